This design comes from an exercise in tuning for small area, a short achievable clock period and few clock cycles on the open sky130 flow, not from production work.
The RTL was checked by simulation tests, not by an equivalence proof against the original design.
Runs are listed by start time; runs that overlapped did not see each other's results, and the first one shown may already differ from the original design.
Not every run is shown, and edits may drop behaviour that the tests do not exercise.
Power is estimated from default activity; no workload was simulated.

[design/flow/design.v]
module zappy_codec (
    input  wire        clk,
    input  wire        rst,
    input  wire        host_we,
    input  wire [7:0]  host_addr,
    input  wire [63:0] host_wdata,
    output reg  [63:0] host_rdata,
    output wire        irq,
    output reg         mem_req,
    output reg         mem_we,
    output reg  [63:0] mem_addr,
    output reg  [7:0]  mem_wdata,
    input  wire        mem_ready,
    input  wire [7:0]  mem_rdata,
    input  wire        mem_err
);
    localparam [55:0] HW_ID = 56'h5A415050590001;
    localparam [7:0] OP_PUT_UV  = 8'h01;
    localparam [7:0] OP_PUT_V   = 8'h02;
    localparam [7:0] OP_GET_UV  = 8'h03;
    localparam [7:0] OP_GET_V   = 8'h04;
    localparam [7:0] OP_MAXLEN  = 8'h10;
    localparam [7:0] OP_ENCODE  = 8'h11;
    localparam [7:0] OP_DECLEN  = 8'h20;
    localparam [7:0] OP_DECODE  = 8'h21;
    localparam [7:0] E_OK        = 8'h00;
    localparam [7:0] E_CORRUPT   = 8'h01;
    localparam [7:0] E_TOO_LARGE = 8'h02;
    localparam [7:0] E_DST_SMALL = 8'h04;
    localparam [7:0] E_VTRUNC    = 8'h05;
    localparam [7:0] E_VOVF      = 8'h06;
    localparam [7:0] E_BAD_CMD   = 8'h07;
    localparam [7:0] E_UNSUPP    = 8'h08;
    localparam [7:0] E_BAD_RANGE = 8'h09;
    localparam [7:0] E_OVERLAP   = 8'h0A;
    localparam [7:0] E_BUS_ERROR = 8'h0B;
    localparam [3:0] S_IDLE    = 4'd0;
    localparam [3:0] S_START   = 4'd1;
    localparam [3:0] S_VRD     = 4'd2;    
    localparam [3:0] S_HDR     = 4'd3;    
    localparam [3:0] S_BODY    = 4'd4;    
    localparam [3:0] S_TAG     = 4'd5;    
    localparam [3:0] S_LITCHK  = 4'd6;
    localparam [3:0] S_LITRD   = 4'd7;
    localparam [3:0] S_LITWR   = 4'd8;
    localparam [3:0] S_OFF     = 4'd9;    
    localparam [3:0] S_CPYRD   = 4'd10;
    localparam [3:0] S_CPYWR   = 4'd11;
    localparam [1:0] V_HDR = 2'd0;
    localparam [1:0] V_TAG = 2'd1;
    localparam [1:0] V_OFF = 2'd2;
    reg        irq_en;
    reg [7:0]  cmd_last;
    reg        busy;
    reg        done;
    reg [7:0]  err;
    reg [63:0] src_base, src_len, dst_base, dst_cap;
    reg [63:0] result, value, vbuf0;
    reg [15:0] vbuf1;
    reg [7:0]  vcount;
    reg [3:0]  state;
    reg [1:0]  vkind;
    reg [63:0] vx;        
    reg [3:0]  vi;        
    reg [63:0] s;         
    reg [63:0] d;         
    reg [63:0] blen;      
    reg [63:0] k;         
    reg [63:0] m;         
    reg [7:0]  bbuf;      
    assign irq = done & irq_en;
    wire wr_ok = host_we && (host_addr[2:0] == 3'b000);
    always @(*) begin
        host_rdata = 64'd0;
        if (host_addr[2:0] == 3'b000) begin
            case (host_addr[7:3])
                5'h00: host_rdata = {HW_ID, 8'h00};
                5'h01: host_rdata = {63'd0, irq_en};
                5'h02: host_rdata = {56'd0, cmd_last};
                5'h03: host_rdata = {48'd0, err, 6'd0, done, busy};
                5'h04: host_rdata = src_base;
                5'h05: host_rdata = src_len;
                5'h06: host_rdata = dst_base;
                5'h07: host_rdata = dst_cap;
                5'h08: host_rdata = result;
                5'h09: host_rdata = value;
                5'h0A: host_rdata = vbuf0;
                5'h0B: host_rdata = {48'd0, vbuf1};
                5'h0C: host_rdata = {56'd0, vcount};
                default: host_rdata = 64'd0;
            endcase
        end
    end
    reg [63:0] enc_x;
    reg [3:0]  enc_n;
    reg [79:0] enc_b;
    reg [69:0] enc_xe;
    integer ei;
    always @(*) begin
        if (cmd_last == OP_PUT_V)
            enc_x = {value[62:0], 1'b0} ^ {64{value[63]}};
        else
            enc_x = value;
        enc_xe = {6'd0, enc_x};
        enc_n = 4'd1;
        for (ei = 1; ei < 10; ei = ei + 1)
            if ((enc_x >> (7 * ei)) != 64'd0)
                enc_n = ei[3:0] + 4'd1;
        enc_b = 80'd0;
        for (ei = 0; ei < 10; ei = ei + 1)
            if (ei < enc_n)
                enc_b[8*ei +: 8] = {(ei + 1 < enc_n), enc_xe[7*ei +: 7]};
    end
    reg [63:0] dec_x;
    reg [3:0]  dec_c;
    reg [1:0]  dec_st;    
    reg        dec_stop;
    reg [3:0]  dec_avail;
    reg [7:0]  dec_byte;
    reg [79:0] dec_buf;
    integer di;
    always @(*) begin
        dec_buf   = {vbuf1, vbuf0};
        dec_avail = (vcount > 8'd10) ? 4'd10 : vcount[3:0];
        dec_x     = 64'd0;
        dec_c     = 4'd0;
        dec_st    = 2'd1;
        dec_stop  = 1'b0;
        for (di = 0; di < 10; di = di + 1) begin
            dec_byte = dec_buf[8*di +: 8];
            if (!dec_stop) begin
                if (di[3:0] == dec_avail) begin
                    dec_st   = 2'd1;
                    dec_stop = 1'b1;
                end else if (di == 9 && dec_byte > 8'd1) begin
                    dec_st   = 2'd2;
                    dec_stop = 1'b1;
                end else begin
                    dec_x = dec_x | ({57'd0, dec_byte[6:0]} << (7 * di));
                    if (!dec_byte[7]) begin
                        dec_st   = 2'd0;
                        dec_c    = di[3:0] + 4'd1;
                        dec_stop = 1'b1;
                    end
                end
            end
        end
    end
    wire [63:0] dec_val = (cmd_last == OP_GET_V) ? ((dec_x >> 1) ^ {64{dec_x[0]}}) : dec_x;
    wire [64:0] src_end = {1'b0, src_base} + {1'b0, src_len};
    wire [64:0] dst_end = {1'b0, dst_base} + {1'b0, dst_cap};
    wire src_valid = (src_len == 64'd0) || (src_end <= 65'h1_0000_0000_0000_0000);
    wire dst_valid = (dst_cap == 64'd0) || (dst_end <= 65'h1_0000_0000_0000_0000);
    wire overlap   = (src_len != 64'd0) && (dst_cap != 64'd0) &&
                     ({1'b0, src_base} < dst_end) && ({1'b0, dst_base} < src_end);
    wire [64:0] maxlen = {1'b0, src_len} + 65'd10;
    wire at_end = (s == src_len);
    always @(*) begin
        mem_req   = 1'b0;
        mem_we    = 1'b0;
        mem_addr  = src_base + s;
        mem_wdata = bbuf;
        case (state)
            S_VRD:   begin mem_req = !at_end; mem_addr = src_base + s; end
            S_LITRD: begin mem_req = 1'b1;    mem_addr = src_base + s; end
            S_CPYRD: begin mem_req = 1'b1;    mem_addr = dst_base + d - m; end
            S_LITWR, S_CPYWR: begin
                mem_req  = 1'b1;
                mem_we   = 1'b1;
                mem_addr = dst_base + d;
            end
            default: ;
        endcase
    end
    wire [7:0] wr_byte  = mem_rdata;
    wire       mem_done = mem_req && mem_ready;
    always @(posedge clk) begin
        if (rst) begin
            irq_en   <= 1'b0;
            cmd_last <= 8'd0;
            busy     <= 1'b0;
            done     <= 1'b0;
            err      <= E_OK;
            src_base <= 64'd0;
            src_len  <= 64'd0;
            dst_base <= 64'd0;
            dst_cap  <= 64'd0;
            result   <= 64'd0;
            value    <= 64'd0;
            vbuf0    <= 64'd0;
            vbuf1    <= 16'd0;
            vcount   <= 8'd0;
            state    <= S_IDLE;
        end else begin
            if (wr_ok && host_addr[7:3] == 5'h01)
                irq_en <= host_wdata[0];
            if (wr_ok && host_addr[7:3] == 5'h03 && host_wdata[1])
                done <= 1'b0;
            if (wr_ok && !busy) begin
                case (host_addr[7:3])
                    5'h02: begin
                        cmd_last <= host_wdata[7:0];
                        busy     <= 1'b1;
                        done     <= 1'b0;
                        err      <= E_OK;
                        state    <= S_START;
                    end
                    5'h04: src_base <= host_wdata;
                    5'h05: src_len  <= host_wdata;
                    5'h06: dst_base <= host_wdata;
                    5'h07: dst_cap  <= host_wdata;
                    5'h09: value    <= host_wdata;
                    5'h0A: vbuf0    <= host_wdata;
                    5'h0B: vbuf1    <= host_wdata[15:0];
                    5'h0C: vcount   <= host_wdata[7:0];
                    default: ;
                endcase
            end
            case (state)
                S_IDLE: ;
                S_START: begin
                    case (cmd_last)
                        OP_PUT_UV, OP_PUT_V: begin
                            vbuf0 <= enc_b[63:0];
                            vbuf1 <= enc_b[79:64];
                            finish({60'd0, enc_n});
                        end
                        OP_GET_UV, OP_GET_V: begin
                            if (dec_st == 2'd0) begin
                                value <= dec_val;
                                finish({60'd0, dec_c});
                            end else begin
                                value <= 64'd0;
                                raise((dec_st == 2'd1) ? E_VTRUNC : E_VOVF);
                            end
                        end
                        OP_MAXLEN:
                            finish(maxlen[64] ? 64'hFFFF_FFFF_FFFF_FFFF : maxlen[63:0]);
                        OP_ENCODE:
                            raise(E_UNSUPP);
                        OP_DECLEN: begin
                            if (!src_valid)
                                raise(E_BAD_RANGE);
                            else
                                start_varint(64'd0, V_HDR);
                        end
                        OP_DECODE: begin
                            if (!src_valid || !dst_valid)
                                raise(E_BAD_RANGE);
                            else if (overlap)
                                raise(E_OVERLAP);
                            else
                                start_varint(64'd0, V_HDR);
                        end
                        default:
                            raise(E_BAD_CMD);
                    endcase
                end
                S_VRD: begin
                    if (at_end) begin
                        varint_fail;
                    end else if (mem_done) begin
                        if (mem_err) begin
                            raise(E_BUS_ERROR);
                        end else if (vi == 4'd9 && mem_rdata > 8'd1) begin
                            varint_fail;
                        end else begin
                            vx <= vx | ({57'd0, mem_rdata[6:0]} << (7 * vi));
                            vi <= vi + 4'd1;
                            s  <= s + 64'd1;
                            if (!mem_rdata[7]) begin
                                case (vkind)
                                    V_HDR:   state <= S_HDR;
                                    V_TAG:   state <= S_TAG;
                                    default: state <= S_OFF;
                                endcase
                            end
                        end
                    end
                end
                S_HDR: begin
                    blen <= vx;
                    if (cmd_last == OP_DECLEN) begin
                        if (vx[63]) begin
                            value <= 64'd0;
                            raise(E_TOO_LARGE);
                        end else begin
                            value <= {60'd0, vi};
                            finish(vx);
                        end
                    end else begin
                        if (vx[63])
                            raise(E_TOO_LARGE);
                        else if (vx > dst_cap)
                            raise(E_DST_SMALL);
                        else begin
                            d     <= 64'd0;
                            state <= S_BODY;
                        end
                    end
                end
                S_BODY: begin
                    if (s == src_len) begin
                        if (d == blen)
                            finish(blen);
                        else
                            raise(E_CORRUPT);
                    end else begin
                        start_varint(s, V_TAG);
                    end
                end
                S_TAG: begin
                    k <= {1'b0, vx[63:1]} + 64'd1;
                    if (vx[0])
                        start_varint(s, V_OFF);
                    else
                        state <= S_LITCHK;
                end
                S_LITCHK: begin
                    if (k > blen - d || k > src_len - s)
                        raise(E_CORRUPT);
                    else
                        state <= S_LITRD;
                end
                S_LITRD: begin
                    if (mem_done) begin
                        if (mem_err) begin
                            raise(E_BUS_ERROR);
                        end else begin
                            bbuf  <= wr_byte;
                            s     <= s + 64'd1;
                            state <= S_LITWR;
                        end
                    end
                end
                S_OFF: begin
                    m <= vx;
                    if (vx == 64'd0 || vx > d || k > blen - d)
                        raise(E_CORRUPT);
                    else
                        state <= S_CPYRD;
                end
                S_CPYRD: begin
                    if (mem_done) begin
                        if (mem_err) begin
                            raise(E_BUS_ERROR);
                        end else begin
                            bbuf  <= wr_byte;
                            state <= S_CPYWR;
                        end
                    end
                end
                S_LITWR, S_CPYWR: begin
                    if (mem_done) begin
                        if (mem_err) begin
                            raise(E_BUS_ERROR);
                        end else begin
                            d <= d + 64'd1;
                            k <= k - 64'd1;
                            if (k == 64'd1)
                                state <= S_BODY;
                            else
                                state <= (state == S_LITWR) ? S_LITRD : S_CPYRD;
                        end
                    end
                end
                default: state <= S_IDLE;
            endcase
        end
    end
    task finish(input [63:0] r);
        begin
            result <= r;
            err    <= E_OK;
            busy   <= 1'b0;
            done   <= 1'b1;
            state  <= S_IDLE;
        end
    endtask
    task raise(input [7:0] code);
        begin
            result <= 64'd0;
            err    <= code;
            busy   <= 1'b0;
            done   <= 1'b1;
            state  <= S_IDLE;
        end
    endtask
    task varint_fail;
        begin
            if (vkind == V_HDR && cmd_last == OP_DECLEN)
                value <= 64'd0;
            raise(E_CORRUPT);
        end
    endtask
    task start_varint(input [63:0] pos, input [1:0] kind);
        begin
            s     <= pos;
            vx    <= 64'd0;
            vi    <= 4'd0;
            vkind <= kind;
            state <= S_VRD;
        end
    endtask
endmodule
[design/flow/run.sh]
#!/bin/bash
# synth_recipe.tcl (not shown) runs the flow's synth.tcl, then flattens the netlist and writes it again
# the make line also repeats each setting of config.mk as NAME=value (left out here)
make -C /OpenROAD-flow-scripts/flow DESIGN_CONFIG=/design/flow/config.mk WORK_HOME=/design/flow/orfs CLKGATE_MAP_FILE= SYNTH_SCRIPT=/design/flow/synth_recipe.tcl finish
[design/flow/config.mk]
export PLATFORM = sky130hd
export DESIGN_NAME = zappy_codec
export DESIGN_NICKNAME = zappy_codec
export VERILOG_FILES = /design/flow/design.v
export SDC_FILE = /design/flow/constraint.sdc
export NUM_CORES = 4
export LEC_CHECK = 0
export CAP_MARGIN = 20
export CORE_MARGIN = 2
export CORE_UTILIZATION = 40
export SLEW_MARGIN = 20
[design/flow/constraint.sdc]
create_clock -name core_clock -period 12.0 [get_ports {clk}]
set_input_delay 2.4000 -clock core_clock [delete_from_list [all_inputs] [get_ports {clk}]]
set_output_delay 2.4000 -clock core_clock [all_outputs]
set_load 0.01 [all_outputs]
==> notes.md, run 1 <==
Status: complete, no violations
Layout Cells excl Fill: 13.2k
Worst Hold Depth: 2
Seq/Total Area, Yosys: 26.7%
Asr flop ratio synth: 0%
Die Y-Extent: 456 um
Port bufs: 223
Initial DRC Count: 11.8k
Syn avg cell area: 7.92 um2
Die width: 456 um
Clock skew: 0.0480 ns
Startpoint types: flop
Post-synthesis mux area share: 1.47%
Largest net degree at the start of global routing: 115
Vias in the first global route: 79.3k
Area of the multi-input gates: 0.0566 mm2
Vias: 86.1k
Clock latency on the worst-skew pair: 0.83 ns
Number of nets in the layout: 11.3k
Slew HR: 9.13%
Post-CTS Setup Repair Bufs: 0
Largest family of logic cells by synthesized area: compound AO/OA/AOI/OAI gates
F_max: 0.0872 GHz
Top area cells in the synthesized netlist: edfxtp_1, ha_1, dfxtp_1, a21oi_1, nand2_1
Placed Area: 0.0873 mm2
DRC viols: 0
Post-Route WL: 434 mm
RSZ-0062 raised after global routing: no
Antenna-violating nets left: 0
Final setup TNS: 0 ns
Cell Count Post-Placement: 12.9k
Avg WL per Cell: 33.0 um
Slew @ Worst Pin: 1.36 ns
Post-synth EDFFs: 398
Initial antenna violation count: 30
Post-synth top area cell: edfxtp_1
WS Path Type: reg -> out
GRT overflow: 0
Share of post-route cells with drive strength above 1: 5.66%
Post-cts repair resize count: 0
Complex-gate fraction of the synthesized area: 25.7%
Gate Count Post-Synth: 10.3k
Drt first pass iters: 9
# hold bufs at CTS: 0
Pwr dens: 78.0 mW/mm2
Required time of the critical path: 9.60 ns
Inserted Clock Buffers: 113
Simple-Gate Fraction of Synth Area: 19.8%
Clock Pin Slew Worst Setup and Hold Paths: 0.06 ns
CTS root buffer: clkbuf_16
#FFs+latches synth: 893
Ys Warns: 1
Area share of the leading cell type in the synthesized netlist: 14.6%
Max Cap Violations: 0
CP Data Arrival Time: 9.07 ns
Total GRT Usage: 39.9%
Core Rows: 166
Adder-cell area share of the yosys netlist: 12.9%
Die ar.: 0.208 mm2
Main synth FF type: dfxtp_1
P&R area growth vs syn: 11.4%
Max clock buf depth: 3
Total Power: 0.00712 W
Max VDD drop: 0.110 mV
Final worst path period share: 95.6%
Final Hold Fails: 0
GPL Wtd Cong: 1.05
Setup crit end kind: primary output
Final min period: 11.47 ns
Syn Nets: 11.3k
Lkg Pwr: 36.3 nW
First-pass GRT wire length: 602 mm
Sink Count: 893
Hold Path Class: reg -> reg
Fin area: 0.0912 mm2
Mapped Area: 0.0819 mm2
Dpl hpwl: 345 mm
Boundary pin count: 224
CTS H-Tree Depth: 3
Worst Reg2Reg Path Length in Cells: 32
Starting density of the core: 40.2%
Post-synthesis xor/xnor area fraction: 8.74%
Worst-path fanout max: 6
Via/cell ratio: 6.54
Register Area: 0.0219 mm2
Core Util, Final: 44.7%
Max-slew violation count: 0
Fill count: 20.6k
Final Setup Violations: 0
Cell variety after synth: 113
CTS tree: built
Core ar.: 0.204 mm2
==> path summary, 6_finish.rpt <==
kind	startpoint	end	slack [ns]
worst min register to register	result[57]$_SDFFE_PP0P_	result[57]$_SDFFE_PP0P_	0.47
worst min-delay path	result[57]$_SDFFE_PP0P_	result[57]$_SDFFE_PP0P_	0.47
worst max register to register	d[0]$_SDFFCE_PP0P_	result[55]$_SDFFE_PP0P_	1.80
worst max-delay path	d[0]$_SDFFCE_PP0P_	mem_addr[55]	0.53
==> cells in the mapped netlist, types with 50 or more instances <==
| cell | number |
|---|---|
| nand2b_1 | 97 |
| clkbuf_1 | 466 |
| a21o_1 | 393 |
| xnor2_1 | 494 |
| a21oi_1 | 1056 |
| o21bai_1 | 87 |
| dfxtp_1 | 495 |
| inv_1 | 461 |
| o21ai_0 | 487 |
| o21a_1 | 62 |
| edfxtp_1 | 398 |
| mux2i_1 | 100 |
| and2_1 | 52 |
| a221o_1 | 60 |
| xor2_1 | 321 |
| a221oi_1 | 82 |
| and3_1 | 96 |
| nor3_1 | 197 |
| a211oi_1 | 69 |
| a221oi_2 | 50 |
| a31oi_1 | 131 |
| a22oi_1 | 186 |
| nand3_1 | 210 |
| nor2_1 | 773 |
| nand4_1 | 234 |
| o22ai_1 | 93 |
| nand2_1 | 1338 |
| ha_1 | 833 |
| nor4_1 | 177 |
| nor2b_1 | 119 |
==> cells by family (layout without fill, tap and decap cells) <==
family | Yosys count | count (layout)
simple gates | 3483 | 3483
xor+xnor | 816 | 816
other cells | 0 | 28
fa+ha+maj | 840 | 840
flops | 893 | 893
mux | 118 | 118
buf+inv | 992 | 1101
compound gates | 3192 | 3192
==> cells in the final DEF (no fill, tap or decap), types with 321 or more instances in the layout <==
master,synthesis,layout
dfxtp_1,495,494
o21ai_0,487,485
a21o_1,393,393
xor2_1,321,321
xnor2_1,494,493
nor2_1,773,753
a21oi_1,1056,1055
nand2_1,1338,1323
edfxtp_1,398,398
inv_1,461,460
ha_1,833,833
==> per-layer routing <==
layer	vias up	share of wire, %	GRT usage (%)
met2	5080	42	60.6
met4	14	9.0	29.3
li1	38200	-	-
met1	41500	38	48.9
met5	-	0.11	0.436
met3	1223	10	10.1
==> power by group <==
part           switching [W]  total [W]  internal, W
combinational       0.000240   0.000346     0.000106
clock                0.00159    0.00361      0.00202
sequential        0.00000581    0.00316      0.00315
total                0.00184    0.00712      0.00528
==> area by class of cell <==
type	count	area share [%]
sequential	893	24.0
clock inverter	58	0.686
inverter	461	1.90
tap	2688	3.69
clock buffer	152	3.41
multi-input combinational	8449	62.1
timing repair buffer	430	4.21
antenna	28	0.0768
==> critical path, stage by stage (launching register included) <==
cell and delay [ns]:
edfxtp_1 0.51, ha_1 0.29, fa_1 0.41, a21o_1 0.20
a21oi_1 0.24, nor2b_1 0.10, o31a_1 0.33, a41oi_1 0.30
o21ai_0 0.18, a21o_1 0.21, a21oi_1 0.16, xnor2_1 0.17
ha_1 0.34, a2111oi_0 0.42, o21ai_0 0.16, a22o_1 0.24
o21a_1 0.30, a21oi_1 0.37, o21a_1 0.30, o21ai_0 0.36
a311o_1 0.46, nand3_1 0.14, a31oi_1 0.17, a41oi_1 0.32
xor2_1 0.65, o21ai_0 0.19, a22o_1 0.23, clkdlybuf4s50_1 0.49
==> metrics by stage <==
| step | setup WS, ns | hold WS [ns] |
|---|---|---|
| after floorplan | 2.48 | 0.442 |
| after global placement | 1.47 | 0.451 |
| after detailed placement | 1.52 | 0.453 |
| after CTS | 0.634 | 0.463 |
| after global routing | 0.121 | 0.480 |
| final | 0.532 | 0.467 |
Testbench counts, summed over its fixed seeds: cycles 165,557.
==> inputs of run 2 (changes only) <==
==> design/flow/design.v (replaced) <==
module zappy_codec (
    input  wire        clk,
    input  wire        rst,
    input  wire        host_we,
    input  wire [7:0]  host_addr,
    input  wire [63:0] host_wdata,
    output reg  [63:0] host_rdata,
    output wire        irq,
    output reg         mem_req,
    output reg         mem_we,
    output reg  [63:0] mem_addr,
    output reg  [7:0]  mem_wdata,
    input  wire        mem_ready,
    input  wire [7:0]  mem_rdata,
    input  wire        mem_err
);
    localparam [55:0] HW_ID = 56'h5A415050590001;
    localparam [7:0] OP_PUT_UV  = 8'h01;
    localparam [7:0] OP_PUT_V   = 8'h02;
    localparam [7:0] OP_GET_UV  = 8'h03;
    localparam [7:0] OP_GET_V   = 8'h04;
    localparam [7:0] OP_MAXLEN  = 8'h10;
    localparam [7:0] OP_ENCODE  = 8'h11;
    localparam [7:0] OP_DECLEN  = 8'h20;
    localparam [7:0] OP_DECODE  = 8'h21;
    localparam [7:0] E_OK        = 8'h00;
    localparam [7:0] E_CORRUPT   = 8'h01;
    localparam [7:0] E_TOO_LARGE = 8'h02;
    localparam [7:0] E_DST_SMALL = 8'h04;
    localparam [7:0] E_VTRUNC    = 8'h05;
    localparam [7:0] E_VOVF      = 8'h06;
    localparam [7:0] E_BAD_CMD   = 8'h07;
    localparam [7:0] E_UNSUPP    = 8'h08;
    localparam [7:0] E_BAD_RANGE = 8'h09;
    localparam [7:0] E_OVERLAP   = 8'h0A;
    localparam [7:0] E_BUS_ERROR = 8'h0B;
    localparam [3:0] S_IDLE  = 4'd0;
    localparam [3:0] S_START = 4'd1;    
    localparam [3:0] S_VRD   = 4'd2;    
    localparam [3:0] S_HDR   = 4'd3;    
    localparam [3:0] S_LCHK  = 4'd4;    
    localparam [3:0] S_LRD   = 4'd5;    
    localparam [3:0] S_WRB   = 4'd6;    
    localparam [3:0] S_CPY   = 4'd7;    
    localparam [3:0] S_CWR   = 4'd8;    
    localparam [3:0] S_CRD   = 4'd9;    
    localparam [3:0] S_LS2   = 4'd10;   
    localparam [3:0] S_END   = 4'd11;   
    localparam [1:0] V_HDR = 2'd0;
    localparam [1:0] V_TAG = 2'd1;      
    localparam [1:0] V_OFF = 2'd2;      
    reg        irq_en;
    reg [7:0]  cmd_last;
    reg        busy;
    reg        done;
    reg [7:0]  err;
    reg [63:0] src_base, src_len, dst_base, dst_cap;
    reg [63:0] result, value, vbuf0;
    reg [15:0] vbuf1;
    reg [7:0]  vcount;
    reg [3:0]  state;
    reg [1:0]  vkind;
    reg [3:0]  vi;        
    reg [63:0] vx;        
    reg [63:0] sp;        
    reg [63:0] srem;      
    reg [63:0] dp;        
    reg [63:0] orem;      
    reg [62:0] k;         
    reg [63:0] hist;      
    reg [15:0] d16;       
    reg        dbig;      
    reg [2:0]  sc;        
    reg        kcv_q, kco_q;
    assign irq = done & irq_en;
    wire wr_ok = host_we && (host_addr[2:0] == 3'b000);
    always @(*) begin
        host_rdata = 64'd0;
        if (host_addr[2:0] == 3'b000) begin
            case (host_addr[7:3])
                5'h00: host_rdata = {HW_ID, 8'h00};
                5'h01: host_rdata = {63'd0, irq_en};
                5'h02: host_rdata = {56'd0, cmd_last};
                5'h03: host_rdata = {48'd0, err, 6'd0, done, busy};
                5'h04: host_rdata = src_base;
                5'h05: host_rdata = src_len;
                5'h06: host_rdata = dst_base;
                5'h07: host_rdata = dst_cap;
                5'h08: host_rdata = result;
                5'h09: host_rdata = value;
                5'h0A: host_rdata = vbuf0;
                5'h0B: host_rdata = {48'd0, vbuf1};
                5'h0C: host_rdata = {56'd0, vcount};
                default: host_rdata = 64'd0;
            endcase
        end
    end
    wire [63:0] enc_x = (cmd_last == OP_PUT_V) ? ({value[62:0], 1'b0} ^ {64{value[63]}}) : value;
    wire [69:0] enc_xe = {6'd0, enc_x};
    reg  [9:0]  enc_more;     
    reg  [3:0]  enc_n;
    reg  [79:0] enc_b;
    integer ei;
    always @(*) begin
        enc_more[9] = 1'b0;
        for (ei = 8; ei >= 0; ei = ei - 1)
            enc_more[ei] = enc_more[ei + 1] | (enc_xe[7*(ei+1) +: 7] != 7'd0);
        enc_n = 4'd1;
        for (ei = 0; ei < 9; ei = ei + 1)
            if (enc_more[ei]) enc_n = ei[3:0] + 4'd2;
        enc_b = 80'd0;
        for (ei = 0; ei < 10; ei = ei + 1) begin
            enc_b[8*ei +: 7] = enc_xe[7*ei +: 7];
            enc_b[8*ei + 7]  = enc_more[ei];
        end
    end
    wire [79:0] dec_buf   = {vbuf1, vbuf0};
    wire [3:0]  dec_avail = (vcount > 8'd10) ? 4'd10 : vcount[3:0];
    reg  [9:0]  dec_reach, dec_in, dec_end;
    reg  [63:0] dec_x;
    reg  [3:0]  dec_c;
    reg         dec_trunc, dec_ovf;
    integer di;
    always @(*) begin
        dec_reach[0] = 1'b1;
        for (di = 1; di < 10; di = di + 1)
            dec_reach[di] = dec_reach[di - 1] & dec_buf[8*di - 1];
        for (di = 0; di < 10; di = di + 1)
            dec_in[di] = (dec_avail > di[3:0]);
        dec_trunc = 1'b0;
        for (di = 0; di < 10; di = di + 1)
            dec_trunc = dec_trunc | (dec_reach[di] & !dec_in[di]);
        dec_ovf = dec_reach[9] & dec_in[9] & (dec_buf[79:73] != 7'd0);
        for (di = 0; di < 9; di = di + 1)
            dec_x[7*di +: 7] = dec_buf[8*di +: 7] & {7{dec_reach[di]}};
        dec_x[63] = dec_buf[72] & dec_reach[9];
        for (di = 0; di < 9; di = di + 1)
            dec_end[di] = dec_reach[di] & !dec_buf[8*di + 7];
        dec_end[9] = dec_reach[9];
        dec_c = 4'd0;
        for (di = 0; di < 10; di = di + 1)
            if (dec_end[di]) dec_c = dec_c | (di[3:0] + 4'd1);
    end
    wire dec_ok = !dec_trunc && !dec_ovf;
    wire [63:0] dec_val = (cmd_last == OP_GET_V) ? ((dec_x >> 1) ^ {64{dec_x[0]}}) : dec_x;
    function [8:0] add8;      
        input [7:0] a;
        input [7:0] b;
        input       ci;
        integer j;
        reg c;
        begin
            c = ci;
            for (j = 0; j < 8; j = j + 1) begin
                add8[j] = a[j] ^ b[j] ^ c;
                c = (a[j] & b[j]) | (c & (a[j] ^ b[j]));
            end
            add8[8] = c;
        end
    endfunction
    function lt8;             
        input [7:0] a;
        input [7:0] b;
        input       li;
        integer j;
        reg l;
        begin
            l = li;
            for (j = 0; j < 8; j = j + 1)
                l = (~a[j] & b[j]) | (~(a[j] ^ b[j]) & l);
            lt8 = l;
        end
    endfunction
    function [63:0] inc64;
        input [63:0] a;
        integer j, q;
        reg [7:0] blk;      
        reg [7:0] cin;      
        reg       c;
        begin
            for (q = 0; q < 8; q = q + 1)
                blk[q] = &a[8*q +: 8];
            cin[0] = 1'b1;
            for (q = 1; q < 8; q = q + 1)
                cin[q] = cin[q - 1] & blk[q - 1];
            for (q = 0; q < 8; q = q + 1) begin
                c = cin[q];
                for (j = 0; j < 8; j = j + 1) begin
                    inc64[8*q + j] = a[8*q + j] ^ c;
                    c = c & a[8*q + j];
                end
            end
        end
    endfunction
    function [63:0] dec64;
        input [63:0] a;
        begin
            dec64 = ~inc64(~a);
        end
    endfunction
    wire        is_maxlen = (cmd_last == OP_MAXLEN);
    wire [63:0] a1 = is_maxlen ? 64'd10 : src_base;
    reg  [7:1]  c1r, c2r, l1r, l2r;
    wire [8:0]  s1 [0:7];
    wire [8:0]  s2 [0:7];
    wire [7:0]  l1o, l2o;
    genvar gs;
    generate
        for (gs = 0; gs < 8; gs = gs + 1) begin : g_win
            wire ci1 = (gs == 0) ? 1'b0 : c1r[gs];
            wire ci2 = (gs == 0) ? 1'b0 : c2r[gs];
            wire li1 = (gs == 0) ? 1'b0 : l1r[gs];
            wire li2 = (gs == 0) ? 1'b0 : l2r[gs];
            assign s1[gs]  = add8(a1[8*gs +: 8], src_len[8*gs +: 8], ci1);
            assign s2[gs]  = add8(dst_base[8*gs +: 8], dst_cap[8*gs +: 8], ci2);
            assign l1o[gs] = lt8(src_base[8*gs +: 8], s2[gs][7:0], li1);
            assign l2o[gs] = lt8(dst_base[8*gs +: 8], s1[gs][7:0], li2);
        end
    endgenerate
    wire [63:0] sum1, sum2;
    generate
        for (gs = 0; gs < 8; gs = gs + 1) begin : g_sum
            assign sum1[8*gs +: 8] = s1[gs][7:0];
            assign sum2[8*gs +: 8] = s2[gs][7:0];
        end
    endgenerate
    wire        cout1 = s1[7][8];
    wire        cout2 = s2[7][8];
    wire src_valid = (src_len == 64'd0) || !cout1 || (sum1 == 64'd0);
    wire dst_valid = (dst_cap == 64'd0) || !cout2 || (sum2 == 64'd0);
    wire overlap   = (src_len != 64'd0) && (dst_cap != 64'd0) &&
                     (cout2 || l1o[7]) && (cout1 || l2o[7]);
    wire settled   = (sc == 3'd7);
    reg  [7:1]  hlr;
    wire [7:0]  hlo;
    generate
        for (gs = 0; gs < 8; gs = gs + 1) begin : g_hdr
            wire li = (gs == 0) ? 1'b0 : hlr[gs];
            assign hlo[gs] = lt8(dst_cap[8*gs +: 8], vx[8*gs +: 8], li);
        end
    endgenerate
    wire [63:0] kx = {1'b0, k};
    reg  [7:2]  kor, ksr;
    wire [7:1]  koo, kso;
    assign koo[1] = (kx[15:0] < orem[15:0]);
    assign kso[1] = (kx[15:0] < srem[15:0]);
    generate
        for (gs = 2; gs < 8; gs = gs + 1) begin : g_kc
            assign koo[gs] = lt8(kx[8*gs +: 8], orem[8*gs +: 8], kor[gs]);
            assign kso[gs] = lt8(kx[8*gs +: 8], srem[8*gs +: 8], ksr[gs]);
        end
    endgenerate
    wire k_hi0    = (k[62:16] == 47'd0);
    wire kc_valid = k_hi0 | settled;
    wire kc_o_ok  = k_hi0 ? ((orem[63:16] != 48'd0) | koo[1]) : koo[7];
    wire kc_s_ok  = k_hi0 ? ((srem[63:16] != 48'd0) | kso[1]) : kso[7];
    wire [63:0] sa = (state == S_LS2) ? vx : dp;
    wire [63:0] sb = (state == S_LS2 || state == S_END) ? dst_base : vx;
    wire [16:0] sd0 = {1'b0, sa[15:0]} - {1'b0, sb[15:0]};
    reg  [7:2]  bsr;                  
    wire [8:0]  sd [2:7];
    generate
        for (gs = 2; gs < 8; gs = gs + 1) begin : g_sub
            assign sd[gs] = add8(sa[8*gs +: 8], ~sb[8*gs +: 8], bsr[gs]);
        end
    endgenerate
    wire [63:0] diff = {sd[7][7:0], sd[6][7:0], sd[5][7:0], sd[4][7:0],
                        sd[3][7:0], sd[2][7:0], sd0[15:0]};
    wire [7:2]  bsn  = {sd[6][8], sd[5][8], sd[4][8], sd[3][8], sd[2][8], !sd0[16]};
    wire        sub_ok  = (bsr == bsn);
    wire        sub_neg = !sd[7][8];
    reg [63:0] vx_merged;
    integer gi;
    always @(*) begin
        vx_merged = vx;
        for (gi = 0; gi < 9; gi = gi + 1) begin
            if (vi == gi[3:0])
                vx_merged[7*gi +: 7] = mem_rdata[6:0];
            else if (vi < gi[3:0])
                vx_merged[7*gi +: 7] = 7'd0;
        end
        if (vi == 4'd9)
            vx_merged[63] = mem_rdata[0];
        else
            vx_merged[63] = 1'b0;
    end
    wire m_hi4    = (vx[63:4] == 60'd0);
    wire m_hi16   = (vx[63:16] == 48'd0);
    wire m_short  = m_hi4 && (vx[3:0] != 4'd0) && (vx[3:0] <= 4'd8);
    wire m_zero   = m_hi4 && (vx[3:0] == 4'd0);
    wire mle_d_s  = dbig || (d16[15:4] != 12'd0) || (vx[3:0] <= d16[3:0]);
    wire mle_d_16 = dbig || (vx[15:0] <= d16);
    wire cpy_ok   = kcv_q && kco_q && m_short && mle_d_s;
    wire [2:0]  hsel  = (state == S_WRB) ? 3'd0 : (vx[2:0] - 3'd1);
    wire [7:0]  hbyte = hist[8*hsel +: 8];
    wire src_acc = (state == S_VRD) || (state == S_LCHK) || (state == S_LRD);
    wire srem_z  = (srem == 64'd0);
    wire orem_z  = (orem == 64'd0);
    wire k_z     = (k == 63'd0);
    always @(*) begin
        mem_req   = 1'b0;
        mem_we    = 1'b0;
        mem_addr  = src_acc ? sp : ((state == S_CRD) ? vx : dp);
        mem_wdata = hbyte;
        case (state)
            S_VRD, S_LCHK: mem_req = !srem_z;
            S_LRD, S_CRD:  mem_req = 1'b1;
            S_WRB, S_CWR:  begin mem_req = 1'b1;   mem_we = 1'b1; end
            S_CPY:         begin mem_req = cpy_ok; mem_we = 1'b1; end
            default: ;
        endcase
    end
    wire        mem_done = mem_req && mem_ready;
    wire [63:0] ptr_inc  = inc64(mem_addr);
    wire [63:0] cnt_dec  = dec64(src_acc ? srem : orem);
    wire [63:0] k_dec64  = dec64(kx);
    wire [62:0] k_dec    = k_dec64[62:0];
    wire [63:0] d16_inc  = inc64({48'd0, d16});
    always @(posedge clk) begin
        c1r <= {s1[6][8], s1[5][8], s1[4][8], s1[3][8], s1[2][8], s1[1][8], s1[0][8]};
        c2r <= {s2[6][8], s2[5][8], s2[4][8], s2[3][8], s2[2][8], s2[1][8], s2[0][8]};
        l1r <= l1o[6:0];
        l2r <= l2o[6:0];
        hlr <= hlo[6:0];
        kor <= koo[6:1];
        ksr <= kso[6:1];
        bsr <= bsn;
        kcv_q <= kc_valid;
        kco_q <= kc_o_ok;
        if (sc != 3'd7)
            sc <= sc + 3'd1;
        if (mem_done && (state == S_LCHK || state == S_LRD || state == S_CRD ||
                         state == S_CPY || state == S_CWR))
            hist <= {hist[55:0], (state == S_CPY || state == S_CWR) ? hbyte : mem_rdata};
        if (rst) begin
            irq_en   <= 1'b0;
            cmd_last <= 8'd0;
            busy     <= 1'b0;
            done     <= 1'b0;
            err      <= E_OK;
            src_base <= 64'd0;
            src_len  <= 64'd0;
            dst_base <= 64'd0;
            dst_cap  <= 64'd0;
            result   <= 64'd0;
            value    <= 64'd0;
            vbuf0    <= 64'd0;
            vbuf1    <= 16'd0;
            vcount   <= 8'd0;
            state    <= S_IDLE;
        end else begin
            if (wr_ok && host_addr[7:3] == 5'h01)
                irq_en <= host_wdata[0];
            if (wr_ok && host_addr[7:3] == 5'h03 && host_wdata[1])
                done <= 1'b0;
            if (wr_ok && !busy) begin
                case (host_addr[7:3])
                    5'h02: begin
                        cmd_last <= host_wdata[7:0];
                        busy     <= 1'b1;
                        done     <= 1'b0;
                        err      <= E_OK;
                        sc       <= 3'd0;
                        state    <= S_START;
                    end
                    5'h04: src_base <= host_wdata;
                    5'h05: src_len  <= host_wdata;
                    5'h06: dst_base <= host_wdata;
                    5'h07: dst_cap  <= host_wdata;
                    5'h09: value    <= host_wdata;
                    5'h0A: vbuf0    <= host_wdata;
                    5'h0B: vbuf1    <= host_wdata[15:0];
                    5'h0C: vcount   <= host_wdata[7:0];
                    default: ;
                endcase
            end
            case (state)
                S_IDLE: ;
                S_START: begin
                    sp    <= src_base;
                    srem  <= src_len;
                    dp    <= dst_base;
                    vi    <= 4'd0;
                    vkind <= V_HDR;
                    case (cmd_last)
                        OP_PUT_UV, OP_PUT_V: begin
                            vbuf0 <= enc_b[63:0];
                            vbuf1 <= enc_b[79:64];
                            finish({60'd0, enc_n});
                        end
                        OP_GET_UV, OP_GET_V: begin
                            if (dec_ok) begin
                                value <= dec_val;
                                finish({60'd0, dec_c});
                            end else begin
                                value <= 64'd0;
                                raise(dec_trunc ? E_VTRUNC : E_VOVF);
                            end
                        end
                        OP_MAXLEN:
                            if (settled)
                                finish(cout1 ? 64'hFFFF_FFFF_FFFF_FFFF : sum1);
                        OP_ENCODE:
                            raise(E_UNSUPP);
                        OP_DECLEN: begin
                            if (settled) begin
                                if (!src_valid)
                                    raise(E_BAD_RANGE);
                                else
                                    state <= S_VRD;
                            end
                        end
                        OP_DECODE: begin
                            if (settled) begin
                                if (!src_valid || !dst_valid)
                                    raise(E_BAD_RANGE);
                                else if (overlap)
                                    raise(E_OVERLAP);
                                else
                                    state <= S_VRD;
                            end
                        end
                        default:
                            raise(E_BAD_CMD);
                    endcase
                end
                S_VRD: begin
                    if (srem_z) begin
                        if (vkind == V_TAG && vi == 4'd0) begin
                            if (orem_z)
                                state <= S_END;
                            else
                                raise(E_CORRUPT);
                        end else begin
                            varint_fail;
                        end
                    end else if (mem_ready) begin
                        if (mem_err) begin
                            raise(E_BUS_ERROR);
                        end else if (vi == 4'd9 && mem_rdata[7:1] != 7'd0) begin
                            varint_fail;
                        end else begin
                            vx   <= vx_merged;
                            vi   <= vi + 4'd1;
                            sp   <= ptr_inc;
                            srem <= cnt_dec;
                            if (!mem_rdata[7]) begin
                                sc <= 3'd0;
                                case (vkind)
                                    V_HDR: state <= S_HDR;
                                    V_TAG: begin
                                        vi <= 4'd0;
                                        k  <= vx_merged[63:1];
                                        if (vx_merged[0])
                                            vkind <= V_OFF;
                                        else
                                            state <= S_LCHK;
                                    end
                                    default: begin
                                        vi    <= 4'd0;
                                        state <= S_CPY;
                                    end
                                endcase
                            end
                        end
                    end
                end
                S_HDR: begin
                    orem <= vx;
                    d16  <= 16'd0;
                    dbig <= 1'b0;
                    if (cmd_last == OP_DECLEN) begin
                        if (vx[63]) begin
                            value <= 64'd0;
                            raise(E_TOO_LARGE);
                        end else begin
                            value <= {60'd0, vi};
                            finish(vx);
                        end
                    end else if (vx[63]) begin
                        raise(E_TOO_LARGE);
                    end else if (settled) begin
                        if (hlo[7])
                            raise(E_DST_SMALL);
                        else begin
                            vi    <= 4'd0;
                            vkind <= V_TAG;
                            state <= S_VRD;
                        end
                    end
                end
                S_LCHK: begin
                    if (kc_valid) begin
                        if (!kc_o_ok || !kc_s_ok)
                            raise(E_CORRUPT);
                        else if (mem_ready) begin
                            if (mem_err)
                                raise(E_BUS_ERROR);
                            else begin
                                sp    <= ptr_inc;
                                srem  <= cnt_dec;
                                state <= S_WRB;
                            end
                        end
                    end
                end
                S_LRD: begin
                    if (mem_ready) begin
                        if (mem_err)
                            raise(E_BUS_ERROR);
                        else begin
                            sp    <= ptr_inc;
                            srem  <= cnt_dec;
                            state <= S_WRB;
                        end
                    end
                end
                S_CRD: begin
                    if (mem_ready) begin
                        if (mem_err)
                            raise(E_BUS_ERROR);
                        else begin
                            vx    <= ptr_inc;
                            state <= S_WRB;
                        end
                    end
                end
                S_WRB, S_CWR: begin
                    if (mem_ready) begin
                        if (mem_err)
                            raise(E_BUS_ERROR);
                        else begin
                            wrote;
                            if (!k_z)
                                state <= (state == S_CWR) ? S_CWR :
                                         (vkind == V_OFF) ? S_CRD : S_LRD;
                        end
                    end
                end
                S_CPY: begin
                    if (kcv_q) begin
                        if (!kco_q || m_zero) begin
                            raise(E_CORRUPT);
                        end else if (m_short) begin
                            if (!mle_d_s)
                                raise(E_CORRUPT);
                            else if (mem_ready) begin
                                if (mem_err)
                                    raise(E_BUS_ERROR);
                                else begin
                                    wrote;
                                    if (!k_z)
                                        state <= S_CWR;
                                end
                            end
                        end else if (sub_ok) begin
                            if (sub_neg)
                                raise(E_CORRUPT);
                            else if (m_hi16) begin
                                if (!mle_d_16)
                                    raise(E_CORRUPT);
                                else begin
                                    vx    <= diff;
                                    state <= S_CRD;
                                end
                            end else if (!dbig) begin
                                raise(E_CORRUPT);
                            end else begin
                                vx    <= diff;
                                state <= S_LS2;
                            end
                        end
                    end
                end
                S_LS2: begin
                    if (sub_ok) begin
                        if (sub_neg)
                            raise(E_CORRUPT);
                        else
                            state <= S_CRD;
                    end
                end
                S_END: begin
                    if (sub_ok)
                        finish(diff);
                end
                default: state <= S_IDLE;
            endcase
        end
    end
    task wrote;
        begin
            dp   <= ptr_inc;
            orem <= cnt_dec;
            k    <= k_dec;
            if (!dbig) begin
                d16 <= d16_inc[15:0];
                if (d16 == 16'hFFFF)
                    dbig <= 1'b1;
            end
            if (k_z) begin
                vkind <= V_TAG;
                state <= S_VRD;
            end
        end
    endtask
    task finish(input [63:0] r);
        begin
            result <= r;
            err    <= E_OK;
            busy   <= 1'b0;
            done   <= 1'b1;
            state  <= S_IDLE;
        end
    endtask
    task raise(input [7:0] code);
        begin
            result <= 64'd0;
            err    <= code;
            busy   <= 1'b0;
            done   <= 1'b1;
            state  <= S_IDLE;
        end
    endtask
    task varint_fail;
        begin
            if (vkind == V_HDR && cmd_last == OP_DECLEN)
                value <= 64'd0;
            raise(E_CORRUPT);
        end
    endtask
endmodule
--- a/design/flow/config.mk
+++ b/design/flow/config.mk
@@ -8,4 +8,5 @@
 export CAP_MARGIN = 20
 export CORE_MARGIN = 2
 export CORE_UTILIZATION = 40
+export SETUP_SLACK_MARGIN = 5
 export SLEW_MARGIN = 20
==> notes.md, run 2 <==
Status: complete, no violations
Post-synth top area cell: edfxtp_1
F_max: 0.140 GHz (+61%)
Syn avg cell area: 8.70 um2 (+9.8%)
Seq/Total Area, Yosys: 35.9% (+9.2 points)
Dpl hpwl: 242 mm (-30%)
Antenna-violating nets left: 0 (unchanged)
Initial antenna violation count: 13 (-57%)
Max clock buf depth: 3 (unchanged)
GPL Wtd Cong: 1.02 (-2.4%)
Share of post-route cells with drive strength above 1: 9.09% (+3.4 points)
Via/cell ratio: 6.41 (-2.0%)
Total Power: 0.00803 W (+13%)
Hold wc startpoint: hist[53]$_DFFE_PP_
CP Data Arrival Time: 4.73 ns (-4.34 ns)
Vias: 67.6k (-21%)
Final min period: 7.13 ns (-4.34 ns)
Largest net degree at the start of global routing: 103 (-10%)
Clock skew: 0.0713 ns (+0.0232 ns)
WS Path Type: in -> out
Area share of the leading cell type in the synthesized netlist: 20.1% (+5.5 points)
Worst-path fanout max: 16 (+10)
Hold Path Class: reg -> reg
Final Hold Fails: 0 (unchanged)
Critical R2R Launch: cmd_last[2]$_SDFFE_PP0P_
Inserted Clock Buffers: 119 (+5.3%)
Post-synth EDFFs: 470 (+18%)
Core Rows: 153 (-7.8%)
Count leader, synth: nand2_1
DRC viols: 0 (unchanged)
Core ar.: 0.174 mm2 (-15%)
#FFs+latches synth: 1023 (+15%)
First-pass GRT wire length: 469 mm (-22%)
Port bufs: 223 (unchanged)
Boundary pin count: 224 (unchanged)
Drt first pass iters: 10 (+1)
Clock Pin Slew Worst Setup and Hold Paths: 0.06 ns (about the same)
Avg WL per Cell: 31.9 um (-3.2%)
Post-synth top cells: nand2_1, a21oi_1, inv_1
Max Cap Violations: 0 (unchanged)
Starting density of the core: 40.3% (+0.16 points)
Max VDD drop: 0.118 mV (+7.3%)
Number of nets in the layout: 8915 (-21%)
Cell variety after synth: 94 (-17%)
P&R area growth vs syn: 16.5%
Mapped Area: 0.0701 mm2 (-14%)
Total GRT Usage: 36.1% (-3.9 points)
Top area cells in the synthesized netlist: edfxtp_1, dfxtp_1, ha_1, nand2_1, a21oi_1
RSZ-0062 raised after global routing: yes
Most frequent cells in the layout: nand2_1, a21oi_1, inv_1, dfxtp_1, ha_1
Pwr dens: 98.3 mW/mm2 (+26%)
Asr flop ratio synth: 0% (unchanged)
Die Y-Extent: 423 um (-7.4%)
CTS root buffer: clkbuf_16
Startpoint types: input port
# hold bufs at CTS: 0 (unchanged)
Vias in the first global route: 62.6k (-21%)
Worst Hold Depth: 0 (-2)
CTS tree: built
Slew HR: 12.6% (+3.5 points)
Ys Warns: 1 (unchanged)
Lkg Pwr: 31.3 nW (-14%)
Worst Reg2Reg Path Length in Cells: 25 (-22%)
Final worst path period share: 59.4% (-36 points)
Die width: 423 um (-7.4%)
Initial DRC Count: 10.8k (-8.0%)
Post-Route WL: 337 mm (-22%)
Required time of the critical path: 9.60 ns (about the same)
Max-slew violation count: 0 (unchanged)
Final setup TNS: 0 ns (unchanged)
Die ar.: 0.179 mm2 (-14%)
CTS H-Tree Depth: 3 (unchanged)
Gate Count Post-Synth: 8062 (-22%)
Clock latency on the worst-skew pair: 0.81 ns (-0.02 ns)
Setup crit start: host_addr[7]
Slew @ Worst Pin: 1.31 ns (-0.0575 ns)
Commonest non-fill, non-tap cell in the layout: nand2_1
GRT overflow: 0 (unchanged)
Setup crit end kind: primary output
Sink Count: 1023 (+15%)
Syn Nets: 8852 (-21%)
Main synth FF type: dfxtp_1
Final Setup Violations: 0 (unchanged)
## run 2: routing by layer
metal / vias to the layer above / wire (um) / GRT usage [%]
met2: 4700 / 137000 / 51.3
met5: - / 72 / 0
li1: 29200 / - / -
met4: 12 / 23000 / 20.2
met3: 898 / 42000 / 8.84
met1: 32900 / 135000 / 49.7
## run 2: area by class of cell
cell class                      instances  area (um2)
Clock inverter                         73        1050
Multi-Input combinational cell       5924       42000
Tap cell                             2325        2910
Antenna cell                            5        12.5
Inverter                              576        2170
Timing Repair Buffer                  481        5070
Fill cell                           16700       92300
Sequential cell                      1023       25200
Clock buffer                          150        3270
## run 2: what timing repair did
item                                   4_1_cts  5_1_grt
gates resized for setup                    280       66
cloned                                      28        9
setup buffers                               57       29
setup endpoints to repair                  242      174
pin swaps                                   72       29
endpoints found under the hold margin        0        0
## run 2: logic make-up after synthesis
logic type,synth area share (%)
buffers and inverters,6.18
flip-flops,35.9
multiplexers,5.19
AND/OR/NAND/NOR,14.9
AO/OA/AOI/OAI,21.1
XOR/XNOR,2.26
adder cells (fa/ha/maj),14.4
## run 2: worst max-delay path: stages
cell and delay (ns):
clkdlybuf4s15_2 0.28, nand3b_1 0.14, buf_4 0.20, nor3_4 0.07, buf_12 0.17, clkbuf_16 0.22, a222oi_1 0.62, a31oi_1 0.24
dlygate4sd2_1 0.36
## run 2: report_power, final
group | switching (W) | total [W] | leakage, nW | internal (W)
Combinational | 0.000192 | 0.000281 | 20.2 | 0.0000893
Sequential | 0.0000145 | 0.00364 | 9.01 | 0.00362
Clock | 0.00169 | 0.00411 | 2.09 | 0.00242
Total | 0.00190 | 0.00803 | 31.3 | 0.00614
## run 2: final timing paths
check | end | slack, ns
max | host_rdata[18] | 4.87
min | hist[61]$_DFFE_PP_ | 0.44
max reg2reg | result[2]$_SDFFE_PP0P_ | 5.14
min reg2reg | hist[61]$_DFFE_PP_ | 0.44
## run 2: through the flow
stage	instance area, um2	hold WS, ns	setup WS, ns	utilization (%)	cells
5_1_grt	81700	0.447	4.89	47.0	10600
2_1_floorplan	70200	0.426	4.20	-	8062
4_1_cts	81000	0.444	4.88	46.5	10500
3_5_place_dp	74600	0.431	3.07	42.9	10200
6_report	81700	0.444	4.87	47.0	10600
3_3_place_gp	74600	0.429	3.18	42.9	10200
Testbench counts for the RTL of run 2, summed over its fixed seeds: cycles 123,631.
==> inputs of run 3 (changes only) <==
--- a/design/flow/design.v
+++ b/design/flow/design.v
@@ -46,6 +46,7 @@
     localparam [3:0] S_CRD   = 4'd9;    
     localparam [3:0] S_LS2   = 4'd10;   
     localparam [3:0] S_END   = 4'd11;   
+    localparam [3:0] S_LSUB  = 4'd12;   
     localparam [1:0] V_HDR = 2'd0;
     localparam [1:0] V_TAG = 2'd1;      
     localparam [1:0] V_OFF = 2'd2;      
@@ -231,6 +232,11 @@
     wire overlap   = (src_len != 64'd0) && (dst_cap != 64'd0) &&
                      (cout2 || l1o[7]) && (cout1 || l2o[7]);
     wire settled   = (sc == 3'd7);
+    wire win_ok = (c1r == {s1[6][8], s1[5][8], s1[4][8], s1[3][8], s1[2][8], s1[1][8], s1[0][8]}) &&
+                  (c2r == {s2[6][8], s2[5][8], s2[4][8], s2[3][8], s2[2][8], s2[1][8], s2[0][8]}) &&
+                  (l1r == l1o[6:0]) && (l2r == l2o[6:0]);
+    reg  win_ok_q, hdr_ok_q, sub_ok_q;
+    wire win_done = (sc != 3'd0) && win_ok_q;
     reg  [7:1]  hlr;
     wire [7:0]  hlo;
     generate
@@ -254,8 +260,9 @@
     wire kc_valid = k_hi0 | settled;
     wire kc_o_ok  = k_hi0 ? ((orem[63:16] != 48'd0) | koo[1]) : koo[7];
     wire kc_s_ok  = k_hi0 ? ((srem[63:16] != 48'd0) | kso[1]) : kso[7];
-    wire [63:0] sa = (state == S_LS2) ? vx : dp;
-    wire [63:0] sb = (state == S_LS2 || state == S_END) ? dst_base : vx;
+    reg         sa_vx, sb_db;         
+    wire [63:0] sa = sa_vx ? vx : dp;
+    wire [63:0] sb = sb_db ? dst_base : vx;
     wire [16:0] sd0 = {1'b0, sa[15:0]} - {1'b0, sb[15:0]};
     reg  [7:2]  bsr;                  
     wire [8:0]  sd [2:7];
@@ -267,8 +274,8 @@
     wire [63:0] diff = {sd[7][7:0], sd[6][7:0], sd[5][7:0], sd[4][7:0],
                         sd[3][7:0], sd[2][7:0], sd0[15:0]};
     wire [7:2]  bsn  = {sd[6][8], sd[5][8], sd[4][8], sd[3][8], sd[2][8], !sd0[16]};
-    wire        sub_ok  = (bsr == bsn);
     wire        sub_neg = !sd[7][8];
+    wire        sub_done = (sc != 3'd0) && sub_ok_q;
     reg [63:0] vx_merged;
     integer gi;
     always @(*) begin
@@ -325,6 +332,9 @@
         kor <= koo[6:1];
         ksr <= kso[6:1];
         bsr <= bsn;
+        win_ok_q <= win_ok;
+        hdr_ok_q <= (hlr == hlo[6:0]);
+        sub_ok_q <= (bsr == bsn);
         kcv_q <= kc_valid;
         kco_q <= kc_o_ok;
         if (sc != 3'd7)
@@ -398,12 +408,12 @@
                             end
                         end
                         OP_MAXLEN:
-                            if (settled)
+                            if (win_done)
                                 finish(cout1 ? 64'hFFFF_FFFF_FFFF_FFFF : sum1);
                         OP_ENCODE:
                             raise(E_UNSUPP);
                         OP_DECLEN: begin
-                            if (settled) begin
+                            if (win_done) begin
                                 if (!src_valid)
                                     raise(E_BAD_RANGE);
                                 else
@@ -411,7 +421,7 @@
                             end
                         end
                         OP_DECODE: begin
-                            if (settled) begin
+                            if (win_done) begin
                                 if (!src_valid || !dst_valid)
                                     raise(E_BAD_RANGE);
                                 else if (overlap)
@@ -427,8 +437,12 @@
                 S_VRD: begin
                     if (srem_z) begin
                         if (vkind == V_TAG && vi == 4'd0) begin
-                            if (orem_z)
+                            if (orem_z) begin
+                                sa_vx <= 1'b0;
+                                sb_db <= 1'b1;
+                                sc    <= 3'd0;
                                 state <= S_END;
+                            end
                             else
                                 raise(E_CORRUPT);
                         end else begin
@@ -445,7 +459,9 @@
                             sp   <= ptr_inc;
                             srem <= cnt_dec;
                             if (!mem_rdata[7]) begin
-                                sc <= 3'd0;
+                                sc    <= 3'd0;
+                                sa_vx <= 1'b0;
+                                sb_db <= 1'b0;
                                 case (vkind)
                                     V_HDR: state <= S_HDR;
                                     V_TAG: begin
@@ -479,7 +495,7 @@
                         end
                     end else if (vx[63]) begin
                         raise(E_TOO_LARGE);
-                    end else if (settled) begin
+                    end else if ((sc != 3'd0) && hdr_ok_q) begin
                         if (hlo[7])
                             raise(E_DST_SMALL);
                         else begin
@@ -553,27 +569,43 @@
                                         state <= S_CWR;
                                 end
                             end
-                        end else if (sub_ok) begin
-                            if (sub_neg)
-                                raise(E_CORRUPT);
-                            else if (m_hi16) begin
-                                if (!mle_d_16)
-                                    raise(E_CORRUPT);
-                                else begin
-                                    vx    <= diff;
-                                    state <= S_CRD;
-                                end
-                            end else if (!dbig) begin
+                        end else if (m_hi16) begin
+                            if (!mle_d_16)
                                 raise(E_CORRUPT);
+                            else if (!sd0[16]) begin
+                                vx    <= {dp[63:16], sd0[15:0]};
+                                state <= S_CRD;
                             end else begin
-                                vx    <= diff;
+                                sc    <= 3'd0;
+                                state <= S_LSUB;
+                            end
+                        end else if (!dbig) begin
+                            raise(E_CORRUPT);
+                        end else begin
+                            sc    <= 3'd0;
+                            state <= S_LSUB;
+                        end
+                    end
+                end
+                S_LSUB: begin
+                    if (settled) begin
+                        if (sub_neg)
+                            raise(E_CORRUPT);
+                        else begin
+                            vx <= diff;
+                            if (m_hi16)
+                                state <= S_CRD;
+                            else begin
+                                sa_vx <= 1'b1;
+                                sb_db <= 1'b1;
+                                sc    <= 3'd0;
                                 state <= S_LS2;
                             end
                         end
                     end
                 end
                 S_LS2: begin
-                    if (sub_ok) begin
+                    if (settled) begin
                         if (sub_neg)
                             raise(E_CORRUPT);
                         else
@@ -581,7 +613,7 @@
                     end
                 end
                 S_END: begin
-                    if (sub_ok)
+                    if (sub_done)
                         finish(diff);
                 end
                 default: state <= S_IDLE;
==> notes.md, run 3 <==
Max clock buf depth: 3 (unchanged)
Core ar.: 0.178 mm2 (+2.5%)
Final Hold Fails: 0 (unchanged)
Hold Path Class: reg -> reg
Dpl hpwl: 274 mm (+14%)
Lkg Pwr: 30.4 nW (-2.7%)
Seq/Total Area, Yosys: 35.2% (-0.67 points)
Largest family of logic cells by synthesized area: compound AO/OA/AOI/OAI gates
Die Y-Extent: 428 um (+1.2%)
Max VDD drop: 0.122 mV (+3.6%)
Ys Warns: 1 (unchanged)
CP max stage cell: clkdlybuf4s50_1
Cell variety after synth: 100 (+6.4%)
Antenna-violating nets left: 0 (unchanged)
CTS tree: built
Post-synth top cells: nand2_1, a21oi_1, nor2_1
Avg WL per Cell: 33.8 um (+6.0%)
Simple-Gate Fraction of Synth Area: 15.4% (+0.51 points)
First-pass GRT wire length: 499 mm (+6.5%)
Hold_ws: 0.439 ns (-0.00538 ns)
Setup crit end kind: primary output
Gate Count Post-Synth: 8263 (+2.5%)
Total GRT Usage: 38.4% (+2.3 points)
Post-synth top area cell: edfxtp_1
Post-synthesis xor/xnor area fraction: 2.50% (+0.24 points)
Post-synthesis mux area share: 5.69% (+0.49 points)
Core Rows: 155 (+1.3%)
GRT overflow: 0 (unchanged)
Count leader, synth: nand2_1
Final worst path period share: 58.9% (-0.55 points)
Syn Nets: 9055 (+2.3%)
Sink Count: 1028 (+0.49%)
Die ar.: 0.183 mm2 (+2.4%)
GPL Wtd Cong: 1.02 (-0.78%)
CP bufs+invs: 3 (-2)
Clock latency on the worst-skew pair: 0.83 ns (+0.02 ns)
Pwr dens: 97.9 mW/mm2 (-0.35%)
Syn avg cell area: 8.69 um2 (about the same)
Adder-cell area share of the yosys netlist: 14.1% (-0.30 points)
Vias in the first global route: 63.6k (+1.5%)
Startpoint types: input port
Largest net degree at the start of global routing: 184 (+79%)
Post-synth EDFFs: 472 (+0.43%)
WS Path Type: in -> out
Drt first pass iters: 8 (-2)
Inserted Clock Buffers: 130 (+9.2%)
DRC viols: 0 (unchanged)
Boundary pin count: 224 (unchanged)
Final min period: 7.07 ns (-0.0655 ns)
RSZ-0062 raised after global routing: yes
Slew HR: 18.4% (+5.7 points)
Required time of the critical path: 9.60 ns (about the same)
Final setup TNS: 0 ns (unchanged)
Status: complete, no violations
Final Setup Violations: 0 (unchanged)
Post-Route WL: 363 mm (+7.8%)
CTS H-Tree Depth: 4 (+1)
Initial DRC Count: 10.1k (-6.5%)
R2r setup slk: 5.07 ns (-0.07 ns)
Vias: 68.7k (+1.5%)
Main synth FF type: dfxtp_1
P&R area growth vs syn: 14.6%
Max Cap Violations: 0 (unchanged)
Clock skew: 0.0526 ns (-0.0187 ns)
Most frequent cells in the layout: nand2_1, a21oi_1, nor2_1, inv_1, dfxtp_1
Initial antenna violation count: 13 (unchanged)
Starting density of the core: 40.3% (-0.052 points)
Die width: 428 um (+1.2%)
#FFs+latches synth: 1028 (+0.49%)
Via/cell ratio: 6.40 (-0.11%)
Slew @ Worst Pin: 1.21 ns (-0.0925 ns)
Number of nets in the layout: 9054 (+1.6%)
Complex-gate fraction of the synthesized area: 20.9% (-0.21 points)
Share of post-route cells with drive strength above 1: 8.69% (-0.40 points)
Asr flop ratio synth: 0% (unchanged)
Max-slew violation count: 0 (unchanged)
Top area cells in the synthesized netlist: edfxtp_1, dfxtp_1, ha_1, nand2_1, a21oi_1
Critical Path Max Stage Delay: 0.59 ns (-0.03 ns)
Commonest non-fill, non-tap cell in the layout: nand2_1
CP Cell Sequence: clkdlybuf4s15_2 -> nor2_2 -> nand2_4 -> buf_4 -> nor2_4 -> a222oi_1 -> a31oi_4 -> clkdlybuf4s50_1
Clock Pin Slew Worst Setup and Hold Paths: 0.06 ns (about the same)
F_max: 0.142 GHz (+0.93%)
CP Data Arrival Time: 4.67 ns (-0.06 ns)
Worst path top cell family by delay: buffers and inverters
Area share of the leading cell type in the synthesized netlist: 19.7% (-0.39 points)
Port bufs: 223 (unchanged)
Worst-path fanout max: 12 (-4)
Mapped Area: 0.0718 mm2 (+2.4%)
CTS root buffer: clkbuf_16
==> run 3: cell types whose count changed after synthesis, moves of 24 or more <==
cell	delta
o221ai_1	-60
nor2_1	+53
mux2_2	+50
a211oi_1	-49
buf_2	+37
o2bb2ai_1	+35
a221oi_1	+33
a21o_1	-30
or3_1	+30
a22o_1	-28
nand3_1	+27
inv_1	-24
==> run 3: worst paths after layout <==
check / startpoint / endpoint / cells after the start
worst max register to register: dst_base[0]$_SDFFE_PP0P_ / result[11]$_SDFFE_PP0P_ / 19
worst min-delay path: hist[30]$_DFFE_PP_ / hist[38]$_DFFE_PP_ / 0
worst max-delay path: host_addr[5] / host_rdata[16] / 8
worst min register to register: hist[30]$_DFFE_PP_ / hist[38]$_DFFE_PP_ / 0
==> run 3: cell families (layout without fill, tap and decap cells) <==
logic type      count (synthesis)  count (layout)
simple gates                 2472            2477
flops                        1028            1028
compound gates               2329            2329
mux                           396             396
buf+inv                      1126            1225
xor+xnor                      205             205
fa+ha+maj                     707             707
other cells                     0               9
==> run 3: power by group <==
group / leakage, nW / switching [W] / internal, W
sequential: 8.64 / 0.0000230 / 0.00364
combinational: 19.7 / 0.000220 / 0.0000939
clock: 2.10 / 0.00172 / 0.00236
total: 30.4 / 0.00196 / 0.00610
==> run 3: worst reg2reg max path: stages, from the launching register on <==
cell and delay (ns):
dfxtp_1 0.78, ha_1 0.29, fa_1 0.17, inv_1 0.05
fa_1 0.45, fa_1 0.42, fa_1 0.40, fa_1 0.39
fa_1 0.51, nand4_1 0.48, or4_1 0.76, nor4_4 0.43
a311o_1 0.32, a21oi_1 0.13, nand2b_1 0.19, o2111a_2 0.31
a21oi_4 0.15, buf_12 0.16, buf_16 0.28, o2bb2ai_1 0.19
==> run 3: per-stage QoR <==
| stage | total power, W | setup slack (ns) | utilization [%] | cell area, um2 | std cells |
|---|---|---|---|---|---|
| 3_3_place_gp | 0.00402 | 3.26 | 42.8 | 76300 | 10400 |
| 4_1_cts | 0.00805 | 4.73 | 45.8 | 81700 | 10700 |
| 5_1_grt | 0.00821 | 4.92 | 46.1 | 82300 | 10700 |
| 3_5_place_dp | 0.00402 | 3.26 | 42.8 | 76300 | 10400 |
| 6_report | 0.00806 | 4.93 | 46.1 | 82300 | 10700 |
| 2_1_floorplan | 0.00386 | 5.07 | - | 71800 | 8263 |
==> run 3: final cells by class <==
class	instances	area, um2
clock buffer	173	3570
multi-input combinational	6114	43300
sequential	1028	25300
antenna	9	22.5
tap	2355	2950
fill	17400	96100
clock inverter	64	699
inverter	552	2080
timing repair buffer	436	4370
==> run 3: metal layers <==
layer,part of all wire [%],vias to the layer above,GRT usage [%]
met1,43,33900,55.9
li1,-,29900,-
met2,40,4308,52.4
met5,0.0041,-,0
met4,5.1,2,16.8
met3,12,667,10.4
==> run 3: what timing repair did <==
item | 4_1_cts | 5_1_grt
setup endpoints to repair | 195 | 186
hold buffers | 0 | 0
pin swaps | 51 | 42
gates resized for setup | 211 | 103
setup buffers | 19 | 11
cloned | 10 | 6
Testbench counts for the RTL of run 3, summed over its fixed seeds: cycles 122,520.
==> inputs of run 4 (changes only) <==
==> design/flow/flow/run.sh (new file) <==
#!/bin/bash
# The standard layout (standard.sh: standard synthesis and ORFS steps),
# with one change: the buffers that ORFS puts on every input and output port
# are sky130_fd_sc_hd__buf_4 instead of the cell buffer_ports picks by itself.
set -euo pipefail
export BUFFER_PORTS_ARGS="-buffer_cell sky130_fd_sc_hd__buf_4"
bash standard.sh > standard_flow.log 2>&1
==> design/flow/standard.sh (new file) <==
#!/bin/bash
# synth_recipe.tcl (not shown) runs the flow's synth.tcl, then flattens the netlist and writes it again
# the make line also repeats each setting of config.mk as NAME=value (left out here)
make -C /OpenROAD-flow-scripts/flow DESIGN_CONFIG=/design/flow/config.mk WORK_HOME=/design/flow/orfs CLKGATE_MAP_FILE= SYNTH_SCRIPT=/design/flow/synth_recipe.tcl "${@:-finish}"
--- a/design/flow/config.mk
+++ b/design/flow/config.mk
@@ -7,6 +7,8 @@
 export LEC_CHECK = 0
 export CAP_MARGIN = 20
 export CORE_MARGIN = 2
-export CORE_UTILIZATION = 40
+export CORE_UTILIZATION = 55
+export CTS_BUF_LIST = sky130_fd_sc_hd__clkbuf_4 sky130_fd_sc_hd__clkbuf_8
+export PLACE_DENSITY_LB_ADDON = 0.2
 export SETUP_SLACK_MARGIN = 5
 export SLEW_MARGIN = 20
removed: design/flow/run.sh
==> notes.md, run 4 <==
Final min period: 7.01 ns (-0.0507 ns)
Asr flop ratio synth: 0% (unchanged)
CTS H-Tree Depth: 4 (unchanged)
Pre-CTS setup slack: 3.40 ns (+0.144 ns)
CP Data Arrival Time: 4.61 ns (-0.06 ns)
Cell variety after synth: 100 (unchanged)
Seq/Total Area, Yosys: 35.2% (unchanged)
Post-Route WL: 330 mm (-9.0%)
Critical Path Max Stage Delay: 0.89 ns (+0.30 ns)
Final worst path period share: 58.5% (-0.42 points)
CP max stage cell: a222oi_1
CTS root buffer: clkbuf_8
#FFs+latches synth: 1028 (unchanged)
Dpl hpwl: 247 mm (-9.9%)
Largest net degree at the start of global routing: 194 (+5.4%)
Final setup TNS: 0 ns (unchanged)
Slew @ Worst Pin: 1.30 ns (+0.0823 ns)
Avg WL per Cell: 32.5 um (-3.9%)
Commonest non-fill, non-tap cell in the layout: nand2_1
# hold bufs at CTS: 0 (unchanged)
Vias: 69.5k (+1.1%)
Layout Cells excl Fill: 10.2k (-5.3%)
P&R area growth vs syn: 10.5%
DRC viols: 0 (unchanged)
Lkg Pwr: 29.5 nW (-3.2%)
Hold Path Class: reg -> reg
Simple-Gate Fraction of Synth Area: 15.4% (unchanged)
Hold_ws: 0.443 ns (+0.00426 ns)
GRT overflow: 0 (unchanged)
Required time of the critical path: 9.60 ns (about the same)
RSZ-0062 raised after global routing: no
Post-synth top cells: nand2_1, a21oi_1, nor2_1
Max VDD drop: 0.111 mV (-9.0%)
Worst-path fanout max: 65 (+53)
Area share of the leading cell type in the synthesized netlist: 19.7% (unchanged)
Share of post-route cells with drive strength above 1: 11.2% (+2.5 points)
Die ar.: 0.133 mm2 (-27%)
Most frequent cells in the layout: nand2_1, a21oi_1, nor2_1, inv_1, dfxtp_1
Core Rows: 132 (-15%)
Ys Warns: 1 (unchanged)
First-pass GRT wire length: 460 mm (-8.0%)
Clock Pin Slew Worst Setup and Hold Paths: 0.06 ns (about the same)
Max clock buf depth: 3 (unchanged)
Clock skew: 0.105 ns (+0.0520 ns)
Core Util, Final: 61.3% (+15 points)
Sink Count: 1028 (unchanged)
Syn avg cell area: 8.69 um2 (unchanged)
Inserted Clock Buffers: 183 (+41%)
Port bufs: 223 (unchanged)
Post-synthesis mux area share: 5.69% (unchanged)
F_max: 0.143 GHz (+0.72%)
Post-synth top area cell: edfxtp_1
Initial antenna violation count: 16 (+3)
Boundary pin count: 224 (unchanged)
Post-synthesis xor/xnor area fraction: 2.50% (unchanged)
Die Y-Extent: 365 um (-15%)
Slew HR: 12.5% (-5.9 points)
Total GRT Usage: 47.9% (+9.5 points)
Antenna-violating nets left: 0 (unchanged)
Largest family of logic cells by synthesized area: compound AO/OA/AOI/OAI gates
Syn Nets: 9055 (unchanged)
Initial DRC Count: 11.8k (+17%)
Complex-gate fraction of the synthesized area: 20.9% (unchanged)
Cell Count Post-Placement: 9799 (-6.1%)
Max Cap Violations: 0 (unchanged)
Die width: 365 um (-15%)
Gate Count Post-Synth: 8263 (unchanged)
Clock latency on the worst-skew pair: 1.00 ns (+0.17 ns)
Mapped Area: 0.0718 mm2 (unchanged)
CP bufs+invs: 3 (unchanged)
Max-slew violation count: 0 (unchanged)
Number of nets in the layout: 9069 (+0.17%)
Final setup margin: 4.99 ns (+0.0507 ns)
Core ar.: 0.129 mm2 (-27%)
Starting density of the core: 55.5% (+15 points)
Startpoint types: input port
Most common cell on crit path: buf_4
Final Setup Violations: 0 (unchanged)
Setup crit end kind: primary output
Status: complete, no violations
Pwr dens: 93.7 mW/mm2 (-4.3%)
CP Cell Sequence: buf_4 -> nand2b_1 -> nor2_4 -> buf_12 -> a222oi_1 -> a31oi_1 -> buf_4
Via/cell ratio: 6.84 (+6.8%)
Top area cells in the synthesized netlist: edfxtp_1, dfxtp_1, ha_1, nand2_1, a21oi_1
Count leader, synth: nand2_1
Worst path top cell family by delay: compound AO/OA/AOI/OAI gates
Adder-cell area share of the yosys netlist: 14.1% (unchanged)
R2r setup slk: 5.04 ns (-0.03 ns)
Main synth FF type: dfxtp_1
GPL Wtd Cong: 1.09 (+7.3%)
CTS tree: built
Vias in the first global route: 63.5k (-0.10%)
Final Hold Fails: 0 (unchanged)
Drt first pass iters: 9 (+1)
WS Path Type: in -> out
Post-synth EDFFs: 472 (unchanged)
-- run 4: cell counts after synthesis --
No cell type changed its count.
-- run 4: kinds of logic (layout without fill, tap and decap cells) --
group,Yosys count,count (layout)
and+or+nand+nor,2472,2473
AOI/OAI and AO/OA,2329,2329
buffers and inverters,1126,1273
DFF,1028,1028
adders and majority gates,707,707
muxes,396,396
xor gates and xnor gates,205,205
other,0,5
-- run 4: stage by stage --
| stage | area [um2] | total power [W] |
|---|---|---|
| final | 79400 | 0.00744 |
| after global routing | 79400 | 0.00757 |
| after CTS | 78900 | 0.00739 |
| after detailed placement | 74700 | 0.00400 |
| after global placement | 74700 | 0.00400 |
| after floorplan | 71800 | 0.00386 |
-- run 4: layer usage --
layer	wire (um)	track usage, %	share of wire (%)
met1	128000	65.8	39
met2	128000	64.0	39
met3	53800	19.5	16
met4	20200	24.2	6.1
met5	460	1.16	0.14
-- run 4: final cells by class --
cell class	instances	area, um2
Sequential cell	1028	25300
Fill cell	11600	50100
Clock buffer	261	3290
Inverter	552	2080
Clock inverter	58	443
Antenna cell	5	12.5
Multi-Input combinational cell	6110	42700
Tap cell	1742	2180
Timing Repair Buffer	402	3410
-- run 4: worst paths after layout --
| kind | startpoint | to | depth (start not counted) |
|---|---|---|---|
| min reg2reg | hist[51]$_DFFE_PP_ | hist[59]$_DFFE_PP_ | 0 |
| max | host_addr[4] | host_rdata[9] | 7 |
| min | hist[51]$_DFFE_PP_ | hist[59]$_DFFE_PP_ | 0 |
| max reg2reg | cmd_last[7]$_SDFFE_PP0P_ | result[45]$_SDFFE_PP0P_ | 25 |
-- run 4: what timing repair did --
item | CTS | global route
setup buffers | 13 | 11
gates resized for setup | 63 | 48
pin swaps | 10 | 9
gates cloned | 4 | 7
endpoints found under the hold margin | 0 | 0
endpoints found under the setup margin | 161 | 118
-- run 4: where the power goes --
part,switching [W],internal (W)
Combinational,0.000206,0.0000840
Sequential,0.0000207,0.00365
Clock,0.00165,0.00183
Total,0.00188,0.00556
==> inputs of run 5 (changes only) <==
--- a/design/flow/design.v
+++ b/design/flow/design.v
@@ -34,19 +34,19 @@
     localparam [7:0] E_BAD_RANGE = 8'h09;
     localparam [7:0] E_OVERLAP   = 8'h0A;
     localparam [7:0] E_BUS_ERROR = 8'h0B;
-    localparam [3:0] S_IDLE  = 4'd0;
-    localparam [3:0] S_START = 4'd1;    
-    localparam [3:0] S_VRD   = 4'd2;    
-    localparam [3:0] S_HDR   = 4'd3;    
-    localparam [3:0] S_LCHK  = 4'd4;    
-    localparam [3:0] S_LRD   = 4'd5;    
-    localparam [3:0] S_WRB   = 4'd6;    
-    localparam [3:0] S_CPY   = 4'd7;    
-    localparam [3:0] S_CWR   = 4'd8;    
-    localparam [3:0] S_CRD   = 4'd9;    
-    localparam [3:0] S_LS2   = 4'd10;   
-    localparam [3:0] S_END   = 4'd11;   
-    localparam [3:0] S_LSUB  = 4'd12;   
+    localparam [5:0] S_IDLE  = 6'b000000;
+    localparam [5:0] S_START = 6'b000001;   
+    localparam [5:0] S_HDR   = 6'b000010;   
+    localparam [5:0] S_WRB   = 6'b000011;   
+    localparam [5:0] S_CPY   = 6'b000100;   
+    localparam [5:0] S_CWR   = 6'b000101;   
+    localparam [5:0] S_LS2   = 6'b000110;   
+    localparam [5:0] S_END   = 6'b000111;   
+    localparam [5:0] S_LSUB  = 6'b001000;   
+    localparam [5:0] S_VRD   = 6'b100000;   
+    localparam [5:0] S_LCHK  = 6'b100001;   
+    localparam [5:0] S_LRD   = 6'b100010;   
+    localparam [5:0] S_CRD   = 6'b010000;   
     localparam [1:0] V_HDR = 2'd0;
     localparam [1:0] V_TAG = 2'd1;      
     localparam [1:0] V_OFF = 2'd2;      
@@ -59,7 +59,8 @@
     reg [63:0] result, value, vbuf0;
     reg [15:0] vbuf1;
     reg [7:0]  vcount;
-    reg [3:0]  state;
+    reg        is_putv, is_getv, is_maxlen;    
+    reg [5:0]  state;
     reg [1:0]  vkind;
     reg [3:0]  vi;        
     reg [63:0] vx;        
@@ -96,7 +97,7 @@
             endcase
         end
     end
-    wire [63:0] enc_x = (cmd_last == OP_PUT_V) ? ({value[62:0], 1'b0} ^ {64{value[63]}}) : value;
+    wire [63:0] enc_x = is_putv ? ({value[62:0], 1'b0} ^ {64{value[63]}}) : value;
     wire [69:0] enc_xe = {6'd0, enc_x};
     reg  [9:0]  enc_more;     
     reg  [3:0]  enc_n;
@@ -143,7 +144,7 @@
             if (dec_end[di]) dec_c = dec_c | (di[3:0] + 4'd1);
     end
     wire dec_ok = !dec_trunc && !dec_ovf;
-    wire [63:0] dec_val = (cmd_last == OP_GET_V) ? ((dec_x >> 1) ^ {64{dec_x[0]}}) : dec_x;
+    wire [63:0] dec_val = is_getv ? ((dec_x >> 1) ^ {64{dec_x[0]}}) : dec_x;
     function [8:0] add8;      
         input [7:0] a;
         input [7:0] b;
@@ -199,7 +200,6 @@
             dec64 = ~inc64(~a);
         end
     endfunction
-    wire        is_maxlen = (cmd_last == OP_MAXLEN);
     wire [63:0] a1 = is_maxlen ? 64'd10 : src_base;
     reg  [7:1]  c1r, c2r, l1r, l2r;
     wire [8:0]  s1 [0:7];
@@ -236,6 +236,7 @@
                   (c2r == {s2[6][8], s2[5][8], s2[4][8], s2[3][8], s2[2][8], s2[1][8], s2[0][8]}) &&
                   (l1r == l1o[6:0]) && (l2r == l2o[6:0]);
     reg  win_ok_q, hdr_ok_q, sub_ok_q;
+    reg  src_valid_q, dst_valid_q, overlap_q;
     wire win_done = (sc != 3'd0) && win_ok_q;
     reg  [7:1]  hlr;
     wire [7:0]  hlo;
@@ -298,16 +299,16 @@
     wire mle_d_s  = dbig || (d16[15:4] != 12'd0) || (vx[3:0] <= d16[3:0]);
     wire mle_d_16 = dbig || (vx[15:0] <= d16);
     wire cpy_ok   = kcv_q && kco_q && m_short && mle_d_s;
-    wire [2:0]  hsel  = (state == S_WRB) ? 3'd0 : (vx[2:0] - 3'd1);
+    reg  [2:0]  hsel;     
     wire [7:0]  hbyte = hist[8*hsel +: 8];
-    wire src_acc = (state == S_VRD) || (state == S_LCHK) || (state == S_LRD);
+    wire src_acc = state[5];
     wire srem_z  = (srem == 64'd0);
     wire orem_z  = (orem == 64'd0);
     wire k_z     = (k == 63'd0);
     always @(*) begin
         mem_req   = 1'b0;
         mem_we    = 1'b0;
-        mem_addr  = src_acc ? sp : ((state == S_CRD) ? vx : dp);
+        mem_addr  = state[5] ? sp : (state[4] ? vx : dp);
         mem_wdata = hbyte;
         case (state)
             S_VRD, S_LCHK: mem_req = !srem_z;
@@ -333,6 +334,9 @@
         ksr <= kso[6:1];
         bsr <= bsn;
         win_ok_q <= win_ok;
+        src_valid_q <= src_valid;
+        dst_valid_q <= dst_valid;
+        overlap_q   <= overlap;
         hdr_ok_q <= (hlr == hlo[6:0]);
         sub_ok_q <= (bsr == bsn);
         kcv_q <= kc_valid;
@@ -345,6 +349,9 @@
         if (rst) begin
             irq_en   <= 1'b0;
             cmd_last <= 8'd0;
+            is_putv  <= 1'b0;
+            is_getv  <= 1'b0;
+            is_maxlen <= 1'b0;
             busy     <= 1'b0;
             done     <= 1'b0;
             err      <= E_OK;
@@ -367,6 +374,9 @@
                 case (host_addr[7:3])
                     5'h02: begin
                         cmd_last <= host_wdata[7:0];
+                        is_putv  <= (host_wdata[7:0] == OP_PUT_V);
+                        is_getv  <= (host_wdata[7:0] == OP_GET_V);
+                        is_maxlen <= (host_wdata[7:0] == OP_MAXLEN);
                         busy     <= 1'b1;
                         done     <= 1'b0;
                         err      <= E_OK;
@@ -414,7 +424,7 @@
                             raise(E_UNSUPP);
                         OP_DECLEN: begin
                             if (win_done) begin
-                                if (!src_valid)
+                                if (!src_valid_q)
                                     raise(E_BAD_RANGE);
                                 else
                                     state <= S_VRD;
@@ -422,9 +432,9 @@
                         end
                         OP_DECODE: begin
                             if (win_done) begin
-                                if (!src_valid || !dst_valid)
+                                if (!src_valid_q || !dst_valid_q)
                                     raise(E_BAD_RANGE);
-                                else if (overlap)
+                                else if (overlap_q)
                                     raise(E_OVERLAP);
                                 else
                                     state <= S_VRD;
@@ -465,7 +475,8 @@
                                 case (vkind)
                                     V_HDR: state <= S_HDR;
                                     V_TAG: begin
-                                        vi <= 4'd0;
+                                        vi   <= 4'd0;
+                                        hsel <= 3'd0;
                                         k  <= vx_merged[63:1];
                                         if (vx_merged[0])
                                             vkind <= V_OFF;
@@ -474,6 +485,7 @@
                                     end
                                     default: begin
                                         vi    <= 4'd0;
+                                        hsel  <= vx_merged[2:0] - 3'd1;
                                         state <= S_CPY;
                                     end
                                 endcase
@@ -574,15 +586,18 @@
                                 raise(E_CORRUPT);
                             else if (!sd0[16]) begin
                                 vx    <= {dp[63:16], sd0[15:0]};
+                                hsel  <= 3'd0;
                                 state <= S_CRD;
                             end else begin
                                 sc    <= 3'd0;
+                                hsel  <= 3'd0;
                                 state <= S_LSUB;
                             end
                         end else if (!dbig) begin
                             raise(E_CORRUPT);
                         end else begin
                             sc    <= 3'd0;
+                            hsel  <= 3'd0;
                             state <= S_LSUB;
                         end
                     end
==> design/flow/flow/run.sh (replaced) <==
#!/bin/bash
# The standard layout (standard.sh: standard synthesis and ORFS steps),
# with two changes:
# - the buffers that ORFS puts on every input and output port are
#   sky130_fd_sc_hd__buf_4 instead of the cell buffer_ports picks by itself;
# - ORFS's timing repair aims for 5.4 ns of setup slack at the design's clock.
set -euo pipefail
export BUFFER_PORTS_ARGS="-buffer_cell sky130_fd_sc_hd__buf_4"
export SETUP_SLACK_MARGIN=5.4
bash standard.sh > standard_flow.log 2>&1
--- a/design/flow/config.mk
+++ b/design/flow/config.mk
@@ -10,5 +10,4 @@
 export CORE_UTILIZATION = 55
 export CTS_BUF_LIST = sky130_fd_sc_hd__clkbuf_4 sky130_fd_sc_hd__clkbuf_8
 export PLACE_DENSITY_LB_ADDON = 0.2
-export SETUP_SLACK_MARGIN = 5
 export SLEW_MARGIN = 20
==> notes.md, run 5 <==
Status: complete, no violations
Dpl hpwl: 253 mm (+2.3%)
F_max: 0.151 GHz (+5.7%)
Combinational fraction of design power: 4.0% (about the same)
Max Cap Violations: 0 (unchanged)
Vias: 69.9k (+0.64%)
Final Setup Violations: 0 (unchanged)
Cell variety after synth: 96 (-4.0%)
Hold wc startpoint: hist[22]$_DFFE_PP_
CTS tree: built
Placed Area: 0.0745 mm2 (-0.35%)
Met3 Routed Length: 58.0 mm (+7.8%)
Sink Count: 1039 (+1.1%)
RSZ-0062 raised after global routing: yes
Die Y-Extent: 364 um (-0.32%)
Top sig layer: met5
Ys Warns: 1 (unchanged)
Main synth FF type: dfxtp_1
Via/cell ratio: 6.93 (+1.3%)
Cell Count Post-Placement: 9696 (-1.1%)
Seq/Total Area, Yosys: 35.8% (+0.58 points)
CP Cell Sequence: buf_4 -> or3b_4 -> nor2_4 -> buf_4 -> buf_12 -> clkbuf_16 -> a22oi_1 -> a31oi_1 -> buf_4
Inserted Clock Buffers: 185 (+1.1%)
CTS root buffer: clkbuf_8
Share of post-route cells with drive strength above 1: 11.8% (+0.62 points)
Final min period: 6.64 ns (-0.379 ns)
Syn avg cell area: 8.79 um2 (+1.1%)
Asr flop ratio synth: 0% (unchanged)
Startpoint types: input port
Critical Path Max Stage Delay: 0.44 ns (-0.45 ns)
Boundary pin count: 224 (unchanged)
CP Data Arrival Time: 4.24 ns (-0.37 ns)
Met1 WL: 130 mm (+1.8%)
Core Rows: 132 (unchanged)
Mapped Area: 0.0714 mm2 (-0.64%)
Avg WL per Cell: 33.5 um (+2.9%)
Post-synth top area cell: edfxtp_1
Post-synth top cells: nand2_1, a21oi_1, inv_1
Clock skew: 0.0411 ns (-0.0634 ns)
Post-Route WL: 338 mm (+2.2%)
CP bufs+invs: 5 (+2)
DRC viols: 0 (unchanged)
Initial DRC Count: 12.8k (+8.1%)
GPL Wtd Cong: 1.11 (+1.8%)
Top area cells in the synthesized netlist: edfxtp_1, dfxtp_1, ha_1, nand2_1, a21oi_1
Antenna-violating nets left: 0 (unchanged)
Most common cell on crit path: buf_4
Register share of total power: 48.7% (-0.6 points)
Max VDD drop: 0.107 mV (-4.1%)
Lkg Pwr: 29.3 nW (-0.65%)
Gate Count Post-Synth: 8120 (-1.7%)
Most frequent cells in the layout: nand2_1, a21oi_1, inv_1, dfxtp_1, ha_1
Layout Cells excl Fill: 10.1k (-0.67%)
Worst path top cell family by delay: buffers and inverters
Hold Path Class: reg -> reg
Final worst path period share: 55.3% (-3.2 points)
Total Power: 0.00761 W (+2.4%)
Pwr dens: 95.8 mW/mm2 (+2.3%)
Worst-path fanout max: 8 (-88%)
Total GRT Usage: 49.3% (+1.4 points)
Initial antenna violation count: 23 (+7)
CTS H-Tree Depth: 4 (unchanged)
Critical R2R Launch: state[4]$_SDFF_PP0_
Clk pwr share: 47.4% (+0.6 points)
Vias in the first global route: 64.1k (+0.92%)
Final setup TNS: 0 ns (unchanged)
Clock Pin Slew Worst Setup and Hold Paths: 0.06 ns (about the same)
Area share of the leading cell type in the synthesized netlist: 20.0% (+0.25 points)
Port bufs: 223 (unchanged)
GRT overflow: 0 (unchanged)
Final Hold Fails: 0 (unchanged)
Fin area: 0.0795 mm2 (about the same)
Count leader, synth: nand2_1
#FFs+latches synth: 1039 (+1.1%)
# hold bufs at CTS: 0 (unchanged)
Final setup margin: 5.36 ns (+0.379 ns)
Required time of the critical path: 9.60 ns (about the same)
Max-slew violation count: 0 (unchanged)
Slew @ Worst Pin: 1.25 ns (-0.0466 ns)
Drt first pass iters: 13 (+4)
First-pass GRT wire length: 468 mm (+1.8%)
Met2 wire length: 128 mm (about the same)
Number of nets in the layout: 8974 (-1.0%)
Internal power: 0.00569 W (+2.2%)
Clock latency on the worst-skew pair: 0.99 ns (about the same)
Core ar.: 0.129 mm2 (-0.25%)
Largest net degree at the start of global routing: 149 (-23%)
Commonest non-fill, non-tap cell in the layout: nand2_1
Die ar.: 0.133 mm2 (-0.64%)
Syn Nets: 8911 (-1.6%)
Slew HR: 16.0% (+3.5 points)
Starting density of the core: 55.3% (-0.22 points)
Fill count: 11.2k (-3.6%)
P&R area growth vs syn: 11.3%
Die width: 364 um (-0.32%)
Setup crit end kind: primary output
Setup crit start: host_addr[7]
Switch Pwr: 0.00193 W (+2.8%)
Switching part of the total: 25.3% (+0.098 points)
Pre-CTS setup slack: 4.60 ns (+1.20 ns)
Max clock buf depth: 3 (unchanged)
CP max stage cell: or3b_4
Post-synth EDFFs: 475 (+0.64%)
WS Path Type: in -> out
run 5: cell types whose count changed after synthesis, sizes merged, moves of 36 or more:
cell    before  now
a21o       126   65
o21ai      434  492
nor2       568  513
a21oi      815  762
o22a        51    1
mux2i      305  352
a221oi     111   75
run 5: area by class of cell:
class / count / area [um2] / area share [%]
Tap cell: 1742 / 2180 / 2.74
Clock buffer: 270 / 3320 / 4.17
Antenna cell: 12 / 30.0 / 0.0378
Sequential cell: 1039 / 25600 / 32.2
Timing Repair Buffer: 404 / 3470 / 4.37
Inverter: 575 / 2170 / 2.73
Clock inverter: 70 / 573 / 0.721
Multi-Input combinational cell: 5978 / 42100 / 53.0
run 5: kinds of logic after synthesis:
family | synth area share, %
AO/OA/AOI/OAI | 19.4
XOR/XNOR | 2.30
adder cells (fa/ha/maj) | 14.2
buffers and inverters | 6.06
flip-flops | 35.8
multiplexers | 6.67
AND/OR/NAND/NOR | 15.5
run 5: per-stage QoR:
stage	hold slack [ns]	util (%)
2_1_floorplan	0.421	-
3_3_place_gp	0.427	57.7
3_5_place_dp	0.433	57.7
4_1_cts	0.443	61.2
5_1_grt	0.466	61.5
6_report	0.445	61.5
run 5: what timing repair did:
item,4_1_cts,5_1_grt
gates cloned,6,6
resized for setup,62,30
setup endpoints to repair,66,66
pin swaps,12,18
setup buffers,15,12
run 5: routing by layer:
metal  GRT usage (%)  vias up
met5           0.182        -
met4            23.6       18
met3            20.5     1046
met2            65.2     6183
met1            68.4    33200
li1                -    29400
run 5: final timing paths:
kind              depth (start not counted)  slack [ns]                  to
setup / recovery                          9        5.36      host_rdata[11]
hold / removal                            0        0.45  hist[30]$_DFFE_PP_
setup reg to reg                         18        5.50    sp[63]$_DFFE_PP_
hold reg to reg                           0        0.45  hist[30]$_DFFE_PP_
run 5: power by group through the flow:
stage	clock network (W)	logic, W	registers [W]
6_report	0.00361	0.000302	0.00371
5_1_grt	0.00373	0.000305	0.00370
4_1_cts	0.00358	0.000277	0.00370
3_5_place_dp	0	0.000267	0.00378
3_3_place_gp	0	0.000266	0.00378
2_1_floorplan	0	0.000138	0.00377
Testbench counts for the RTL of run 5, summed over its fixed seeds: cycles 122,520.
==> inputs of run 6 (changes only) <==
--- a/design/flow/design.v
+++ b/design/flow/design.v
@@ -60,6 +60,7 @@
     reg [15:0] vbuf1;
     reg [7:0]  vcount;
     reg        is_putv, is_getv, is_maxlen;    
+    reg        a1_same;   
     reg [5:0]  state;
     reg [1:0]  vkind;
     reg [3:0]  vi;        
@@ -237,7 +238,7 @@
                   (l1r == l1o[6:0]) && (l2r == l2o[6:0]);
     reg  win_ok_q, hdr_ok_q, sub_ok_q;
     reg  src_valid_q, dst_valid_q, overlap_q;
-    wire win_done = (sc != 3'd0) && win_ok_q;
+    wire win_done = ((sc != 3'd0) || a1_same) && win_ok_q;
     reg  [7:1]  hlr;
     wire [7:0]  hlo;
     generate
@@ -377,6 +378,7 @@
                         is_putv  <= (host_wdata[7:0] == OP_PUT_V);
                         is_getv  <= (host_wdata[7:0] == OP_GET_V);
                         is_maxlen <= (host_wdata[7:0] == OP_MAXLEN);
+                        a1_same  <= (is_maxlen == (host_wdata[7:0] == OP_MAXLEN));
                         busy     <= 1'b1;
                         done     <= 1'b0;
                         err      <= E_OK;
@@ -507,7 +509,7 @@
                         end
                     end else if (vx[63]) begin
                         raise(E_TOO_LARGE);
-                    end else if ((sc != 3'd0) && hdr_ok_q) begin
+                    end else if (hlr == hlo[6:0]) begin
                         if (hlo[7])
                             raise(E_DST_SMALL);
                         else begin
==> notes.md, run 6 <==
Status: complete, no violations
Die Y-Extent: 364 um (about the same)
Fin area: 0.0798 mm2 (+0.43%)
CTS tree: built
Placed Area: 0.0746 mm2 (+0.15%)
Vias: 68.9k (-1.4%)
Core Rows: 132 (unchanged)
Post-synth EDFFs: 476 (+0.21%)
WS Path Type: in -> out
GRT overflow: 0 (unchanged)
Mapped Area: 0.0712 mm2 (-0.18%)
Die ar.: 0.132 mm2 (-0.18%)
Final min period: 6.68 ns (+0.0398 ns)
Slew @ Worst Pin: 1.23 ns (-0.0140 ns)
Final Setup Violations: 0 (unchanged)
Max-slew violation count: 0 (unchanged)
Final Hold Fails: 0 (unchanged)
Via/cell ratio: 6.87 (-0.90%)
Final setup TNS: 0 ns (unchanged)
Post-Route WL: 329 mm (-2.5%)
CP bufs+invs: 5 (unchanged)
Clock skew: 0.0463 ns (+0.00523 ns)
Avg WL per Cell: 32.8 um (-1.9%)
Starting density of the core: 55.2% (about the same)
Antenna-violating nets left: 0 (unchanged)
Fill count: 11.2k (+0.14%)
Max Cap Violations: 0 (unchanged)
First-pass GRT wire length: 456 mm (-2.5%)
Port bufs: 223 (unchanged)
Drt first pass iters: 12 (-1)
Required time of the critical path: 9.60 ns (about the same)
CP Data Arrival Time: 4.28 ns (+0.04 ns)
Total GRT Usage: 47.8% (-1.4 points)
Initial DRC Count: 11.7k (-8.5%)
CTS H-Tree Depth: 4 (unchanged)
Area share of the leading cell type in the synthesized netlist: 20.1% (+0.078 points)
Post-synth top area cell: edfxtp_1
Main synth FF type: dfxtp_1
Initial antenna violation count: 13 (-43%)
Seq/Total Area, Yosys: 35.9% (+0.078 points)
# hold bufs at CTS: 0 (unchanged)
Clock latency on the worst-skew pair: 0.98 ns (about the same)
Most frequent cells in the layout: nand2_1, a21oi_1, inv_1, dfxtp_1, o21ai_0
Sink Count: 1039 (unchanged)
Worst-path fanout max: 8 (unchanged)
Hold Path Class: reg -> reg
Gate Count Post-Synth: 8048 (-0.89%)
CP max stage cell: or3b_4
Clock Pin Slew Worst Setup and Hold Paths: 0.07 ns (about the same)
Pwr dens: 95.1 mW/mm2 (-0.74%)
Cell variety after synth: 86 (-10%)
Core Util, Final: 61.9% (+0.34 points)
Dpl hpwl: 244 mm (-3.3%)
Commonest non-fill, non-tap cell in the layout: nand2_1
Critical Path Max Stage Delay: 0.45 ns (about the same)
Die width: 364 um (about the same)
Slew HR: 17.0% (+1.1 points)
RSZ-0062 raised after global routing: yes
DRC viols: 0 (unchanged)
Top area cells in the synthesized netlist: edfxtp_1, dfxtp_1, ha_1, nand2_1, fa_1
Startpoint types: input port
F_max: 0.150 GHz (-0.60%)
Max VDD drop: 0.113 mV (+5.8%)
Boundary pin count: 224 (unchanged)
Largest net degree at the start of global routing: 121 (-19%)
Post-synth top cells: nand2_1, a21oi_1, inv_1
Most common cell on crit path: buf_12
Number of nets in the layout: 8917 (-0.64%)
Final worst path period share: 55.6% (+0.33 points)
Asr flop ratio synth: 0% (unchanged)
Max clock buf depth: 3 (unchanged)
Syn Nets: 8839 (-0.81%)
Inserted Clock Buffers: 185 (unchanged)
Worst path top cell family by delay: buffers and inverters
CTS root buffer: clkbuf_8
#FFs+latches synth: 1039 (unchanged)
CP Cell Sequence: buf_8 -> or3b_4 -> nor3_4 -> buf_12 -> buf_12 -> buf_16 -> a222oi_1 -> a31oi_1 -> buf_4
P&R area growth vs syn: 12.0%
Syn avg cell area: 8.85 um2 (+0.72%)
Lkg Pwr: 30.2 nW (+3.0%)
Pre-CTS setup slack: 4.59 ns (-0.0101 ns)
Share of post-route cells with drive strength above 1: 12.5% (+0.68 points)
Count leader, synth: nand2_1
GPL Wtd Cong: 1.10 (-1.1%)
Setup crit end kind: primary output
Final setup margin: 5.32 ns (-0.0398 ns)
Vias in the first global route: 63.3k (-1.2%)
Ys Warns: 1 (unchanged)
Core ar.: 0.129 mm2 (-0.13%)
## run 6: cell count changes after synthesis, moves of 27 or more
cell	previous run	this run
a21o_1	65	115
a21oi_1	762	628
a221oi_1	75	102
a22o_1	82	44
a22oi_1	163	198
buf_1	44	75
buf_2	60	20
clkbuf_1	403	431
mux2_2	78	131
nor2_1	512	433
o21ai_0	486	554
o22ai_1	69	21
o2bb2ai_1	8	65
o2bb2ai_2	30	0
## run 6: worst reg2reg max path: stages (launching register included)
cell and delay, ns:
dfxtp_2 0.32, buf_6 0.17, buf_12 0.21, nor2_1 0.20, fa_1 0.21, fa_1 0.17
inv_1 0.05, fa_1 0.42, fa_1 0.46, fa_1 0.44, fa_1 0.40, inv_1 0.09
fa_1 0.20, inv_1 0.06, fa_1 0.55, inv_1 0.06, ha_1 0.31, nand2b_1 0.11
o2111ai_1 0.16, nor4_1 0.23, o2111ai_1 0.23, nor4_2 0.19, o311ai_1 0.13, nor4_1 0.36
o2111ai_1 0.23, a2111oi_2 0.29
## run 6: kinds of logic after synthesis
group,after synthesis,synth area share (%)
simple gates,2335,14.8
compound gates,2192,19.6
buf+inv,1110,5.92
flops,1039,35.9
fa+ha+maj,706,14.2
mux,474,7.17
xor+xnor,192,2.36
## run 6: final cells by class
class / instances / area, um2 / area share [%]
Sequential cell: 1039 / 25600 / 32.1
Inverter: 581 / 2180 / 2.74
Antenna cell: 17 / 42.5 / 0.0533
Tap cell: 1742 / 2180 / 2.73
Clock buffer: 270 / 3390 / 4.25
Timing Repair Buffer: 420 / 3690 / 4.62
Multi-Input combinational cell: 5899 / 42200 / 52.9
Clock inverter: 67 / 514 / 0.644
## run 6: stage by stage
| stage | std cells | hold WS [ns] | power [W] |
|---|---|---|---|
| 4_1_cts | 9995 | 0.436 | 0.00755 |
| 2_1_floorplan | 8048 | 0.421 | 0.00390 |
| 3_5_place_dp | 9645 | 0.428 | 0.00403 |
| 3_3_place_gp | 9645 | 0.423 | 0.00403 |
| 5_1_grt | 10000 | 0.456 | 0.00772 |
| 6_report | 10000 | 0.444 | 0.00759 |
## run 6: what timing repair did
item / CTS / global route
resized for setup: 75 / 61
setup buffers: 6 / 16
pin swaps: 56 / 41
cloned: 7 / 6
endpoints found under the setup margin: 65 / 65
## run 6: path summary, 6_finish.rpt
kind | from | end | slack (ns) | cells past startpoint
worst min-delay path | hist[12]$_DFFE_PP_ | hist[20]$_DFFE_PP_ | 0.44 | 0
worst max-delay path | host_addr[5] | host_rdata[10] | 5.32 | 9
worst max register to register | is_maxlen$_SDFFE_PP0P_ | win_ok_q$_DFF_P_ | 5.63 | 25
worst min register to register | hist[12]$_DFFE_PP_ | hist[20]$_DFFE_PP_ | 0.44 | 0
## run 6: routing by layer
layer | GRT usage (%) | up-vias | wire, um
li1 | - | 29300 | -
met1 | 66.5 | 33000 | 126000
met2 | 64.4 | 5618 | 127000
met3 | 17.8 | 1041 | 53900
met4 | 24.1 | 8 | 21900
met5 | 0 | - | 89
## run 6: report_power, final
part | internal (W) | switching, W | total, W | leakage, nW
sequential | 0.00368 | 0.0000236 | 0.00371 | 8.44
clock | 0.00191 | 0.00169 | 0.00360 | 2.08
combinational | 0.0000831 | 0.000197 | 0.000280 | 19.6
total | 0.00568 | 0.00191 | 0.00759 | 30.2
Testbench counts for the RTL of run 6, summed over its fixed seeds: cycles 122,336.

==> afterwards: timing with drivers on the ports <==
The flow's constraints put no driver on any port. The routed layouts listed below were extracted and timed again, unchanged, in two steps.
Step 1 assumes that a clkbuf_16 drives the clock port and a buf_2 every other input.
Step 2 times the ports against the registers' clock, not the clock port: input delays grow and output delays shrink by t, the midpoint of the rising clock arrivals with the driver on.
Three values: ideal ports, drivers, drivers and shift; two values: the first two.
| run | t (ns) | setup WS [ns] | hold WS [ns] | worst slew at a driven data input, ns | pins driven straight from the clock port |
|---|---|---|---|---|---|
| run 1 | 0.906 | 0.532 / 0.433 / 1.339 | 0.467 / 0.467 / 0.467 | 0.06 | 1 |
| run 2 | 0.863 | 4.869 / 4.846 / 4.424 | 0.444 / 0.444 / 0.444 | 0.07 | 1 |
| run 3 | 0.901 | 4.934 / 4.897 / 4.897 | 0.439 / 0.439 / 0.439 | 0.08 | 1 |
| run 4 | 1.026 | 4.985 / 4.959 / 4.959 | 0.443 / 0.443 / 0.443 | 0.07 | 1 |
| run 5 | 1.050 | 5.364 / 5.338 / 5.338 | 0.445 / 0.445 / 0.445 | 0.06 | 1 |
| run 6 | 1.038 | 5.325 / 5.281 / 5.281 | 0.444 / 0.444 / 0.444 | 0.06 | 1 |
After both steps every run listed still meets setup and hold. The setup slack of run 2, which loses most, moves by -0.023 ns with the drivers and by -0.445 ns with both steps.
